Context: an optimization exercise on an open-source flow, tuned for small area, a short achievable clock period and few clock cycles per item. The choices shown serve that exercise and are no tape-out recipe.
RTL that was checked went through simulation tests only; none was proved equivalent to the original.
Runs are listed by start time; runs that overlapped did not see each other's results, and the first one shown may already differ from the original design.
Some runs may be left out. An edit can pass the tests and still lose a function that they never use.
No functional check of the RTL was part of run 2.
No activity file was given, so power comes from the tool's default toggle rates.

==> design/flow/design.v <==
module ntrdma_core #(
    parameter CO_CONTEXTS = 4
) (
    input  wire         clk,
    input  wire         rst,
    input  wire         cmd_valid,
    output wire         cmd_ready,
    input  wire [255:0] cmd_data,
    output reg          rsp_valid,
    input  wire         rsp_ready,
    output reg  [127:0] rsp_data,
    output reg          out_valid,
    output reg  [3:0]   out_ctx,
    output reg  [31:0]  out_idx,
    output reg  [63:0]  out_addr,
    output reg  [63:0]  out_len
);
    localparam [7:0] OP_NOP       = 8'h00;
    localparam [7:0] OP_PRODUCE   = 8'h01;
    localparam [7:0] OP_CONSUME   = 8'h02;
    localparam [7:0] OP_ADVANCE   = 8'h03;
    localparam [7:0] OP_OCCUPIED  = 8'h04;
    localparam [7:0] OP_FREE      = 8'h05;
    localparam [7:0] OP_CTG_OCC   = 8'h06;
    localparam [7:0] OP_CTG_FREE  = 8'h07;
    localparam [7:0] OP_VALID     = 8'h08;
    localparam [7:0] OP_CO_START  = 8'h10;
    localparam [7:0] OP_CO_SEG    = 8'h11;
    localparam [7:0] OP_CO_END    = 8'h12;
    localparam [255:0] MBZ_R = 256'hffffffffffffffffffffffffffffffff000000000000000000000000ffffff00;
    localparam [255:0] MBZ_S = 256'h00000000000000000000000000000000ffffffffffffffff00000000fffc0000;
    localparam [255:0] MBZ_G = 256'hffffffffffffffff0000000000000000ffffffffffffffff00000000fffc3f00;
    localparam [255:0] MBZ_E = 256'hfffffffffffffffffffffffffffffffffffffffffffffffffffffffffffc3f00;
    localparam [255:0] MBZ_Z = 256'hffffffffffffffffffffffffffffffffffffffffffffffffffffffffffffff00;
    wire        accept = cmd_valid && cmd_ready;
    assign cmd_ready = !rsp_valid || rsp_ready;
    wire [7:0]  opcode = cmd_data[7:0];
    wire [5:0]  pshift = cmd_data[13:8];
    wire [3:0]  ctx    = cmd_data[17:14];
    wire [31:0] w1     = cmd_data[63:32];
    wire [31:0] w2     = cmd_data[95:64];
    wire [31:0] w3     = cmd_data[127:96];
    wire [63:0] d1     = cmd_data[191:128];
    wire [63:0] d2     = cmd_data[255:192];
    reg        co_busy    [0:CO_CONTEXTS-1];
    reg [63:0] cfg_woff   [0:CO_CONTEXTS-1];
    reg [63:0] cfg_wlen   [0:CO_CONTEXTS-1];
    reg [31:0] cfg_maxout [0:CO_CONTEXTS-1];
    reg [5:0]  cfg_pshift [0:CO_CONTEXTS-1];
    reg        acc_v      [0:CO_CONTEXTS-1];
    reg [63:0] acc_addr   [0:CO_CONTEXTS-1];
    reg [63:0] acc_len    [0:CO_CONTEXTS-1];
    reg [31:0] co_count   [0:CO_CONTEXTS-1];
    reg         op_known;
    reg [255:0] mbz;
    always @(*) begin
        op_known = 1'b1;
        mbz      = MBZ_Z;
        case (opcode)
            OP_NOP:      mbz = MBZ_Z;
            OP_PRODUCE, OP_CONSUME, OP_ADVANCE, OP_OCCUPIED,
            OP_FREE, OP_CTG_OCC, OP_CTG_FREE, OP_VALID:
                         mbz = MBZ_R;
            OP_CO_START: mbz = MBZ_S;
            OP_CO_SEG:   mbz = MBZ_G;
            OP_CO_END:   mbz = MBZ_E;
            default:     op_known = 1'b0;
        endcase
    end
    wire is_ring  = (opcode >= OP_PRODUCE) && (opcode <= OP_VALID);
    wire is_co    = (opcode == OP_CO_START) || (opcode == OP_CO_SEG) || (opcode == OP_CO_END);
    wire ctx_ok   = ({28'd0, ctx} < CO_CONTEXTS);
    wire [3:0] cx = ctx_ok ? ctx : 4'd0;
    wire cur_busy = co_busy[cx];
    reg       ill;
    reg [2:0] ilc;
    always @(*) begin
        ill = 1'b0;
        ilc = 3'd0;
        if (!op_known) begin
            ill = 1'b1; ilc = 3'd1;
        end else if ((cmd_data & mbz) != 256'd0) begin
            ill = 1'b1; ilc = 3'd2;
        end else if (is_co && !ctx_ok) begin
            ill = 1'b1; ilc = 3'd3;
        end else if ((opcode == OP_CO_SEG || opcode == OP_CO_END) && !cur_busy) begin
            ill = 1'b1; ilc = 3'd4;
        end
    end
    wire signed [35:0] p   = {4'd0, w1};
    wire signed [35:0] c   = {4'd0, w2};
    wire signed [35:0] cap = {4'd0, w3};
    wire signed [35:0] m2  = cap + cap;
    wire signed [35:0] unwrap = (p < c) ? (p + m2) : p;
    wire signed [35:0] occ    = unwrap - c;
    wire signed [35:0] fre    = cap + c - unwrap;
    wire               valid  = (p < m2) && (c < m2) && (occ <= cap);
    wire signed [35:0] pr_base  = (p < cap) ? 36'sd0 : cap;
    wire signed [35:0] pr_start = (p < cap) ? p : (p - cap);
    wire signed [35:0] pr_end   = (p < cap) ? ((c < cap) ? cap : (c - cap))
                                            : ((c < cap) ? c : cap);
    wire signed [35:0] cr_base  = (c < cap) ? 36'sd0 : cap;
    wire signed [35:0] cr_start = (c < cap) ? c : (c - cap);
    wire signed [35:0] cr_end   = (c < cap) ? ((p < cap) ? p : cap)
                                            : ((p < cap) ? cap : (p - cap));
    wire signed [35:0] adv     = (p == cap) ? (cap - c) : (c + p);
    wire               adv_ok  = (cap >= 36'sd1) && ((c == 36'sd0) || (c == cap)) &&
                                 (p <= cap) && (adv < 36'sh1_0000_0000);
    reg [31:0] ring_r0, ring_r1, ring_r2;
    reg        ring_rv;
    always @(*) begin
        ring_r0 = 32'd0;
        ring_r1 = 32'd0;
        ring_r2 = 32'd0;
        ring_rv = valid;
        case (opcode)
            OP_PRODUCE: begin
                ring_r0 = pr_base[31:0];
                ring_r1 = pr_start[31:0];
                ring_r2 = pr_end[31:0];
            end
            OP_CONSUME: begin
                ring_r0 = cr_base[31:0];
                ring_r1 = cr_start[31:0];
                ring_r2 = cr_end[31:0];
            end
            OP_ADVANCE: begin
                ring_r0 = adv[31:0];
                ring_rv = adv_ok;
            end
            OP_OCCUPIED: ring_r0 = occ[31:0];
            OP_FREE:     ring_r0 = fre[31:0];
            OP_CTG_OCC: begin
                ring_r0 = cr_end[31:0] - cr_start[31:0];
            end
            OP_CTG_FREE: begin
                ring_r0 = pr_end[31:0] - pr_start[31:0];
            end
            OP_VALID:    ring_r0 = {31'd0, valid};
            default: ;
        endcase
    end
    wire [63:0] cur_woff   = cfg_woff[cx];
    wire [63:0] cur_wlen   = cfg_wlen[cx];
    wire [31:0] cur_maxout = cfg_maxout[cx];
    wire [5:0]  cur_pshift = cfg_pshift[cx];
    wire        cur_accv   = acc_v[cx];
    wire [63:0] cur_addr   = acc_addr[cx];
    wire [63:0] cur_len    = acc_len[cx];
    wire [31:0] cur_count  = co_count[cx];
    wire [63:0] seg_addr = d1;
    wire [63:0] seg_len  = {32'd0, w1};
    wire [64:0] acc_end  = {1'b0, cur_addr} + {1'b0, cur_len};
    wire        adjacent = cur_accv && (acc_end == {1'b0, seg_addr});
    wire [63:0] page_mask = (64'd1 << cur_pshift) - 64'd1;
    wire [63:0] win_end   = cur_woff + cur_wlen;
    wire [63:0] rem       = win_end & page_mask;
    wire [63:0] tail      = (rem == 64'd0) ? 64'd0 : (((page_mask + 64'd1) - rem) & page_mask);
    wire        close_last  = (opcode == OP_CO_END);
    wire        close_first = (cur_count == 32'd0);
    wire [63:0] close_addr  = close_first ? (cur_addr + cur_woff) : cur_addr;
    wire [63:0] close_len0  = close_first ? (cur_len - cur_woff) : cur_len;
    wire [63:0] close_len   = close_last ? (close_len0 - tail) : close_len0;
    wire        close_write = (cur_count < cur_maxout);
    wire [31:0] count_inc   = (cur_count == 32'hffffffff) ? cur_count : (cur_count + 32'd1);
    wire do_exec   = accept && !ill;
    wire do_start  = do_exec && (opcode == OP_CO_START);
    wire do_seg    = do_exec && (opcode == OP_CO_SEG);
    wire do_end    = do_exec && (opcode == OP_CO_END);
    wire do_close  = (do_seg && cur_accv && !adjacent) || (do_end && cur_accv);
    wire [31:0] count_next = do_close ? count_inc : cur_count;
    reg [127:0] rsp_next;
    always @(*) begin
        rsp_next = 128'd0;
        rsp_next[7:0] = opcode;
        if (ill) begin
            rsp_next[8]    = 1'b1;
            rsp_next[11:9] = ilc;
        end else if (is_ring) begin
            rsp_next[12]     = ring_rv;
            rsp_next[63:32]  = ring_r0;
            rsp_next[95:64]  = ring_r1;
            rsp_next[127:96] = ring_r2;
        end else if (opcode == OP_CO_START) begin
            rsp_next[14] = 1'b1;
        end else if (opcode == OP_CO_SEG) begin
            rsp_next[14]    = 1'b1;
            rsp_next[63:32] = count_next;
        end else if (opcode == OP_CO_END) begin
            rsp_next[13]    = (count_next > cur_maxout);
            rsp_next[63:32] = count_next;
            rsp_next[95:64] = (count_next < cur_maxout) ? count_next : cur_maxout;
        end
    end
    always @(posedge clk) begin
        if (rst) begin
            rsp_valid <= 1'b0;
            rsp_data  <= 128'd0;
        end else if (accept) begin
            rsp_valid <= 1'b1;
            rsp_data  <= rsp_next;
        end else if (rsp_ready) begin
            rsp_valid <= 1'b0;
        end
    end
    always @(posedge clk) begin
        if (rst) begin
            out_valid <= 1'b0;
            out_ctx   <= 4'd0;
            out_idx   <= 32'd0;
            out_addr  <= 64'd0;
            out_len   <= 64'd0;
        end else begin
            out_valid <= do_close && close_write;
            if (do_close && close_write) begin
                out_ctx  <= cx;
                out_idx  <= cur_count;
                out_addr <= close_addr;
                out_len  <= close_len;
            end
        end
    end
    integer i;
    always @(posedge clk) begin
        if (rst) begin
            for (i = 0; i < CO_CONTEXTS; i = i + 1) begin
                co_busy[i]    <= 1'b0;
                cfg_woff[i]   <= 64'd0;
                cfg_wlen[i]   <= 64'd0;
                cfg_maxout[i] <= 32'd0;
                cfg_pshift[i] <= 6'd0;
                acc_v[i]      <= 1'b0;
                acc_addr[i]   <= 64'd0;
                acc_len[i]    <= 64'd0;
                co_count[i]   <= 32'd0;
            end
        end else if (do_start) begin
            co_busy[cx]    <= 1'b1;
            cfg_woff[cx]   <= d1;
            cfg_wlen[cx]   <= d2;
            cfg_maxout[cx] <= w1;
            cfg_pshift[cx] <= pshift;
            acc_v[cx]      <= 1'b0;
            acc_addr[cx]   <= 64'd0;
            acc_len[cx]    <= 64'd0;
            co_count[cx]   <= 32'd0;
        end else if (do_seg) begin
            acc_v[cx]    <= 1'b1;
            co_count[cx] <= count_next;
            if (adjacent) begin
                acc_len[cx] <= cur_len + seg_len;
            end else begin
                acc_addr[cx] <= seg_addr;
                acc_len[cx]  <= seg_len;
            end
        end else if (do_end) begin
            co_busy[cx]    <= 1'b0;
            cfg_woff[cx]   <= 64'd0;
            cfg_wlen[cx]   <= 64'd0;
            cfg_maxout[cx] <= 32'd0;
            cfg_pshift[cx] <= 6'd0;
            acc_v[cx]      <= 1'b0;
            acc_addr[cx]   <= 64'd0;
            acc_len[cx]    <= 64'd0;
            co_count[cx]   <= 32'd0;
        end
    end
endmodule
==> design/flow/run.sh <==
#!/bin/bash
# synth_recipe.tcl (not shown) runs the flow's synth.tcl, then flattens the netlist and writes it again
# the make line also repeats each setting of config.mk as NAME=value (left out here)
make -C /OpenROAD-flow-scripts/flow DESIGN_CONFIG=/design/flow/config.mk WORK_HOME=/design/flow/orfs CLKGATE_MAP_FILE= SYNTH_SCRIPT=/design/flow/synth_recipe.tcl finish
==> design/flow/config.mk <==
export PLATFORM = sky130hd
export DESIGN_NAME = ntrdma_core
export DESIGN_NICKNAME = ntrdma_core
export VERILOG_FILES = /design/flow/design.v
export SDC_FILE = /design/flow/constraint.sdc
export NUM_CORES = 4
export LEC_CHECK = 0
export CAP_MARGIN = 20
export CORE_MARGIN = 2
export CORE_UTILIZATION = 30
export PLACE_DENSITY = 0.5
export SLEW_MARGIN = 20
export SYNTH_MEMORY_MAX_BITS = 16384
==> design/flow/constraint.sdc <==
create_clock -name core_clock -period 14.0 [get_ports {clk}]
set_input_delay 2.8000 -clock core_clock [delete_from_list [all_inputs] [get_ports {clk}]]
set_output_delay 2.8000 -clock core_clock [all_outputs]
set_load 0.01 [all_outputs]
==> results of run 1 <==
-- kinds of logic after synthesis --
family                     synth area share [%]
AOI/OAI and AO/OA                          20.5
other                                   0.00306
adders and majority gates                  9.80
and+or+nand+nor                            21.8
muxes                                      1.88
DFF                                        36.6
xor gates and xnor gates                   5.12
buffers and inverters                      4.32
-- final timing paths --
kind | end | from | slack [ns] | cells past startpoint
setup / recovery | out_len[57]$_SDFFE_PP0P_ | cmd_data[17] | 0.62 | 40
hold reg to reg | out_idx[5]$_SDFFE_PP0P_ | out_idx[5]$_SDFFE_PP0P_ | 0.45 | 2
setup reg to reg | out_len[62]$_SDFFE_PP0P_ | cfg_woff[1][0]$_SDFFCE_PN0P_ | 3.65 | 43
hold / removal | out_idx[5]$_SDFFE_PP0P_ | out_idx[5]$_SDFFE_PP0P_ | 0.45 | 2
-- state kept, by name, summed over array words and instances, names as in the netlist --
name and cells:
acc_addr 256, acc_len 256, acc_v 4, cfg_maxout 128, cfg_pshift 24, cfg_wlen 252, cfg_woff 256, co_busy 4
co_count 128, out_addr 64, out_ctx 4, out_idx 32, out_len 64, out_valid 1, rsp_data 111, rsp_valid 1
-- power groups by stage --
| stage | Clock (µW) | Sequential (µW) | Combinational [µW] |
|---|---|---|---|
| after floorplan | 0 | 5380 | 4700 |
| after global placement | 0 | 5380 | 7170 |
| after detailed placement | 0 | 5380 | 7120 |
| after CTS | 4900 | 5280 | 7170 |
| after global routing | 5070 | 5290 | 7860 |
| final | 4840 | 5280 | 7370 |
-- stage by stage --
step / worst slack (ns) / hold WS [ns] / instances
finish: 0.618 / 0.449 / 20100
global route: 0.0322 / 0.469 / 20000
CTS: 0.819 / 0.452 / 20000
global placement: -0.0278 / 0.442 / 19700
floorplan: 0.0607 / 0.476 / 14000
detailed placement: -0.0802 / 0.443 / 19700
-- area by class of cell --
type	instances	area, µm²
fillers	42200	264000
multi-input cells	11100	72900
flip-flops and latches	1585	44800
repair buffers	1102	10000
well taps	5428	6790
clock buffers	230	4870
inverters	503	1890
clock inverters	99	955
diodes	19	47.5
-- cells in the mapped netlist, types with 271 or more instances --
library cell,n
nand2_1,1527
edfxtp_1,1308
nor2_1,1193
a21oi_1,1003
ha_1,887
and2_1,829
clkbuf_1,669
o21ai_0,572
inv_1,502
xnor2_1,442
a21o_1,437
nand3_1,309
nor3_1,282
a31oi_1,279
dfxtp_1,277
and3_1,271
-- worst reg2reg max path, delay by kind of cell (launching register included) --
kind / cells / cell delay, ns
adder cells (fa/ha/maj): 4 / 1.63
buffers and inverters: 3 / 0.30
AND/OR/NAND/NOR: 13 / 2.87
AO/OA/AOI/OAI: 20 / 4.59
XOR/XNOR: 3 / 0.48
flip-flops: 1 / 0.32
-- routing by layer --
metal	track usage [%]	wire length, µm	vias up	share of wire, %
met5	0	284	-	0.046
met4	17.9	46000	42	7.5
met3	4.44	48900	1176	8.0
met2	44.4	269000	5486	44
met1	36.8	250000	57500	41
li1	-	-	52200	-
==> reports/qor.yml, run 1 <==
status: "timing/DRC/antenna clean"
core_um2: 406000
critPathMaxStageDelay_ns: 0.80
htree_levels: 4
final_hold_viol_count: 0
critical_path.slowest_cell: "clkdlybuf4s50_1"
finalCritPeriodShare_pct: 95.6
wl_per_cell_um: 30.6
yosysUniqueCellTypes: 114
rows: 234
critPathBufInv: 8
seq_power_share_pct: 30.2
portBuffers: 537
path_class: "input port to flop"
vias: 116000
ant_nets: 0
synth_area_um2: 122000
num-nets-final: 15700
synth.avg_cell_area_um2: 8.73
holdBufCountCts: 0
post-route-min-period_ns: 13.38
yosys.area.top_type: "edfxtp_1"
clk_pin_slew_worst_paths_ns: 0.06
grt_max_degree: 128
gp_congestion: 1.05
final_layout_size_suffix_gt1_share_pct: 7.61
grt_pass1_vias: 110000
grt-ovfl-total: 0
post-route-drc-count: 0
tightest_slew_ns: 1.39
ios: 555
setup_viol: 0
die_y_um: 643
final_common_cell: "nand2_1"
power_leakage_uw: 0.0560
die_w_um: 643
p_int_uw: 10600
cp.arrival_ns: 14.17
p_sw_uw: 6910
power_density_nw_per_um2: 123
syn_inst: 14000
report.final.slew_viol_count: 0
cp-end-kind: "flop"
dr.first_iter.drc_count: 13100
synth_top_flop_cell: "edfxtp_1"
switching_share_pct: 39.5
via_per_inst: 5.80
synth.area.top_cells: "edfxtp_1 32%, ha_1 9.1%, nand2_1 4.7%"
ys_seq_area_share_pct: 36.6
synth_edf_count: 1308
clk_latency_ns: 0.93
crit_top_cell: "buf_4"
dieArea_um2: 413000
cp.required_ns: 14.78
tns_ns: 0
numCtsBuffers: 180
hold_class: "flop to flop"
crit_family: "compound AO/OA/AOI/OAI gates"
dpl.hpwl_um: 473000
grt.total_usage_pct: 28.5
pwr-share-clk_pct: 27.7
clockRootBuffer: "clkbuf_16"
yosys_register_bits: 1585
wl_um: 614000
grt_pass1_wl_um: 852000
cts.path.max_buffers: 4
post-route-util_pct: 35.0
skew_ns: 0.0840
mostFrequentLayoutCells: "1522 x nand2_1, 1308 x edfxtp_1, 1186 x nor2_1"
clkSinkCount: 1585
peakVddDrop_v: 0.0000870
place_area_um2: 136000
antenna_found_initial: 64
cts_resized: 0
synth_top_area_share_pct: 32.1
cap_violations: 0
syn_to_final_growth_pct: 16.3
yosys_warnings: 1
initial_core_util_pct: 30.1
tritoncts: "done"
cts_setup_buffers: 0
max-slew-margin-rel_pct: 6.41
fmax_mhz: 74.7
design_area_um2: 142000
postSynth.asyncResetShare_pct: 0
crit_path_start_kind: "input port"
finalPower_uw: 17500
grt_setup_unrepaired: "no"
cp_max_fo: 47
firstDrtPassIters: 6
combinationalPowerShare_pct: 42.1
Testbench counts, summed over its fixed seeds: cycles 32,008, commands 32,000.
==> run 2, diff against run 1 <==
==> design/flow/design.v (replaced) <==
module ntrdma_core (
    input  wire         clk,
    input  wire         rst,
    input  wire         cmd_valid,
    output wire         cmd_ready,
    input  wire [255:0] cmd_data,
    output reg          rsp_valid,
    input  wire         rsp_ready,
    output wire [127:0] rsp_data,
    output reg          out_valid,
    output wire [3:0]   out_ctx,
    output reg  [31:0]  out_idx,
    output reg  [63:0]  out_addr,
    output reg  [63:0]  out_len
);
    reg  i_v, x_v, s_v;
    wire x_ld  = !x_v || !s_v;         
    wire in_ld = !i_v || x_ld;         
    wire ex    = i_v && x_ld;          
    wire push  = x_v && !s_v;          
    assign cmd_ready = in_ld;
    reg [7:0]  i_op;
    reg [5:0]  i_ps;
    reg [3:0]  i_ctx;
    reg        i_rsv;
    reg [31:0] i_w1, i_w2, i_w3;
    reg [63:0] i_d1, i_d2;
    always @(posedge clk) begin
        if (rst) i_v <= 1'b0;
        else if (in_ld) i_v <= cmd_valid;
        if (in_ld) begin
            i_op  <= cmd_data[7:0];
            i_ps  <= cmd_data[13:8];
            i_ctx <= cmd_data[17:14];
            i_rsv <= |cmd_data[31:18];
            i_w1  <= cmd_data[63:32];
            i_w2  <= cmd_data[95:64];
            i_w3  <= cmd_data[127:96];
            i_d1  <= cmd_data[191:128];
            i_d2  <= cmd_data[255:192];
        end
    end
    wire op_nop  = (i_op == 8'h00);
    wire op_ring = (i_op >= 8'h01) && (i_op <= 8'h08);
    wire op_st   = (i_op == 8'h10);
    wire op_sg   = (i_op == 8'h11);
    wire op_en   = (i_op == 8'h12);
    wire op_co   = op_st | op_sg | op_en;
    wire known   = op_nop | op_ring | op_co;
    wire z_ps  = (i_ps == 6'd0);
    wire z_ctx = (i_ctx == 4'd0);
    wire z_w1  = (i_w1 == 32'd0);
    wire z_w2  = (i_w2 == 32'd0);
    wire z_w3  = (i_w3 == 32'd0);
    wire z_d1  = (i_d1 == 64'd0);
    wire z_d2  = (i_d2 == 64'd0);
    wire z_com = !i_rsv & z_w2 & z_w3;
    reg mbz_ok;
    always @(*) begin
        if (op_ring)    mbz_ok = !i_rsv & z_ps & z_ctx & z_d1 & z_d2;
        else if (op_st) mbz_ok = z_com;
        else if (op_sg) mbz_ok = z_com & z_ps & z_d2;
        else if (op_en) mbz_ok = z_com & z_ps & z_w1 & z_d1 & z_d2;
        else            mbz_ok = z_com & z_ps & z_ctx & z_w1 & z_d1 & z_d2;
    end
    wire       ctx_ok = (i_ctx[3:2] == 2'b00);
    wire [1:0] cx     = i_ctx[1:0];
    reg        busy  [0:3];
    reg        acc_v [0:3];
    reg [64:0] cs_e  [0:3];
    reg [63:0] cs_a  [0:3];
    reg [63:0] cs_p  [0:3];
    reg [62:0] cs_t  [0:3];
    reg [31:0] cs_mo [0:3];
    reg [31:0] cs_cnt[0:3];
    wire        c_busy = busy[cx];
    wire        c_accv = acc_v[cx];
    wire [64:0] c_e    = cs_e[cx];
    wire [63:0] c_a    = cs_a[cx];
    wire [63:0] c_p    = cs_p[cx];
    wire [62:0] c_t    = cs_t[cx];
    wire [31:0] c_mo   = cs_mo[cx];
    wire [31:0] c_cnt  = cs_cnt[cx];
    reg       ill;
    reg [2:0] ilc;
    always @(*) begin
        ill = 1'b1;
        ilc = 3'd0;
        if (!known)                        ilc = 3'd1;
        else if (!mbz_ok)                  ilc = 3'd2;
        else if (op_co && !ctx_ok)         ilc = 3'd3;
        else if ((op_sg | op_en) && !c_busy) ilc = 3'd4;
        else                               ill = 1'b0;
    end
    wire do_st = ex && !ill && op_st;
    wire do_sg = ex && !ill && op_sg;
    wire do_en = ex && !ill && op_en;
    wire [63:0] seg_a = i_d1;
    wire [31:0] seg_l = i_w1;
    wire        merge  = c_accv && (c_e == {1'b0, seg_a});
    wire        close  = c_accv && !(op_sg && merge);    
    wire [64:0] s_end  = {1'b0, seg_a} + {33'd0, seg_l};
    wire [65:0] s_wrap = {2'b00, seg_a} + {34'd0, seg_l} - {2'b00, c_p};
    wire        e64    = s_end[64] && !(merge && s_wrap[64]);
    wire [63:0] a_new  = seg_a + (c_accv ? 64'd0 : c_p);
    wire [63:0] cl_len = c_e[63:0] - c_a - (op_en ? {1'b0, c_t} : 64'd0);
    wire        cnt_max = (c_cnt == 32'hffffffff);
    wire        inc     = close && !cnt_max;
    wire [31:0] cnt_nx  = c_cnt + {31'd0, inc};
    wire [63:0] t_sum = (~i_d1) + (~i_d2) + 64'd2;
    reg  [62:0] t_mask;
    integer b;
    always @(*) begin
        for (b = 0; b < 63; b = b + 1)
            t_mask[b] = (b < i_ps);
    end
    wire [62:0] t_new = t_sum[62:0] & t_mask;
    integer i;
    always @(posedge clk) begin
        if (rst) begin
            for (i = 0; i < 4; i = i + 1) busy[i] <= 1'b0;
        end else if (do_st) begin
            busy[cx] <= 1'b1;
        end else if (do_en) begin
            busy[cx] <= 1'b0;
        end
        if (do_st) begin
            acc_v[cx]  <= 1'b0;
            cs_p[cx]   <= i_d1;
            cs_t[cx]   <= t_new;
            cs_mo[cx]  <= i_w1;
            cs_cnt[cx] <= 32'd0;
        end
        if (do_sg) begin
            acc_v[cx]  <= 1'b1;
            cs_e[cx]   <= {e64, s_end[63:0]};
            cs_cnt[cx] <= cnt_nx;
            if (!merge) begin
                cs_a[cx] <= a_new;
                cs_p[cx] <= seg_a;
            end
        end
    end
    wire [31:0] p   = i_w1;
    wire [31:0] c   = i_w2;
    wire [31:0] cap = i_w3;
    wire [32:0] pm   = {1'b0, p} - {1'b0, cap};
    wire [32:0] cm   = {1'b0, c} - {1'b0, cap};
    wire        lt_pk = pm[32];
    wire        lt_ck = cm[32];
    wire        lt_pc = (p < c);
    wire        p_lt2 = ({1'b0, p} < {cap, 1'b0});
    wire        c_lt2 = ({1'b0, c} < {cap, 1'b0});
    wire        occ_le = lt_pc ? (!lt_ck && (p <= cm[31:0]))
                               : (lt_pk || (pm[31:0] <= c));
    wire        valid = p_lt2 && c_lt2 && occ_le;
    wire        eq_pk = (p == cap);
    wire        adv_p = (cap != 32'd0) && ((c == 32'd0) || (c == cap)) && (lt_pk || eq_pk);
    wire [31:0] cap2 = {cap[30:0], 1'b0};
    reg [31:0] rx, ry, rz, r1, r2;
    reg [1:0]  rk;
    reg        rvp, advc;
    always @(*) begin
        rx = 32'd0; ry = 32'd0; rz = 32'd0; rk = 2'd0;
        r1 = 32'd0; r2 = 32'd0;
        rvp = valid; advc = 1'b0;
        case (i_op[3:0])
            4'h1: begin    
                rz = lt_pk ? 32'd0 : cap;
                r1 = lt_pk ? p : pm[31:0];
                r2 = lt_pk ? (lt_ck ? cap : cm[31:0]) : (lt_ck ? c : cap);
            end
            4'h2: begin    
                rz = lt_ck ? 32'd0 : cap;
                r1 = lt_ck ? c : cm[31:0];
                r2 = lt_ck ? (lt_pk ? p : cap) : (lt_pk ? cap : pm[31:0]);
            end
            4'h3: begin    
                rx = eq_pk ? ~c : c;
                ry = p;
                rk = {1'b0, eq_pk};
                rvp = adv_p;
                advc = !eq_pk;
            end
            4'h4: begin    
                rx = ~c; ry = p; rz = lt_pc ? cap2 : 32'd0; rk = 2'd1;
            end
            4'h5: begin    
                rx = ~p; ry = c; rz = lt_pc ? ~cap : cap; rk = lt_pc ? 2'd2 : 2'd1;
            end
            4'h6: begin    
                rx = ~c;
                ry = (lt_ck == lt_pk) ? p : 32'd0;
                rz = (lt_ck == lt_pk) ? 32'd0 : (lt_ck ? cap : cap2);
                rk = 2'd1;
            end
            4'h7: begin    
                rx = ~p;
                ry = (lt_pk == lt_ck) ? 32'd0 : c;
                rz = lt_pk ? (lt_ck ? cap : ~cap) : (lt_ck ? cap : cap2);
                rk = (lt_pk && !lt_ck) ? 2'd2 : 2'd1;
            end
            default: begin    
                rz = {31'd0, valid};
            end
        endcase
    end
    reg [7:0]  x_op;
    reg        x_ill;
    reg [2:0]  x_ilc;
    reg        x_ring, x_st, x_sg, x_en, x_close, x_rvp, x_advc;
    reg [1:0]  x_k;
    reg [1:0]  x_ctx;
    reg [31:0] x_c;      
    reg [31:0] x_m;      
    reg [63:0] x_a;      
    reg [63:0] x_b;      
    always @(posedge clk) begin
        if (rst) x_v <= 1'b0;
        else if (x_ld) x_v <= i_v;
        if (x_ld) begin
            x_op    <= i_op;
            x_ill   <= ill;
            x_ilc   <= ilc;
            x_ring  <= !ill && op_ring;
            x_st    <= !ill && op_st;
            x_sg    <= !ill && op_sg;
            x_en    <= !ill && op_en;
            x_close <= close;
            x_rvp   <= rvp;
            x_advc  <= advc;
            x_ctx   <= cx;
            if (op_ring) begin
                x_k <= rk;
                x_c <= rx;
                x_m <= ry;
                x_a <= {r2, r1};
                x_b <= {32'd0, rz};
            end else begin
                x_k <= {1'b0, inc};
                x_c <= c_cnt;
                x_m <= c_mo;
                x_a <= c_a;
                x_b <= cl_len;
            end
        end
    end
    wire [31:0] ay  = x_ring ? x_m : 32'd0;
    wire [31:0] az  = x_ring ? x_b[31:0] : 32'd0;
    wire [32:0] sum = {1'b0, x_c} + {1'b0, ay} + {1'b0, az} + {31'd0, x_k};
    wire        c_lt_m = (x_c < x_m);
    wire        c_gt_m = (x_c > x_m);
    wire        ovf    = x_k[0] ? !c_lt_m : c_gt_m;
    wire        co_rsp = x_sg | x_en;
    wire        wr     = (x_sg | x_en) && x_close && c_lt_m;
    wire [31:0] q_r0 = (x_ring | co_rsp) ? sum[31:0] : 32'd0;
    wire [31:0] q_r1 = x_ring ? x_a[31:0] : (x_en ? (ovf ? x_m : sum[31:0]) : 32'd0);
    wire [31:0] q_r2 = x_ring ? x_a[63:32] : 32'd0;
    wire        q_rv = x_ring && x_rvp && !(x_advc && sum[32]);
    wire        q_ov = x_en && ovf;
    wire        q_bz = x_st | x_sg;
    wire [110:0] q_new = {q_r2, q_r1, q_r0, q_bz, q_ov, q_rv, x_ilc, x_ill, x_op};
    reg [110:0] h_d, s_d;
    always @(posedge clk) begin
        if (rst) begin
            rsp_valid <= 1'b0;
            s_v       <= 1'b0;
        end else begin
            if (!rsp_valid || rsp_ready) rsp_valid <= s_v || push;
            s_v <= rsp_valid && !rsp_ready && (s_v || push);
        end
        if (!rsp_valid || rsp_ready) h_d <= s_v ? s_d : q_new;
        if (!s_v) s_d <= q_new;
    end
    assign rsp_data = {h_d[110:15], 17'd0, h_d[14:0]};
    reg [1:0] o_ctx;
    always @(posedge clk) begin
        if (rst) out_valid <= 1'b0;
        else     out_valid <= push && wr;
        o_ctx    <= x_ctx;
        out_idx  <= x_c;
        out_addr <= x_a;
        out_len  <= x_b;
    end
    assign out_ctx = {2'b00, o_ctx};
endmodule
==> reports/qor.yml, run 2 <==
status: "timing/DRC/antenna clean"  # unchanged
rr_startpoint: "i_op[5]$_DFFE_PN_"  # was cfg_woff[1][0]$_SDFFCE_PN0P_
synth_top_area_share_pct: 50.9  # was 32.1%
tightest_slew_ns: 1.22  # was 1.39 ns
p_int_uw: 11900  # was 10600 µW
largest_reg_flops: 260
postSynth.asyncResetShare_pct: 0  # unchanged
path_class: "flop to flop"  # was input port to flop
rows: 221  # was 234
synth_area_um2: 110000  # was 122000 µm²
dpl.cell_count: 13600  # was 19700
p_sw_uw: 4690  # was 6910 µW
critPathMaxStageDelay_ns: 0.87  # was 0.80 ns
portBuffers: 535  # was 537
fmax_mhz: 126  # was 74.7 MHz
combinationalPowerShare_pct: 16.1  # was 42.1%
tritoncts: "done"  # unchanged
dieArea_um2: 370000  # was 413000 µm²
die_w_um: 608  # was 643 µm
dpl.hpwl_um: 348000  # was 473000 µm
yosys_register_bits: 2137  # was 1585
crit_top_cell: "nand2_1"  # was buf_4
power_density_nw_per_um2: 127  # was 123 nW/µm²
wl_per_cell_um: 32.5  # was 30.6 µm
hold-path-endpoint: "out_len[54]$_DFF_P_"  # was out_idx[5]$_SDFFE_PP0P_
post-route-drc-count: 0  # unchanged
final_common_cell: "edfxtp_1"  # was nand2_1
wl_um: 456000  # was 614000 µm
cts.path.max_buffers: 4  # unchanged
grt_pass1_vias: 75900  # was 110000
report.final.slew_viol_count: 0  # unchanged
grt_max_degree: 120  # was 128
nFillCells: 35100  # was 42200
cts_setup_buffers: 0  # unchanged
yosysUniqueCellTypes: 92  # was 114
final_hold_viol_count: 0  # unchanged
r2r_setup_slack_ns: 6.07  # was 3.65 ns
cts_resized: 0  # unchanged
syn_inst: 8327  # was 14000
grt.total_usage_pct: 24.0  # was 28.5%
grt_pass1_wl_um: 623000  # was 852000 µm
htree_levels: 4  # unchanged
cp.arrival_ns: 8.65  # was 14.17 ns
hold_class: "flop to flop"  # unchanged
reg2reg_depth: 19  # was 43
post-route-min-period_ns: 7.93  # was 13.38 ns
stdcell_count: 14100  # was 20100
clk_pin_slew_worst_paths_ns: 0.06  # about the same
hold_depth: 0  # was 2
via_per_inst: 5.48  # was 5.80
max-slew-margin-rel_pct: 18.4  # was 6.41%
antenna_found_initial: 54  # was 64
min-delay-start: "x_b[54]$_SDFFCE_PP0P_"  # was out_idx[5]$_SDFFE_PP0P_
ant_nets: 0  # unchanged
synth_edf_count: 1857  # was 1308
core_um2: 363000  # was 406000 µm²
switching_share_pct: 28.3  # was 39.5%
yosysMostFrequentCell: "edfxtp_1"  # was nand2_1
num-nets-final: 10200  # was 15700
pwr-share-clk_pct: 39.2  # was 27.7%
skew_ns: 0.0860  # was 0.0840 ns
syn_to_final_growth_pct: 18.8  # was 16.3%
crit_path_start_kind: "flop"  # was input port
ys_top_cells_by_count: "1857 x edfxtp_1, 757 x ha_1, 558 x inv_1"  # was 1527 x nand2_1, 1308 x edfxtp_1, 1193 x nor2_1
cap_violations: 0  # unchanged
cp.required_ns: 14.72  # was 14.78 ns
critical_path.slowest_cell: "nor3_1"  # was clkdlybuf4s50_1
initial_core_util_pct: 30.2  # was 30.1%
clk_latency_ns: 0.98  # was 0.93 ns
clockRootBuffer: "clkbuf_16"  # unchanged
power_leakage_uw: 0.0486  # was 0.0560 µW
die_y_um: 608  # was 643 µm
numCtsBuffers: 237  # was 180
vias: 77000  # was 116000
top_regs: "cs_e: 260 flops, cs_a: 256 flops, cs_p: 256 flops"  # was acc_addr: 256 flops, acc_len: 256 flops, cfg_woff: 256 flops
firstDrtPassIters: 9  # was 6
synth.area.top_cells: "edfxtp_1 51%, ha_1 8.6%, mux4_2 6.6%"  # was edfxtp_1 32%, ha_1 9.1%, nand2_1 4.7%
gp_congestion: 0.986  # was 1.05
holdBufCountCts: 0  # unchanged
peakVddDrop_v: 0.000110  # was 0.0000870 V
cp-end-kind: "flop"  # unchanged
crit_start: "i_op[5]$_DFFE_PN_"  # was cmd_data[17]
ys_seq_area_share_pct: 56.0  # was 36.6%
design_area_um2: 130000  # was 142000 µm²
path_cells: "nor3_1, nand2_1, nor2_4, buf_4, nand2_1, fa_1, ha_1, a21oi_1, o21ai_0, a221oi_1, o21ai_0, nor3_1, o21ai_1, a31o_2, a31oi_1, o21a_1, o221ai_1, mux2i_1, nand2_1"
r2r-end: "x_b[62]$_SDFFCE_PP0P_"  # was out_len[62]$_SDFFE_PP0P_
place_area_um2: 122000  # was 136000 µm²
finalCritPeriodShare_pct: 56.6  # was 95.6%
cp_max_fo: 45  # was 47
yosys.area.top_type: "edfxtp_1"  # unchanged
ios: 555  # unchanged
final_layout_size_suffix_gt1_share_pct: 11.8  # was 7.61%
grt_setup_unrepaired: "no"  # unchanged
synth.avg_cell_area_um2: 13.2  # was 8.73 µm²
dr.first_iter.drc_count: 8851  # was 13100
yosys_warnings: 1  # unchanged
tns_ns: 0  # unchanged
setup_viol: 0  # unchanged
clkSinkCount: 2137  # was 1585
grt-ovfl-total: 0  # unchanged
regMostFlops: "cs_e"
seq_power_share_pct: 44.7  # was 30.2%
synth_top_flop_cell: "edfxtp_1"  # unchanged
mostFrequentLayoutCells: "1857 x edfxtp_1, 757 x ha_1, 558 x inv_1"  # was 1522 x nand2_1, 1308 x edfxtp_1, 1186 x nor2_1
-- run 2: cell count changes after synthesis, sizes merged, moves of 422 or more --
| cell | change |
|---|---|
| edfxtp | +549 |
| nand2 | -1007 |
| a21oi | -577 |
| clkbuf | -422 |
| and2 | -737 |
| nor2 | -758 |
-- run 2: logic make-up after synthesis --
| group | Yosys count | share of synthesized area [%] |
|---|---|---|
| buffers and inverters | 900 | 3.19 |
| AOI/OAI and AO/OA | 1867 | 11.6 |
| and+or+nand+nor | 1768 | 7.76 |
| DFF | 2137 | 56.0 |
| xor gates and xnor gates | 367 | 2.94 |
| muxes | 397 | 7.35 |
| adders and majority gates | 890 | 11.1 |
| other | 1 | 0.00342 |
-- run 2: cell type report --
class,instances,area (µm²),area share [%]
Multi-Input combinational cell,5308,45200,34.7
Clock buffer,304,6520,5.02
Sequential cell,2137,61400,47.2
Antenna cell,36,90.1,0.0693
Timing Repair Buffer,772,7270,5.59
Inverter,562,2110,1.62
Clock inverter,137,1510,1.16
Tap cell,4794,6000,4.61
-- run 2: through the flow --
step / util, % / hold WS (ns) / setup WS, ns / power, µW
after global placement: 33.5 / 0.333 / 4.93 / 10200
after floorplan: - / 0.323 / 3.60 / 8810
after CTS: 35.8 / 0.341 / 6.06 / 16700
final: 35.8 / 0.337 / 6.07 / 16600
after detailed placement: 33.6 / 0.329 / 6.13 / 10200
after global routing: 35.8 / 0.347 / 5.82 / 17100
-- run 2: power groups by stage --
| stage | Combinational [µW] | Sequential, µW | Clock (µW) |
|---|---|---|---|
| after CTS | 2630 | 7410 | 6620 |
| final | 2670 | 7400 | 6500 |
| after global placement | 2610 | 7540 | 0 |
| after global routing | 2830 | 7420 | 6850 |
| after floorplan | 1350 | 7450 | 0 |
| after detailed placement | 2620 | 7540 | 0 |
-- run 2: worst max path at each step --
stage                            endpoint  slack, ns
floorplan           cs_mo[2][0]$_DFFE_PP_       3.60
global placement    cs_a[0][62]$_DFFE_PP_       4.93
detailed placement  cs_e[2][64]$_DFFE_PP_       6.13
CTS                 cs_e[0][64]$_DFFE_PP_       6.06
global route        x_b[62]$_SDFFCE_PP0P_       5.82
finish              x_b[62]$_SDFFCE_PP0P_       6.07
-- run 2: worst max-delay path, delay by kind of cell (launching register included) --
family	cells	cell delay, ns
AND/OR/NAND/NOR	6	2.64
flip-flops	1	0.41
adder cells (fa/ha/maj)	2	0.88
buffers and inverters	1	0.64
multiplexers	1	0.20
AO/OA/AOI/OAI	9	2.88
-- run 2: per-layer routing --
| layer | GRT usage, % | wire [µm] | vias to the layer above |
|---|---|---|---|
| li1 | - | - | 33300 |
| met1 | 31.1 | 187000 | 39600 |
| met2 | 39.7 | 215000 | 3369 |
| met3 | 3.89 | 31400 | 704 |
| met4 | 10.1 | 22400 | 18 |
| met5 | 0 | 103 | - |
==> run 3, diff against run 2 <==
==> design/flow/design.v (replaced) <==
module ntrdma_core (
    input  wire         clk,
    input  wire         rst,
    input  wire         cmd_valid,
    output wire         cmd_ready,
    input  wire [255:0] cmd_data,
    output reg          rsp_valid,
    input  wire         rsp_ready,
    output wire [127:0] rsp_data,
    output reg          out_valid,
    output wire [3:0]   out_ctx,
    output reg  [31:0]  out_idx,
    output reg  [63:0]  out_addr,
    output reg  [63:0]  out_len
);
    reg  i_v, x_v, s_v;
    wire x_ld  = !x_v || !s_v;         
    wire in_ld = !i_v || x_ld;         
    wire ex    = i_v && x_ld;          
    wire push  = x_v && !s_v;          
    assign cmd_ready = in_ld;
    reg [7:0]  i_op;
    reg [5:0]  i_ps;
    reg [3:0]  i_ctx;
    reg [31:0] i_w1, i_w2, i_w3;
    reg [63:0] i_d1, i_d2;
    reg        i_nop, i_ring, i_st, i_sg, i_en;
    reg        i_zrsv, i_zps, i_zctx, i_zw1, i_zw2, i_zw3, i_zd1, i_zd2;
    wire [7:0] c_op = cmd_data[7:0];
    always @(posedge clk) begin
        if (rst) i_v <= 1'b0;
        else if (in_ld) i_v <= cmd_valid;
        if (in_ld) begin
            i_op   <= c_op;
            i_ps   <= cmd_data[13:8];
            i_ctx  <= cmd_data[17:14];
            i_w1   <= cmd_data[63:32];
            i_w2   <= cmd_data[95:64];
            i_w3   <= cmd_data[127:96];
            i_d1   <= cmd_data[191:128];
            i_d2   <= cmd_data[255:192];
            i_nop  <= (c_op == 8'h00);
            i_ring <= (c_op >= 8'h01) && (c_op <= 8'h08);
            i_st   <= (c_op == 8'h10);
            i_sg   <= (c_op == 8'h11);
            i_en   <= (c_op == 8'h12);
            i_zrsv <= (cmd_data[31:18] == 14'd0);
            i_zps  <= (cmd_data[13:8] == 6'd0);
            i_zctx <= (cmd_data[17:14] == 4'd0);
            i_zw1  <= (cmd_data[63:32] == 32'd0);
            i_zw2  <= (cmd_data[95:64] == 32'd0);
            i_zw3  <= (cmd_data[127:96] == 32'd0);
            i_zd1  <= (cmd_data[191:128] == 64'd0);
            i_zd2  <= (cmd_data[255:192] == 64'd0);
        end
    end
    wire op_co = i_st | i_sg | i_en;
    wire known = i_nop | i_ring | op_co;
    wire z_com = i_zrsv & i_zw2 & i_zw3;
    reg mbz_ok;
    always @(*) begin
        if (i_ring)    mbz_ok = i_zrsv & i_zps & i_zctx & i_zd1 & i_zd2;
        else if (i_st) mbz_ok = z_com;
        else if (i_sg) mbz_ok = z_com & i_zps & i_zd2;
        else if (i_en) mbz_ok = z_com & i_zps & i_zw1 & i_zd1 & i_zd2;
        else           mbz_ok = z_com & i_zps & i_zctx & i_zw1 & i_zd1 & i_zd2;
    end
    wire       ctx_ok = (i_ctx[3:2] == 2'b00);
    wire [1:0] cx     = i_ctx[1:0];
    reg        busy  [0:3];
    reg        acc_v [0:3];
    reg [64:0] cs_e  [0:3];
    reg [63:0] cs_a  [0:3];
    reg [63:0] cs_l  [0:3];
    reg [62:0] cs_t  [0:3];
    reg [31:0] cs_mo [0:3];
    reg [31:0] cs_cnt[0:3];
    wire        c_busy = busy[cx];
    wire        c_accv = acc_v[cx];
    wire [64:0] c_e    = cs_e[cx];
    wire [63:0] c_a    = cs_a[cx];
    wire [63:0] c_l    = cs_l[cx];
    wire [62:0] c_t    = cs_t[cx];
    wire [31:0] c_mo   = cs_mo[cx];
    wire [31:0] c_cnt  = cs_cnt[cx];
    reg       ill;
    reg [2:0] ilc;
    always @(*) begin
        ill = 1'b1;
        ilc = 3'd0;
        if (!known)                          ilc = 3'd1;
        else if (!mbz_ok)                    ilc = 3'd2;
        else if (op_co && !ctx_ok)           ilc = 3'd3;
        else if ((i_sg | i_en) && !c_busy)   ilc = 3'd4;
        else                                 ill = 1'b0;
    end
    wire lg_st = !ill && i_st;
    wire lg_sg = !ill && i_sg;
    wire lg_en = !ill && i_en;
    wire do_st = ex && lg_st;
    wire do_sg = ex && lg_sg;
    wire do_en = ex && lg_en;
    wire [63:0] seg_a = i_d1;
    wire [31:0] seg_l = i_w1;
    wire        merge  = c_accv && (c_e == {1'b0, seg_a});
    wire        close  = c_accv && !(i_sg && merge);     
    wire        first  = !c_accv;                        
    wire [64:0] s_end  = {1'b0, seg_a} + {33'd0, seg_l};
    wire [64:0] l_sum  = {1'b0, c_l} + {33'd0, seg_l};
    wire        e64    = s_end[64] && !(merge && l_sum[64]);
    wire        cnt_max = (c_cnt == 32'hffffffff);
    wire        inc     = close && !cnt_max;
    wire [31:0] cnt_inc = c_cnt + 32'd1;
    wire        cnt_lt  = (c_cnt < c_mo);
    wire        cnt_eq  = (c_cnt == c_mo);
    wire        ovf     = inc ? !cnt_lt : !(cnt_lt || cnt_eq);    
    reg         x_v_first;
    reg  [1:0]  x_ctx;
    wire [63:0] ad3;
    wire        fwd_a = x_v_first && (x_ctx == cx);
    wire [63:0] c_a_f = fwd_a ? ad3 : c_a;
    wire [31:0] p   = i_w1;
    wire [31:0] c   = i_w2;
    wire [31:0] cap = i_w3;
    wire [32:0] pm    = {1'b0, p} - {1'b0, cap};
    wire [32:0] cm    = {1'b0, c} - {1'b0, cap};
    wire        lt_pk = pm[32];
    wire        lt_ck = cm[32];
    wire        lt_pc = (p < c);
    wire        p_lt2 = ({1'b0, p} < {cap, 1'b0});
    wire        c_lt2 = ({1'b0, c} < {cap, 1'b0});
    wire [33:0] v1    = {2'b00, c} - {2'b00, p} - {2'b00, cap};    
    wire [33:0] v2    = {2'b00, c} + {2'b00, cap} - {2'b00, p};    
    wire        same  = (lt_pk == lt_ck);
    wire        valid = p_lt2 && c_lt2 && (same ? !lt_pc : (lt_pk ? !v1[33] : !v2[33]));
    wire        eq_pk = (p == cap);
    wire        adv_p = !i_zw3 && ((c == 32'd0) || (c == cap)) && (lt_pk || eq_pk);
    wire [31:0] cap2 = {cap[30:0], 1'b0};
    wire [31:0] pr_s = lt_pk ? p : pm[31:0];
    wire [31:0] cr_s = lt_ck ? c : cm[31:0];
    reg [31:0] rx, ry, rz, r1, r2;
    reg [1:0]  rk;
    reg        rvp, advc;
    always @(*) begin
        rx = 32'd0; ry = 32'd0; rz = 32'd0; rk = 2'd0;
        r1 = 32'd0; r2 = 32'd0;
        rvp = valid; advc = 1'b0;
        case (i_op[3:0])
            4'h1: begin    
                rz = lt_pk ? 32'd0 : cap;
                r1 = pr_s;
                r2 = lt_pk ? (lt_ck ? cap : cm[31:0]) : (lt_ck ? c : cap);
            end
            4'h2: begin    
                rz = lt_ck ? 32'd0 : cap;
                r1 = cr_s;
                r2 = lt_ck ? (lt_pk ? p : cap) : (lt_pk ? cap : pm[31:0]);
            end
            4'h3: begin    
                rx = eq_pk ? ~c : c;
                ry = p;
                rk = {1'b0, eq_pk};
                rvp = adv_p;
                advc = !eq_pk;
            end
            4'h4: begin    
                rx = ~c; ry = p; rz = lt_pc ? cap2 : 32'd0; rk = 2'd1;
            end
            4'h5: begin    
                rx = ~p; ry = c; rz = lt_pc ? ~cap : cap; rk = lt_pc ? 2'd2 : 2'd1;
            end
            4'h6: begin    
                rx = ~c;
                ry = same ? p : 32'd0;
                rz = same ? 32'd0 : (lt_ck ? cap : cap2);
                rk = 2'd1;
            end
            4'h7: begin    
                rx = ~p;
                ry = same ? 32'd0 : c;
                rz = lt_pk ? (lt_ck ? cap : ~cap) : (lt_ck ? cap : cap2);
                rk = (lt_pk && !lt_ck) ? 2'd2 : 2'd1;
            end
            default: begin    
                rz = {31'd0, valid};
            end
        endcase
    end
    reg [7:0]  x_op;
    reg        x_ill;
    reg [2:0]  x_ilc;
    reg        x_ring, x_st, x_sg, x_en, x_wr, x_ovf, x_rvp, x_advc;
    reg [1:0]  x_k;
    reg [5:0]  x_ps;
    reg [31:0] x_c;      
    reg [31:0] x_m;      
    reg [63:0] x_a;      
    reg [63:0] x_e;      
    reg [63:0] x_t;      
    always @(posedge clk) begin
        if (rst) begin
            x_v       <= 1'b0;
            x_v_first <= 1'b0;
        end else if (x_ld) begin
            x_v       <= i_v;
            x_v_first <= i_v && lg_sg && first;
        end
        if (x_ld) begin
            x_op   <= i_op;
            x_ill  <= ill;
            x_ilc  <= ilc;
            x_ring <= !ill && i_ring;
            x_st   <= lg_st;
            x_sg   <= lg_sg;
            x_en   <= lg_en;
            x_wr   <= (lg_sg || lg_en) && close && cnt_lt;
            x_ovf  <= ovf;
            x_rvp  <= rvp;
            x_advc <= advc;
            x_ctx  <= cx;
            x_ps   <= i_ps;
            if (i_ring) begin
                x_k <= rk;
                x_c <= rx;
                x_m <= ry;
            end else begin
                x_k <= {1'b0, inc};
                x_c <= c_cnt;
                x_m <= c_mo;
            end
            if (i_ring) begin
                x_a <= {r2, r1};
                x_e <= {32'd0, rz};
                x_t <= 64'd0;
            end else if (i_st) begin
                x_a <= i_d1;
                x_e <= ~i_d2;
                x_t <= ~64'd0;
            end else if (first) begin
                x_a <= ~i_d1;
                x_e <= c_a;
                x_t <= 64'd1;
            end else begin
                x_a <= c_a_f;
                x_e <= c_e[63:0];
                x_t <= i_en ? {1'b0, c_t} : 64'd0;
            end
        end
    end
    assign ad3 = x_e + ~x_a + ~x_t + 64'd2;
    reg [62:0] x_mask;
    integer b;
    always @(*) begin
        for (b = 0; b < 63; b = b + 1)
            x_mask[b] = (b < x_ps);
    end
    integer i;
    always @(posedge clk) begin
        for (i = 0; i < 4; i = i + 1) begin
            if (rst) begin
                busy[i] <= 1'b0;
            end else if (ex && cx == i) begin
                if (lg_st) busy[i] <= 1'b1;
                else if (lg_en) busy[i] <= 1'b0;
            end
            if (x_v && x_st && x_ctx == i)
                cs_t[i] <= ad3[62:0] & x_mask;
            if (x_v_first && x_ctx == i)
                cs_a[i] <= ad3;
            if (ex && cx == i) begin
                if (lg_st) begin
                    acc_v[i]  <= 1'b0;
                    cs_a[i]   <= i_d1;
                    cs_mo[i]  <= i_w1;
                    cs_cnt[i] <= 32'd0;
                end
                if (lg_sg) begin
                    acc_v[i]  <= 1'b1;
                    cs_e[i]   <= {e64, s_end[63:0]};
                    cs_l[i]   <= merge ? l_sum[63:0] : {32'd0, seg_l};
                    cs_cnt[i] <= inc ? cnt_inc : c_cnt;
                    if (!merge && !first) cs_a[i] <= seg_a;
                end
            end
        end
    end
    wire [31:0] ay  = x_ring ? x_m : 32'd0;
    wire [31:0] az  = x_ring ? x_e[31:0] : 32'd0;
    wire [32:0] sum = {1'b0, x_c} + {1'b0, ay} + {1'b0, az} + {31'd0, x_k};
    wire        co_rsp = x_sg | x_en;
    wire [31:0] q_r0 = (x_ring | co_rsp) ? sum[31:0] : 32'd0;
    wire [31:0] q_r1 = x_ring ? x_a[31:0] : (x_en ? (x_ovf ? x_m : sum[31:0]) : 32'd0);
    wire [31:0] q_r2 = x_ring ? x_a[63:32] : 32'd0;
    wire        q_rv = x_ring && x_rvp && !(x_advc && sum[32]);
    wire        q_ov = x_en && x_ovf;
    wire        q_bz = x_st | x_sg;
    wire [110:0] q_new = {q_r2, q_r1, q_r0, q_bz, q_ov, q_rv, x_ilc, x_ill, x_op};
    reg [110:0] h_d, s_d;
    always @(posedge clk) begin
        if (rst) begin
            rsp_valid <= 1'b0;
            s_v       <= 1'b0;
        end else begin
            if (!rsp_valid || rsp_ready) rsp_valid <= s_v || push;
            s_v <= rsp_valid && !rsp_ready && (s_v || push);
        end
        if (!rsp_valid || rsp_ready) h_d <= s_v ? s_d : q_new;
        if (!s_v) s_d <= q_new;
    end
    assign rsp_data = {h_d[110:15], 17'd0, h_d[14:0]};
    reg [1:0] o_ctx;
    always @(posedge clk) begin
        if (rst) out_valid <= 1'b0;
        else     out_valid <= push && x_wr;
        o_ctx    <= x_ctx;
        out_idx  <= x_c;
        out_addr <= x_a;
        out_len  <= ad3;
    end
    assign out_ctx = {2'b00, o_ctx};
endmodule
--- a/design/flow/config.mk
+++ b/design/flow/config.mk
@@ -11,2 +11,3 @@
 export PLACE_DENSITY = 0.5
+export SETUP_SLACK_MARGIN = 5
 export SLEW_MARGIN = 20
==> reports/qor.yml, run 3 <==
status: "timing/DRC/antenna clean"  # unchanged
setup_viol: 0  # unchanged
vias: 86400  # was 77000
yosys_warnings: 9  # was 1
portBuffers: 535  # unchanged
die_w_um: 617  # was 608 µm
gp_congestion: 1.00  # was 0.986
final_layout_size_suffix_gt1_share_pct: 11.0  # was 11.8%
place_area_um2: 125000  # was 122000 µm²
cp-end-kind: "flop"  # unchanged
clk_pin_slew_worst_paths_ns: 0.06  # about the same
syn_to_final_growth_pct: 18.3  # was 18.8%
yosysMostFrequentCell: "edfxtp_1"  # unchanged
die_y_um: 617  # was 608 µm
rows: 225  # was 221
design_area_um2: 133000  # was 130000 µm²
dieArea_um2: 381000  # was 370000 µm²
report.final.slew_viol_count: 0  # unchanged
antenna_found_initial: 42  # was 54
power_leakage_uw: 0.0496  # was 0.0486 µW
initial_core_util_pct: 30.1  # was 30.2%
num-nets-final: 11200  # was 10200
hold_class: "flop to flop"  # unchanged
cp_max_fo: 52  # was 45
nFillCells: 36900  # was 35100
yosysUniqueCellTypes: 100  # was 92
ios: 555  # unchanged
cts_resized: 0  # unchanged
cts_setup_buffers: 0  # unchanged
syn_inst: 9703  # was 8327
peakVddDrop_v: 0.0000872  # was 0.000110 V
yosys.area.top_type: "edfxtp_1"  # unchanged
wl_um: 502000  # was 456000 µm
cp.arrival_ns: 7.99  # was 8.65 ns
tritoncts: "done"  # unchanged
post-route-util_pct: 35.6  # was 35.8%
crit_path_start_kind: "flop"  # unchanged
firstDrtPassIters: 9  # unchanged
regMostFlops: "cs_e"  # unchanged
via_per_inst: 5.58  # was 5.48
numCtsBuffers: 266  # was 237
cap_violations: 0  # unchanged
cp.required_ns: 14.73  # was 14.72 ns
finalCritPeriodShare_pct: 51.8  # was 56.6%
core_um2: 375000  # was 363000 µm²
skew_ns: 0.101  # was 0.0860 ns
yosys_register_bits: 2219  # was 2137
synth_edf_count: 1680  # was 1857
largest_reg_flops: 260  # unchanged
mostFrequentLayoutCells: "1680 x edfxtp_1, 1042 x nand2_1, 664 x a21oi_1"  # was 1857 x edfxtp_1, 757 x ha_1, 558 x inv_1
grt.total_usage_pct: 25.6  # was 24.0%
ys_seq_area_share_pct: 54.3  # was 56.0%
clkSinkCount: 2219  # was 2137
dpl.hpwl_um: 370000  # was 348000 µm
fmax_mhz: 138  # was 126 MHz
synth_area_um2: 113000  # was 110000 µm²
grt_max_degree: 157  # was 120
max-slew-margin-rel_pct: 14.6  # was 18.4%
power_density_nw_per_um2: 128  # was 127 nW/µm²
synth.avg_cell_area_um2: 11.6  # was 13.2 µm²
post-route-min-period_ns: 7.26  # was 7.93 ns
tns_ns: 0  # unchanged
cts.path.max_buffers: 4  # unchanged
tightest_slew_ns: 1.27  # was 1.22 ns
top_regs: "cs_e: 260 flops, cs_a: 256 flops, cs_l: 256 flops"  # was cs_e: 260 flops, cs_a: 256 flops, cs_p: 256 flops
grt_pass1_vias: 82800  # was 75900
critical_path.slowest_cell: "nor2_1"  # was nor3_1
dr.first_iter.drc_count: 12100  # was 8851
postSynth.asyncResetShare_pct: 0  # unchanged
reg2reg_depth: 18  # was 19
grt_pass1_wl_um: 683000  # was 623000 µm
post-route-drc-count: 0  # unchanged
clk_latency_ns: 0.95  # was 0.98 ns
ys_top_cells_by_count: "1680 x edfxtp_1, 1047 x nand2_1, 669 x a21oi_1"  # was 1857 x edfxtp_1, 757 x ha_1, 558 x inv_1
r2r_setup_slack_ns: 6.74  # was 6.07 ns
final_common_cell: "edfxtp_1"  # unchanged
htree_levels: 5  # was 4
synth_top_area_share_pct: 44.7  # was 50.9%
synth.area.top_cells: "edfxtp_1 45%, dfxtp_1 9.6%, ha_1 5.6%"  # was edfxtp_1 51%, ha_1 8.6%, mux4_2 6.6%
wl_per_cell_um: 32.5  # about the same
synth_top_flop_cell: "edfxtp_1"  # unchanged
hold_depth: 0  # unchanged
holdBufCountCts: 0  # unchanged
path_cells: "inv_1, ha_1, a21oi_1, o21ai_0, a221oi_1, o21ai_0, a41oi_1, nand2_4, buf_4, ha_1, inv_1, nand3_1, nor2_1, buf_4, nand2_1, nand2_1, a221oi_1, o22ai_1"  # was nor3_1, nand2_1, nor2_4, buf_4, nand2_1, fa_1, ha_1, a21oi_1, o21ai_0, a221oi_1, o21ai_0, nor3_1, o21ai_1, a31o_2, a31oi_1, o21a_1, o221ai_1, mux2i_1, nand2_1
critPathMaxStageDelay_ns: 0.76  # was 0.87 ns
grt_setup_unrepaired: "no"  # unchanged
grt-ovfl-total: 0  # unchanged
final_hold_viol_count: 0  # unchanged
clockRootBuffer: "clkbuf_16"  # unchanged
ant_nets: 0  # unchanged
path_class: "flop to flop"  # unchanged
finalPower_uw: 17100  # was 16600 µW
## run 3: changes by cell type in the layout (fill, tap and decap cells not counted), moves of 124 or more
cell,change
a21o_1,-136
a21oi_1,+240
nand2_1,+525
a211oi_1,+124
ha_1,-249
nor2_1,+246
edfxtp_1,-177
dfxtp_1,+261
o21ai_0,+270
## run 3: through the flow
| step | std cells | hold WS [ns] | worst slack (ns) |
|---|---|---|---|
| global route | 15500 | 0.401 | 6.60 |
| CTS | 15400 | 0.390 | 7.02 |
| finish | 15500 | 0.385 | 6.74 |
| floorplan | 9721 | 0.346 | 5.40 |
| detailed placement | 15000 | 0.368 | 7.02 |
| global placement | 15000 | 0.375 | 7.14 |
## run 3: worst paths after layout
kind,from,end
setup / recovery,i_w3[2]$_DFFE_PP_,x_e[13]$_DFFE_PN_
hold / removal,x_c[31]$_DFFE_PN_,out_idx[31]$_DFF_P_
setup reg to reg,i_w3[2]$_DFFE_PP_,x_e[13]$_DFFE_PN_
hold reg to reg,x_c[31]$_DFFE_PN_,out_idx[31]$_DFF_P_
## run 3: area by class of cell
class / instances / area [µm²] / area share, %
tap: 4994 / 6250 / 4.68
clock buffer: 348 / 7170 / 5.37
timing repair buffer: 837 / 7770 / 5.83
inverter: 506 / 1900 / 1.42
clock inverter: 126 / 1340 / 1.00
multi-input combinational: 6421 / 47700 / 35.8
antenna: 16 / 40.0 / 0.0300
sequential: 2219 / 61200 / 45.9
## run 3: per-layer routing
metal  global-route usage [%]  vias up  share of wire (%)
met4                     14.9        8                7.1
met1                     34.2    43600                 41
met3                     5.09      886                8.8
met5                        0        -              0.011
met2                     38.4     4634                 43
li1                         -    37200                  -
## run 3: kinds of logic after synthesis
logic type      synth area share [%]
simple gates                    10.4
xor+xnor                        2.84
fa+ha+maj                       8.00
compound gates                  13.0
other cells                  0.00332
buf+inv                         3.90
mux                             7.55
flops                           54.3
## run 3: power breakdown
group	total [µW]	internal [µW]	switching, µW
sequential	7470	7280	193
combinational	2790	949	1840
clock	6880	3950	2930
## run 3: critical path: cells and delay by family (launching register included)
kind                       cells  cell delay, ns
AOI/OAI and AO/OA              7            1.99
adders and majority gates      2            0.88
buffers and inverters          4            1.77
DFF                            1            0.68
and+or+nand+nor                5            1.65
Testbench counts for the RTL of run 3, summed over its fixed seeds: cycles 32,024, commands 32,000.
==> run 4, diff against run 3 <==
--- a/design/flow/design.v
+++ b/design/flow/design.v
@@ -134,3 +134,2 @@
     wire        same  = (lt_pk == lt_ck);
-    wire        valid = p_lt2 && c_lt2 && (same ? !lt_pc : (lt_pk ? !v1[33] : !v2[33]));
     wire        eq_pk = (p == cap);
@@ -142,3 +141,3 @@
     reg [1:0]  rk;
-    reg        rvp, advc;
+    reg        advc;
     always @(*) begin
@@ -146,3 +145,3 @@
         r1 = 32'd0; r2 = 32'd0;
-        rvp = valid; advc = 1'b0;
+        advc = 1'b0;
         case (i_op[3:0])
@@ -162,3 +161,2 @@
                 rk = {1'b0, eq_pk};
-                rvp = adv_p;
                 advc = !eq_pk;
@@ -183,5 +181,3 @@
             end
-            default: begin    
-                rz = {31'd0, valid};
-            end
+            default: ;       
         endcase
@@ -191,3 +187,5 @@
     reg [2:0]  x_ilc;
-    reg        x_ring, x_st, x_sg, x_en, x_wr, x_ovf, x_rvp, x_advc;
+    reg        x_ring, x_st, x_sg, x_en, x_wr, x_ovf, x_advc;
+    reg        x_adv, x_isv, x_advp;                         
+    reg        x_pl2, x_cl2, x_same, x_ltpk, x_ltpc, x_v1, x_v2;    
     reg [1:0]  x_k;
@@ -217,4 +215,13 @@
             x_ovf  <= ovf;
-            x_rvp  <= rvp;
             x_advc <= advc;
+            x_adv  <= (i_op[3:0] == 4'h3);
+            x_isv  <= (i_op[3:0] == 4'h8);
+            x_advp <= adv_p;
+            x_pl2  <= p_lt2;
+            x_cl2  <= c_lt2;
+            x_same <= same;
+            x_ltpk <= lt_pk;
+            x_ltpc <= lt_pc;
+            x_v1   <= !v1[33];
+            x_v2   <= !v2[33];
             x_ctx  <= cx;
@@ -290,6 +297,8 @@
     wire        co_rsp = x_sg | x_en;
-    wire [31:0] q_r0 = (x_ring | co_rsp) ? sum[31:0] : 32'd0;
+    wire        valid = x_pl2 && x_cl2 && (x_same ? !x_ltpc : (x_ltpk ? x_v1 : x_v2));
+    wire [31:0] q_r0 = (x_ring && x_isv) ? {31'd0, valid} :
+                       (x_ring | co_rsp) ? sum[31:0] : 32'd0;
     wire [31:0] q_r1 = x_ring ? x_a[31:0] : (x_en ? (x_ovf ? x_m : sum[31:0]) : 32'd0);
     wire [31:0] q_r2 = x_ring ? x_a[63:32] : 32'd0;
-    wire        q_rv = x_ring && x_rvp && !(x_advc && sum[32]);
+    wire        q_rv = x_ring && (x_adv ? (x_advp && !(x_advc && sum[32])) : valid);
     wire        q_ov = x_en && x_ovf;
==> design/flow/flow/run.sh (new file) <==
#!/bin/bash
set -euo pipefail
bash standard.sh SETUP_SLACK_MARGIN=9 finish > flow_make.log 2>&1
==> design/flow/standard.sh (new file) <==
#!/bin/bash
# synth_recipe.tcl (not shown) runs the flow's synth.tcl, then flattens the netlist and writes it again
# the make line also repeats each setting of config.mk as NAME=value (left out here)
make -C /OpenROAD-flow-scripts/flow DESIGN_CONFIG=/design/flow/config.mk WORK_HOME=/design/flow/orfs CLKGATE_MAP_FILE= SYNTH_SCRIPT=/design/flow/synth_recipe.tcl "${@:-finish}"
--- a/design/flow/config.mk
+++ b/design/flow/config.mk
@@ -9,5 +9,4 @@
 export CORE_MARGIN = 2
-export CORE_UTILIZATION = 30
-export PLACE_DENSITY = 0.5
-export SETUP_SLACK_MARGIN = 5
+export CORE_UTILIZATION = 50
+export PLACE_DENSITY = 0.65
 export SLEW_MARGIN = 20
removed: design/flow/run.sh
==> reports/qor.yml, run 4 <==
status: "timing/DRC/antenna clean"  # unchanged
critical_path.slowest_cell: "a21oi_1"  # was nor2_1
clkSinkCount: 2228  # was 2219
grt_pass1_wl_um: 640000  # was 683000 µm
multi_input_area_um2: 49600  # was 47700 µm²
cts.path.max_buffers: 3  # was 4
syn_inst: 9801  # was 9703
crit_top_cell: "nor2_1"
hold_depth: 0  # unchanged
nFillCells: 18400  # was 36900
synth_edf_count: 1689  # was 1680
synth.avg_cell_area_um2: 11.6  # about the same
synth.area.top_cells: "edfxtp_1 45%, dfxtp_1 9.5%, mux4_2 5.7%"  # was edfxtp_1 45%, dfxtp_1 9.6%, ha_1 5.6%
finalPower_uw: 17000  # was 17100 µW
path_cells: "inv_1, fa_1, inv_1, ha_1, nor2_1, fa_1, nand2b_1, a21oi_4, o2111a_2, buf_4, nor2_1, xor2_1, buf_4, nor2_1, a211oi_1, a211oi_1, a21oi_1, o21ai_0"  # was inv_1, ha_1, a21oi_1, o21ai_0, a221oi_1, o21ai_0, a41oi_1, nand2_4, buf_4, ha_1, inv_1, nand3_1, nor2_1, buf_4, nand2_1, nand2_1, a221oi_1, o22ai_1
grt-ovfl-total: 0  # unchanged
vias: 90700  # was 86400
synth_area_um2: 114000  # was 113000 µm²
rows: 175  # was 225
via_per_inst: 6.62  # was 5.58
crit_path_start_kind: "flop"  # unchanged
dr.first_iter.drc_count: 15900  # was 12100
grt_pass1_vias: 83500  # was 82800
post-route-util_pct: 59.5  # was 35.6%
top_regs: "cs_e: 260 flops, cs_a: 256 flops, cs_l: 256 flops"  # unchanged
syn_to_final_growth_pct: 18.6  # was 18.3%
tns_ns: 0  # unchanged
htree_levels: 4  # was 5
final_hold_viol_count: 0  # unchanged
tritoncts: "done"  # unchanged
cp.required_ns: 14.52  # was 14.73 ns
tightest_slew_ns: 1.24  # was 1.27 ns
post-route-min-period_ns: 5.05  # was 7.26 ns
clockRootBuffer: "clkbuf_16"  # unchanged
die_w_um: 481  # was 617 µm
ios: 555  # unchanged
core_um2: 227000  # was 375000 µm²
timing.hold.ws_ns: 0.382  # was 0.385 ns
wl_per_cell_um: 34.3  # was 32.5 µm
cap_violations: 0  # unchanged
die_y_um: 481  # was 617 µm
antenna_found_initial: 52  # was 42
yosys_warnings: 9  # unchanged
grt.total_usage_pct: 39.4  # was 25.6%
mostFrequentLayoutCells: "1689 x edfxtp_1, 1185 x nand2_1, 567 x nor2_1"  # was 1680 x edfxtp_1, 1042 x nand2_1, 664 x a21oi_1
ant_nets: 0  # unchanged
power_density_nw_per_um2: 126  # was 128 nW/µm²
num-nets-final: 11400  # was 11200
max-slew-margin-rel_pct: 17.0  # was 14.6%
final_common_cell: "edfxtp_1"  # unchanged
reg2reg_depth: 18  # unchanged
path_class: "flop to flop"  # unchanged
wl_um: 470000  # was 502000 µm
clk_latency_ns: 0.94  # was 0.95 ns
cp.arrival_ns: 5.57  # was 7.99 ns
rr_startpoint: "x_t[0]$_SDFFCE_PP0N_"  # was i_w3[2]$_DFFE_PP_
setup_viol: 0  # unchanged
numCtsBuffers: 223  # was 266
hold_class: "flop to flop"  # unchanged
initial_core_util_pct: 50.2  # was 30.1%
dpl.hpwl_um: 331000  # was 370000 µm
finalCritPeriodShare_pct: 36.1  # was 51.8%
critPathMaxStageDelay_ns: 0.53  # was 0.76 ns
peakVddDrop_v: 0.000126  # was 0.0000872 V
synth_top_flop_cell: "edfxtp_1"  # unchanged
hold-path-endpoint: "out_idx[5]$_DFF_P_"  # was out_idx[31]$_DFF_P_
regMostFlops: "cs_e"  # unchanged
postSynth.asyncResetShare_pct: 0  # unchanged
synth_top_area_share_pct: 44.6  # was 44.7%
cp-end-kind: "flop"  # unchanged
final_layout_size_suffix_gt1_share_pct: 14.7  # was 11.0%
ys_seq_area_share_pct: 54.0  # was 54.3%
cp_max_fo: 7  # was 52
gp_congestion: 1.03  # was 1.00
fmax_mhz: 198  # was 138 MHz
min-delay-start: "x_c[5]$_DFFE_PN_"  # was x_c[31]$_DFFE_PN_
post-route-drc-count: 0  # unchanged
grt_setup_unrepaired: "yes"  # was no
firstDrtPassIters: 10  # was 9
ys_top_cells_by_count: "1689 x edfxtp_1, 1195 x nand2_1, 592 x nor2_1"  # was 1680 x edfxtp_1, 1047 x nand2_1, 669 x a21oi_1
r2r_setup_slack_ns: 8.95  # was 6.74 ns
yosys_register_bits: 2228  # was 2219
portBuffers: 535  # unchanged
r2r-end: "x_a[12]$_DFFE_PN_"  # was x_e[13]$_DFFE_PN_
clk_pin_slew_worst_paths_ns: 0.06  # about the same
yosysMostFrequentCell: "edfxtp_1"  # unchanged
report.final.slew_viol_count: 0  # unchanged
dieArea_um2: 231000  # was 381000 µm²
holdBufCountCts: 0  # unchanged
grt_max_degree: 133  # was 157
yosys.area.top_type: "edfxtp_1"  # unchanged
largest_reg_flops: 260  # unchanged
yosysUniqueCellTypes: 104  # was 100
regArea_um2: 61500  # was 61200 µm²
power_leakage_uw: 0.0508  # was 0.0496 µW
skew_ns: 0.0597  # was 0.101 ns
-- run 4: through the flow --
stage	instance area [µm²]	std cells	setup slack [ns]
after floorplan	114000	9819	8.00
after global placement	123000	13000	6.99
after detailed placement	123000	13000	6.86
after CTS	133000	13600	8.90
after global routing	135000	13700	8.92
final	135000	13700	8.95
-- run 4: metal layers --
layer / routed length (µm) / up-vias / global-route usage (%) / share of wire, %
li1: - / 37900 / - / -
met1: 180000 / 44800 / 54.8 / 38
met2: 192000 / 6778 / 55.0 / 41
met3: 69400 / 1170 / 13.2 / 15
met4: 28400 / 22 / 19.4 / 6.0
met5: 202 / - / 0 / 0.043
-- run 4: logic make-up after synthesis --
| group | after synthesis | share of synthesized area, % |
|---|---|---|
| other cells | 1 | 0.00329 |
| flops | 2228 | 54.0 |
| buf+inv | 1152 | 4.14 |
| compound gates | 2375 | 13.7 |
| simple gates | 2594 | 10.2 |
| fa+ha+maj | 641 | 7.92 |
| xor+xnor | 370 | 2.85 |
| mux | 440 | 7.08 |
-- run 4: worst max path at each step --
stage	start	end	slack (ns)	cells past startpoint
3_3_place_gp	i_ctx[0]$_DFFE_PP_	cs_e[2][64]$_DFFE_PP_	6.99	14
3_5_place_dp	i_ctx[0]$_DFFE_PP_	cs_e[0][64]$_DFFE_PP_	6.86	14
5_1_grt	i_ctx[1]$_DFFE_PP_	cs_e[3][64]$_DFFE_PP_	8.92	15
6_report	x_t[0]$_SDFFCE_PP0N_	x_a[12]$_DFFE_PN_	8.95	18
2_1_floorplan	i_ctx[1]$_DFFE_PP_	cs_l[0][51]$_DFFE_PP_	8.00	26
4_1_cts	x_a[0]$_DFFE_PN_	x_a[60]$_DFFE_PN_	8.90	18
-- run 4: final cells by class --
type | count | area share, %
diodes | 22 | 0.0408
clock buffers | 323 | 4.92
clock inverters | 103 | 0.826
inverters | 556 | 1.61
multi-input cells | 6443 | 36.7
flip-flops and latches | 2228 | 45.6
well taps | 3009 | 2.79
repair buffers | 1027 | 7.54
-- run 4: timing repair --
action | 4_1_cts | 5_1_grt
gates cloned | 13 | 10
endpoints found under the setup margin | 1710 | 878
pin swaps | 34 | 73
resized for setup | 252 | 161
setup buffers | 101 | 103
-- run 4: power breakdown --
part	internal (µW)	leakage, µW	total (µW)	switching, µW
combinational	1140	0.0257	3200	2050
sequential	7310	0.0213	7500	190
clock	3540	0.00380	6270	2730
total	12000	0.0508	17000	4970
-- run 4: critical path, delay by kind of cell (launching register included) --
family	cells	cell delay, ns
buffers and inverters	4	0.65
AOI/OAI and AO/OA	6	1.86
adders and majority gates	3	1.06
and+or+nand+nor	4	0.41
xor gates and xnor gates	1	0.13
DFF	1	0.51
Testbench counts for the RTL of run 4, summed over its fixed seeds: cycles 32,024, commands 32,000.
==> run 5, diff against run 4 <==
--- a/design/flow/design.v
+++ b/design/flow/design.v
@@ -16,2 +16,3 @@
     reg  i_v, x_v, s_v;
+    reg  rdy;                          
     wire x_ld  = !x_v || !s_v;         
@@ -20,3 +21,3 @@
     wire push  = x_v && !s_v;          
-    assign cmd_ready = in_ld;
+    assign cmd_ready = rdy;
     reg [7:0]  i_op;
@@ -73,3 +74,4 @@
     reg [63:0] cs_a  [0:3];
-    reg [63:0] cs_l  [0:3];
+    reg [31:0] cs_p  [0:3];
+    reg        cs_pz [0:3];
     reg [62:0] cs_t  [0:3];
@@ -81,3 +83,4 @@
     wire [63:0] c_a    = cs_a[cx];
-    wire [63:0] c_l    = cs_l[cx];
+    wire [31:0] c_p    = cs_p[cx];
+    wire        c_pz   = cs_pz[cx];
     wire [62:0] c_t    = cs_t[cx];
@@ -108,4 +111,5 @@
     wire [64:0] s_end  = {1'b0, seg_a} + {33'd0, seg_l};
-    wire [64:0] l_sum  = {1'b0, c_l} + {33'd0, seg_l};
-    wire        e64    = s_end[64] && !(merge && l_sum[64]);
+    wire [33:0] w_lo   = {2'b00, seg_a[31:0]} + {2'b00, seg_l} - {2'b00, c_p};
+    wire        wrap   = (&seg_a[63:32]) && c_pz && !w_lo[33] && w_lo[32];
+    wire        e64    = s_end[64] && !(merge && wrap);
     wire        cnt_max = (c_cnt == 32'hffffffff);
@@ -129,4 +133,4 @@
     wire        lt_pc = (p < c);
-    wire        p_lt2 = ({1'b0, p} < {cap, 1'b0});
-    wire        c_lt2 = ({1'b0, c} < {cap, 1'b0});
+    wire        p_lt2 = (p[31:1] < cap);       
+    wire        c_lt2 = (c[31:1] < cap);
     wire [33:0] v1    = {2'b00, c} - {2'b00, p} - {2'b00, cap};    
@@ -188,5 +192,6 @@
     reg        x_ring, x_st, x_sg, x_en, x_wr, x_ovf, x_advc;
-    reg        x_adv, x_isv, x_advp;                         
+    reg        x_adv, x_isv, x_pc, x_advp;                   
+    reg        x_inc;                                         
     reg        x_pl2, x_cl2, x_same, x_ltpk, x_ltpc, x_v1, x_v2;    
-    reg [1:0]  x_k;
+    reg [1:0]  x_k;      
     reg [5:0]  x_ps;
@@ -218,2 +223,5 @@
             x_isv  <= (i_op[3:0] == 4'h8);
+            x_pc   <= (i_op[3:0] == 4'h1) || (i_op[3:0] == 4'h2);
+            x_inc  <= inc;
+            x_c    <= c_cnt;
             x_advp <= adv_p;
@@ -228,15 +236,8 @@
             x_ps   <= i_ps;
+            x_k <= i_ring ? rk : 2'd2;
+            x_m <= i_ring ? rz : c_mo;
             if (i_ring) begin
-                x_k <= rk;
-                x_c <= rx;
-                x_m <= ry;
-            end else begin
-                x_k <= {1'b0, inc};
-                x_c <= c_cnt;
-                x_m <= c_mo;
-            end
-            if (i_ring) begin
-                x_a <= {r2, r1};
+                x_a <= (i_op[3:0] == 4'h1 || i_op[3:0] == 4'h2) ? {r2, r1} : {32'hffffffff, ~rx};
                 x_e <= {32'd0, rz};
-                x_t <= 64'd0;
+                x_t <= {32'hffffffff, ~ry};
             end else if (i_st) begin
@@ -256,3 +257,3 @@
     end
-    assign ad3 = x_e + ~x_a + ~x_t + 64'd2;
+    assign ad3 = x_e + ~x_a + ~x_t + {62'd0, x_k};
     reg [62:0] x_mask;
@@ -286,4 +287,7 @@
                     cs_e[i]   <= {e64, s_end[63:0]};
-                    cs_l[i]   <= merge ? l_sum[63:0] : {32'd0, seg_l};
                     cs_cnt[i] <= inc ? cnt_inc : c_cnt;
+                    if (!merge) begin
+                        cs_p[i]  <= seg_a[31:0];
+                        cs_pz[i] <= (seg_a[63:32] == 32'd0);
+                    end
                     if (!merge && !first) cs_a[i] <= seg_a;
@@ -293,12 +297,10 @@
     end
-    wire [31:0] ay  = x_ring ? x_m : 32'd0;
-    wire [31:0] az  = x_ring ? x_e[31:0] : 32'd0;
-    wire [32:0] sum = {1'b0, x_c} + {1'b0, ay} + {1'b0, az} + {31'd0, x_k};
+    wire [31:0] cnt_nx = x_c + {31'd0, x_inc};
     wire        co_rsp = x_sg | x_en;
     wire        valid = x_pl2 && x_cl2 && (x_same ? !x_ltpc : (x_ltpk ? x_v1 : x_v2));
-    wire [31:0] q_r0 = (x_ring && x_isv) ? {31'd0, valid} :
-                       (x_ring | co_rsp) ? sum[31:0] : 32'd0;
-    wire [31:0] q_r1 = x_ring ? x_a[31:0] : (x_en ? (x_ovf ? x_m : sum[31:0]) : 32'd0);
-    wire [31:0] q_r2 = x_ring ? x_a[63:32] : 32'd0;
-    wire        q_rv = x_ring && (x_adv ? (x_advp && !(x_advc && sum[32])) : valid);
+    wire [31:0] q_r0 = x_ring ? (x_pc ? x_m : x_isv ? {31'd0, valid} : ad3[31:0])
+                              : (co_rsp ? cnt_nx : 32'd0);
+    wire [31:0] q_r1 = (x_ring && x_pc) ? x_a[31:0] : (x_en ? (x_ovf ? x_m : cnt_nx) : 32'd0);
+    wire [31:0] q_r2 = (x_ring && x_pc) ? x_a[63:32] : 32'd0;
+    wire        q_rv = x_ring && (x_adv ? (x_advp && !(x_advc && ad3[32])) : valid);
     wire        q_ov = x_en && x_ovf;
@@ -318,2 +320,9 @@
     end
+    wire i_v_nx = in_ld ? cmd_valid : i_v;
+    wire x_v_nx = x_ld ? i_v : x_v;
+    wire s_v_nx = rsp_valid && !rsp_ready && (s_v || push);
+    always @(posedge clk) begin
+        if (rst) rdy <= 1'b1;
+        else     rdy <= !i_v_nx || !x_v_nx || !s_v_nx;
+    end
     assign rsp_data = {h_d[110:15], 17'd0, h_d[14:0]};
==> design/flow/flow/run.sh (replaced) <==
#!/bin/bash
set -euo pipefail
bash standard.sh SETUP_SLACK_MARGIN=9.3 finish > flow_make.log 2>&1
--- a/design/flow/config.mk
+++ b/design/flow/config.mk
@@ -7,6 +7,8 @@
 export LEC_CHECK = 0
-export CAP_MARGIN = 20
+export CAP_MARGIN = 40
 export CORE_MARGIN = 2
-export CORE_UTILIZATION = 50
-export PLACE_DENSITY = 0.65
+export CORE_UTILIZATION = 40
+export CTS_CLUSTER_DIAMETER = 70
+export CTS_CLUSTER_SIZE = 25
+export PLACE_DENSITY = 0.58
 export SLEW_MARGIN = 20
==> reports/qor.yml, run 5 <==
fmax_mhz: 200  # was 198 MHz
portBuffers: 535  # unchanged
largest_reg_flops: 260  # unchanged
cp.arrival_ns: 5.61  # was 5.57 ns
finalPower_uw: 16600  # was 17000 µW
die_y_um: 520  # was 481 µm
grt_max_degree: 133  # unchanged
grt-ovfl-total: 0  # unchanged
cp-end-kind: "flop"  # unchanged
via_per_inst: 6.27  # was 6.62
wl_um: 487000  # was 470000 µm
syn_inst: 9259  # was 9801
numCtsBuffers: 140  # was 223
top_regs: "cs_e: 260 flops, cs_a: 256 flops, cs_t: 252 flops"  # was cs_e: 260 flops, cs_a: 256 flops, cs_l: 256 flops
rows: 189  # was 175
design_area_um2: 130000  # was 135000 µm²
yosys.area.top_type: "edfxtp_1"  # unchanged
regMostFlops: "cs_e"  # unchanged
synth_area_um2: 106000  # was 114000 µm²
grt_pass1_vias: 78900  # was 83500
synth_edf_count: 1567  # was 1689
hold-path-endpoint: "out_addr[58]$_DFF_P_"  # was out_idx[5]$_DFF_P_
clk_latency_ns: 0.89  # was 0.94 ns
path_class: "flop to flop"  # unchanged
status: "timing/DRC/antenna clean"  # unchanged
initial_core_util_pct: 40.2  # was 50.2%
holdBufCountCts: 0  # unchanged
post-route-min-period_ns: 4.99  # was 5.05 ns
tightest_slew_ns: 1.07  # was 1.24 ns
yosysMostFrequentCell: "edfxtp_1"  # unchanged
post-place-ws_ns: 7.60  # was 6.86 ns
synth_top_area_share_pct: 44.2  # was 44.6%
tns_ns: 0  # unchanged
post-route-util_pct: 49.3  # was 59.5%
yosys_register_bits: 2107  # was 2228
tritoncts: "done"  # unchanged
final_layout_size_suffix_gt1_share_pct: 19.1  # was 14.7%
firstDrtPassIters: 11  # was 10
grt_pass1_wl_um: 651000  # was 640000 µm
report.final.slew_viol_count: 0  # unchanged
syn_to_final_growth_pct: 22.5  # was 18.6%
gp_congestion: 1.06  # was 1.03
r2r-end: "x_a[60]$_DFFE_PP_"  # was x_a[12]$_DFFE_PN_
core_um2: 265000  # was 227000 µm²
final_hold_viol_count: 0  # unchanged
cp.required_ns: 14.62  # was 14.52 ns
hold_class: "flop to flop"  # unchanged
reg2reg_depth: 18  # unchanged
power_leakage_uw: 0.0483  # was 0.0508 µW
rr_startpoint: "x_e[11]$_DFFE_PP_"  # was x_t[0]$_SDFFCE_PP0N_
crit_path_start_kind: "flop"  # unchanged
power_density_nw_per_um2: 127  # was 126 nW/µm²
wl_per_cell_um: 35.3  # was 34.3 µm
grt.total_usage_pct: 34.7  # was 39.4%
synth_top_flop_cell: "edfxtp_1"  # unchanged
place_area_um2: 118000  # was 123000 µm²
dpl.hpwl_um: 353000  # was 331000 µm
final_common_cell: "edfxtp_1"  # unchanged
ios: 555  # unchanged
grt_setup_unrepaired: "yes"  # unchanged
postSynth.asyncResetShare_pct: 0  # unchanged
ys_seq_area_share_pct: 54.3  # was 54.0%
setup_viol: 0  # unchanged
clockRootBuffer: "clkbuf_16"  # unchanged
peakVddDrop_v: 0.000153  # was 0.000126 V
mostFrequentLayoutCells: "1567 x edfxtp_1, 916 x nand2_1, 667 x a21oi_1"  # was 1689 x edfxtp_1, 1185 x nand2_1, 567 x nor2_1
yosys_warnings: 10  # was 9
r2r_setup_slack_ns: 9.01  # was 8.95 ns
cp_max_fo: 4  # was 7
die_w_um: 520  # was 481 µm
dieArea_um2: 270000  # was 231000 µm²
setup_ws_ns: 9.01  # was 8.95 ns
yosysUniqueCellTypes: 97  # was 104
synth.avg_cell_area_um2: 11.5  # was 11.6 µm²
hold_depth: 0  # unchanged
dr.first_iter.drc_count: 14600  # was 15900
min-delay-start: "x_a[58]$_DFFE_PP_"  # was x_c[5]$_DFFE_PN_
synth.area.top_cells: "edfxtp_1 44%, dfxtp_1 10%, ha_1 6.0%"  # was edfxtp_1 45%, dfxtp_1 9.5%, mux4_2 5.7%
num-nets-final: 11000  # was 11400
htree_levels: 4  # unchanged
post-route-drc-count: 0  # unchanged
clk_pin_slew_worst_paths_ns: 0.10  # was 0.06 ns
clkSinkCount: 2107  # was 2228
antenna_found_initial: 81  # was 52
cap_violations: 0  # unchanged
max-slew-margin-rel_pct: 27.7  # was 17.0%
ant_nets: 0  # unchanged
vias: 86500  # was 90700
finalCritPeriodShare_pct: 35.6  # was 36.1%
skew_ns: 0.0581  # was 0.0597 ns
ys_top_cells_by_count: "1567 x edfxtp_1, 931 x nand2_1, 751 x a21oi_1"  # was 1689 x edfxtp_1, 1195 x nand2_1, 592 x nor2_1
cts.path.max_buffers: 3  # unchanged
==> run 5: cell types whose count changed in the layout (fill, tap and decap cells not counted), moves of 91 or more <==
| cell | previous run | this run |
|---|---|---|
| a21oi_1 | 551 | 667 |
| buf_4 | 401 | 525 |
| clkbuf_16 | 248 | 153 |
| edfxtp_1 | 1689 | 1567 |
| nand2_1 | 1185 | 916 |
| o21ai_1 | 51 | 244 |
| o22ai_1 | 124 | 33 |
==> run 5: worst max-delay path: stages, from the launching register on <==
cell and delay, ns:
edfxtp_1 0.74, inv_2 0.10, fa_1 0.56, inv_1 0.06, ha_1 0.32, ha_4 0.29, a21oi_2 0.05, o211ai_1 0.27
nand4_1 0.19, nand2_1 0.13, o22a_4 0.19, a21oi_4 0.10, o221ai_4 0.29, a22oi_2 0.17, o41ai_4 0.36, xnor2_2 0.15
buf_6 0.17, a311oi_4 0.49, a21oi_1 0.07
==> run 5: per-stage QoR <==
step,std cells,hold slack [ns]
6_report,13800,0.415
5_1_grt,13800,0.429
4_1_cts,13600,0.418
3_5_place_dp,13200,0.398
3_3_place_gp,13100,0.398
2_1_floorplan,9277,0.346
==> run 5: final cells by class <==
class                           instances  area (µm²)
Multi-Input combinational cell       6038       48100
Sequential cell                      2107       57900
Clock inverter                         91        1220
Tap cell                             3533        4420
Timing Repair Buffer                 1279       12800
Clock buffer                          167        3750
Fill cell                           23500      134000
Inverter                              570        2230
Antenna cell                           11        27.5
==> run 5: how the worst max path moves through the flow <==
stage / start / to / slack, ns / depth (start not counted)
floorplan: s_v$_SDFF_PP0_ / cs_mo[2][0]$_DFFE_PP_ / 7.13 / 6
global placement: x_a[2]$_DFFE_PP_ / x_a[54]$_DFFE_PP_ / 7.26 / 16
detailed placement: i_w3[17]$_DFFE_PN_ / x_e[8]$_DFFE_PP_ / 7.60 / 15
CTS: x_k[1]$_SDFFCE_PN1P_ / x_a[60]$_DFFE_PP_ / 9.13 / 18
global route: i_w1[5]$_DFFE_PN_ / x_v1$_DFFE_PP_ / 8.98 / 23
finish: x_e[11]$_DFFE_PP_ / x_a[60]$_DFFE_PP_ / 9.01 / 18
==> run 5: kinds of logic (layout without fill, tap and decap cells) <==
group                    after synthesis  count (layout)  synth area share [%]
AO/OA/AOI/OAI                       2360            2361                  13.6
XOR/XNOR                             325             325                  2.67
adder cells (fa/ha/maj)              639             639                  8.43
buffers and inverters               1133            2107                  4.29
flip-flops                          2107            2107                  54.3
multiplexers                         413             413                  7.02
other                                  1              30               0.00352
AND/OR/NAND/NOR                     2281            2281                  9.62
==> run 5: routing by layer <==
metal,part of all wire (%),global-route usage [%],up-vias
met3,13,10.3,1139
met1,40,49.0,43200
met2,40,46.9,6101
met4,7.2,19.7,28
met5,0.13,1.05,-
li1,-,-,36000
==> run 5: power breakdown <==
group,internal (µW),total [µW],switching [µW]
Sequential,6980,7160,188
Combinational,1850,4820,2970
Clock,2130,4640,2510
==> run 5: timing repair <==
item / CTS / global route
resized for setup: 497 / 475
pin swaps: 130 / 212
setup buffers: 183 / 145
gates cloned: 16 / 8
endpoints found under the setup margin: 1221 / 611
Testbench counts for the RTL of run 5, summed over its fixed seeds: cycles 32,024, commands 32,000.
==> run 6, diff against run 5 <==
--- a/design/flow/config.mk
+++ b/design/flow/config.mk
@@ -13,3 +13,3 @@
 export PLACE_DENSITY = 0.58
-export SLEW_MARGIN = 20
+export SLEW_MARGIN = 40
 export SYNTH_MEMORY_MAX_BITS = 16384
==> reports/qor.yml, run 6 <==
grt_pass1_vias: 78300  # was 78900
ys_seq_area_share_pct: 54.3  # unchanged
num-nets-final: 10900  # was 11000
postSynth.asyncResetShare_pct: 0  # unchanged
critical_path.slowest_cell: "edfxtp_1"  # unchanged
numCtsBuffers: 139  # was 140
report.final.slew_viol_count: 0  # unchanged
clk_pin_slew_worst_paths_ns: 0.09  # was 0.10 ns
multi_input_area_um2: 48400  # was 48100 µm²
hold_class: "flop to flop"  # unchanged
grt_setup_unrepaired: "yes"  # unchanged
cp.required_ns: 14.76  # was 14.62 ns
holdBufCountCts: 0  # unchanged
mostFrequentLayoutCells: "1567 x edfxtp_1, 916 x nand2_1, 669 x a21oi_1"  # was 1567 x edfxtp_1, 916 x nand2_1, 667 x a21oi_1
regMostFlops: "cs_e"  # unchanged
wl_um: 484000  # was 487000 µm
status: "timing/DRC/antenna clean"  # unchanged
vias: 85800  # was 86500
path_cells: "clkinvlp_4, ha_1, and2_1, o2111a_1, o21ai_1, a21boi_1, a311oi_4, o311ai_1, a21oi_1, o21bai_1, xor2_1, a222oi_1, nor2_2, o21a_1"  # was inv_2, fa_1, inv_1, ha_1, ha_4, a21oi_2, o211ai_1, nand4_1, nand2_1, o22a_4, a21oi_4, o221ai_4, a22oi_2, o41ai_4, xnor2_2, buf_6, a311oi_4, a21oi_1
grt.total_usage_pct: 34.4  # was 34.7%
yosysUniqueCellTypes: 97  # unchanged
final_hold_viol_count: 0  # unchanged
p_int_uw: 11000  # about the same
tritoncts: "done"  # unchanged
crit_path_start_kind: "flop"  # unchanged
combinationalPowerShare_pct: 28.6  # was 29.0%
ios: 555  # unchanged
crit_family: "compound AO/OA/AOI/OAI gates"  # unchanged
p_sw_uw: 5640  # was 5660 µW
die_w_um: 520  # unchanged
rows: 189  # unchanged
tightest_slew_ns: 1.06  # was 1.07 ns
power_leakage_uw: 0.0479  # was 0.0483 µW
firstDrtPassIters: 11  # unchanged
core_um2: 265000  # unchanged
dieArea_um2: 270000  # unchanged
dpl.hpwl_um: 351000  # was 353000 µm
largest_reg_flops: 260  # unchanged
max-slew-margin-rel_pct: 29.1  # was 27.7%
peakVddDrop_v: 0.000139  # was 0.000153 V
switching_share_pct: 34.0  # was 34.1%
path_class: "flop to flop"  # unchanged
ys_top_cells_by_count: "1567 x edfxtp_1, 931 x nand2_1, 751 x a21oi_1"  # unchanged
cap_violations: 0  # unchanged
setup_viol: 0  # unchanged
final_layout_size_suffix_gt1_share_pct: 18.5  # was 19.1%
fmax_mhz: 199  # was 200 MHz
cp-end-kind: "flop"  # unchanged
yosys_warnings: 10  # unchanged
synth_xor_area_share_pct: 2.67  # unchanged
synth.area.top_cells: "edfxtp_1 44%, dfxtp_1 10%, ha_1 6.0%"  # unchanged
cts.path.max_buffers: 3  # unchanged
power_density_nw_per_um2: 128  # was 127 nW/µm²
htree_levels: 4  # unchanged
synth_area_um2: 106000  # unchanged
grt_max_degree: 133  # unchanged
pwr-share-clk_pct: 28.3  # was 27.9%
wl_per_cell_um: 35.3  # about the same
cp_max_fo: 7  # was 4
nFillCells: 23600  # was 23500
die_y_um: 520  # unchanged
synth.avg_cell_area_um2: 11.5  # unchanged
synth_top_flop_cell: "edfxtp_1"  # unchanged
clk_latency_ns: 0.92  # was 0.89 ns
syn_inst: 9259  # unchanged
synth_top_area_share_pct: 44.2  # unchanged
finalCritPeriodShare_pct: 35.9  # was 35.6%
critPathBufInv: 1  # was 3
yosysMostFrequentCell: "edfxtp_1"  # unchanged
final_common_cell: "edfxtp_1"  # unchanged
tns_ns: 0  # unchanged
critPathMaxStageDelay_ns: 0.60  # was 0.74 ns
synth-compound-area-share_pct: 13.6  # unchanged
portBuffers: 535  # unchanged
skew_ns: 0.0656  # was 0.0581 ns
cp.arrival_ns: 5.78  # was 5.61 ns
yosys.area.top_type: "edfxtp_1"  # unchanged
yosys_register_bits: 2107  # unchanged
grt_pass1_wl_um: 647000  # was 651000 µm
syn_to_final_growth_pct: 21.9  # was 22.5%
seq_power_share_pct: 43.1  # about the same
via_per_inst: 6.26  # was 6.27
yosys-mux-area-fraction_pct: 7.02  # unchanged
grt-ovfl-total: 0  # unchanged
top_regs: "cs_e: 260 flops, cs_a: 256 flops, cs_t: 252 flops"  # unchanged
dr.first_iter.drc_count: 14400  # was 14600
synth_comb_area_leader: "compound AO/OA/AOI/OAI gates"  # unchanged
post-route-min-period_ns: 5.02  # was 4.99 ns
gp_congestion: 1.06  # unchanged
timing.hold.ws_ns: 0.427  # was 0.415 ns
regArea_um2: 57900  # about the same
antenna_found_initial: 72  # was 81
synthAdderAreaFrac_pct: 8.43  # unchanged
synth_edf_count: 1567  # unchanged
initial_core_util_pct: 40.2  # unchanged
clockRootBuffer: "clkbuf_16"  # unchanged
clkSinkCount: 2107  # unchanged
ant_nets: 0  # unchanged
post-route-drc-count: 0  # unchanged
synth-simple-area-share_pct: 9.62  # unchanged
[run 6: cell counts after synthesis]
Identical to the previous run, type by type.
[run 6: layout make-up]
class | count | area share, %
repair buffers | 1183 | 9.11
flip-flops and latches | 2107 | 44.6
clock inverters | 93 | 1.07
multi-input cells | 6038 | 37.2
well taps | 3533 | 3.40
inverters | 570 | 1.72
clock buffers | 162 | 2.82
diodes | 21 | 0.0405
[run 6: path summary, 6_finish.rpt]
check	cells past startpoint	to	slack, ns	startpoint
setup / recovery	14	x_a[61]$_DFFE_PP_	8.98	i_w3[12]$_DFFE_PN_
hold / removal	0	x_op[4]$_DFFE_PP_	0.43	i_op[4]$_DFFE_PN_
setup reg to reg	14	x_a[61]$_DFFE_PP_	8.98	i_w3[12]$_DFFE_PN_
hold reg to reg	0	x_op[4]$_DFFE_PP_	0.43	i_op[4]$_DFFE_PN_
[run 6: per-layer routing]
layer  global-route usage [%]  vias to the layer above  wire, µm
met4                     19.2                       20     32900
met5                    0.105                        -       200
met2                     46.9                     6039    194000
li1                         -                    35800         -
met1                     49.0                    42900    194000
met3                     9.60                     1091     63800
[run 6: power by group through the flow]
stage	registers, µW	logic (µW)	clock network, µW
2_1_floorplan	7270	1630	0
4_1_cts	7160	4070	4740
3_3_place_gp	7320	3510	0
6_report	7160	4740	4700
3_5_place_dp	7320	3570	0
5_1_grt	7170	4870	4960
[run 6: logic make-up after synthesis]
logic type / after synthesis
DFF: 2107
buffers and inverters: 1133
xor gates and xnor gates: 325
and+or+nand+nor: 2281
other: 1
adders and majority gates: 639
AOI/OAI and AO/OA: 2360
muxes: 413
[run 6: repair_timing]
item                                    4_1_cts  5_1_grt
pin swaps                                   126      171
setup buffers                               172      153
endpoints found under the hold margin         0        0
gates cloned                                 13       15
endpoints found under the setup margin     1197      752
resized for setup                           473      425
[run 6: per-stage QoR]
stage / total power (µW) / instance area [µm²] / utilization [%] / cells / worst slack, ns
after floorplan: 8900 / 107000 / - / 9277 / 7.13
after global placement: 10800 / 117000 / 44.1 / 13100 / 7.26
after detailed placement: 10900 / 117000 / 44.3 / 13100 / 7.56
after CTS: 16000 / 126000 / 47.6 / 13500 / 9.09
after global routing: 17000 / 130000 / 49.0 / 13700 / 8.99
final: 16600 / 130000 / 49.0 / 13700 / 8.98

-- port drivers added, routing unchanged --
No port has a modelled driver above. Below, the same layouts with a new extraction and two added sets of constraints.
Step 1 (the two cells are an assumption about what drives the block):
set clk [get_ports {clk}]
set_driving_cell -lib_cell sky130_fd_sc_hd__clkbuf_16 $clk
set_driving_cell -lib_cell sky130_fd_sc_hd__buf_2 [delete_from_list [all_inputs] $clk]
Step 2 moves the port delays by t, midway between the first and last clock arrival at a register: inputs arrive t later, outputs are due t later. That takes back most of the time a late clock gives input paths.
a / b / c = ideal / step 1 / step 2; a / b = the first two.
run	t, ns	slack for setup (ns)	worst setup path at the end	clock arrival spread, ns
run 1	1.008	0.618 / 0.716 / -0.292	input to register	0.085 / 0.086
run 2	1.046	6.070 / 6.070 / 6.070	register to register	0.089 / 0.090
run 3	0.998	6.745 / 6.745 / 6.745	register to register	0.101 / 0.101
run 4	1.013	8.950 / 8.950 / 8.525	input to register	0.063 / 0.062
run 5	0.968	9.010 / 9.010 / 8.798	input to register	0.058 / 0.058
run 6	0.974	8.980 / 8.980 / 8.854	input to register	0.066 / 0.066
Met with ideal ports but missed after step 2: setup timing in run 1. For run 1, which loses most, drivers alone change the setup slack by +0.098 ns; drivers and shift together by -0.910 ns.
